This design comes from an exercise in tuning for small area and few clock cycles on the open sky130 flow, not from production work. Only simulation tests tie the RTL to the original design; equivalence was not proved. The runs stand in the order in which they began. Some may have run side by side, so a run need not build on the results above it, and the first need not be the original design. Some runs may be left out. An edit can pass the tests and still lose a function that they never use. Power is estimated from default activity; no workload was simulated.

<file path="design/flow/config.mk">
export PLATFORM = sky130hd
export DESIGN_NAME = qca7k_core
export DESIGN_NICKNAME = qca7k_core
export VERILOG_FILES = /design/flow/design.v
export SDC_FILE = /design/flow/constraint.sdc
export NUM_CORES = 4
export LEC_CHECK = 0
export CAP_MARGIN = 20
export CORE_MARGIN = 2
export CORE_UTILIZATION = 40
export PLACE_DENSITY = 0.6
export SLEW_MARGIN = 20
</file>
<file path="design/flow/constraint.sdc">
create_clock -name core_clock -period 7.0 [get_ports {clk}]
set_input_delay 1.4000 -clock core_clock [delete_from_list [all_inputs] [get_ports {clk}]]
set_output_delay 1.4000 -clock core_clock [all_outputs]
set_load 0.01 [all_outputs]
</file>
<file path="design/flow/design.v">
module qca7k_core (
    input  wire        clk,
    input  wire        rst,
    input  wire        req_valid,
    output wire        req_ready,
    input  wire [7:0]  req_op,
    input  wire        req_read,
    input  wire        req_internal,
    input  wire [15:0] req_reg,
    input  wire [15:0] req_val,
    input  wire [15:0] req_size,
    input  wire        req_dst_valid,
    input  wire [7:0]  req_dst,
    output reg         rsp_valid,
    output reg  [3:0]  rsp_code,
    output reg  [15:0] rsp_data,
    output reg         bus_valid,
    output reg  [1:0]  bus_kind,
    output reg  [7:0]  bus_txd,
    input  wire        bus_ready,
    input  wire [7:0]  bus_rxd,
    output wire        src_req,
    output wire [10:0] src_addr,
    input  wire        src_ack,
    input  wire [7:0]  src_data,
    output reg         mw_valid,
    output reg  [7:0]  mw_buf,
    output reg  [10:0] mw_addr,
    output reg  [7:0]  mw_data
);
    localparam [1:0] K_BEGIN = 2'd0, K_END = 2'd1, K_TX = 2'd2, K_RX = 2'd3;
    localparam [7:0] OP_ENCODE_CMD  = 8'h00, OP_REG_READ    = 8'h01,
                     OP_REG_WRITE   = 8'h02, OP_GET_MASK    = 8'h03,
                     OP_SET_MASK    = 8'h04, OP_ENABLE_ALL  = 8'h05,
                     OP_DISABLE_ALL = 8'h06, OP_ENABLE      = 8'h07,
                     OP_DISABLE     = 8'h08, OP_FETCH_ACK   = 8'h09,
                     OP_READ_SIG    = 8'h0A, OP_STARTUP     = 8'h0B,
                     OP_SOFT_RESET  = 8'h0C, OP_SEND        = 8'h0D,
                     OP_RECEIVE     = 8'h0E;
    localparam [3:0] R_OK = 4'd0, R_BAD_SIGNATURE = 4'd1, R_FRAME_OVERFLOW = 4'd2,
                     R_WRITE_BUFFER_INSUFFICIENT = 4'd3, R_NULL_RECEIVE_BUFFER = 4'd4,
                     R_EMPTY_READ_BUFFER = 4'd5, R_INTERNAL_ERROR = 4'd6,
                     R_SUCCESS = 4'd7, R_IN_PROGRESS = 4'd8, R_REFUSED = 4'd15;
    localparam [15:0] REG_BFR_SIZE       = 16'h0100, REG_WRBUF_SPC_AVA = 16'h0200,
                      REG_RDBUF_BYTE_AVA = 16'h0300, REG_SPI_CONFIG    = 16'h0400,
                      REG_INTR_CAUSE     = 16'h0C00, REG_INTR_ENABLE   = 16'h0D00,
                      REG_SIGNATURE      = 16'h1A00;
    localparam [15:0] FRAME_MAX = 16'd1522, FRAME_MIN = 16'd60;
    localparam [15:0] SIGNATURE_EXPECTED = 16'hAA55;
    localparam [15:0] INT_ALL = 16'h0047;
    localparam [15:0] SPI_CONFIG_RESET = 16'h0040;
    localparam [7:0] SOF_BYTE = 8'hAA, RSVD_BYTE = 8'h00, EOF_BYTE = 8'h55;
    localparam [2:0] S_SOF = 3'd0, S_FL = 3'd1, S_RSVD = 3'd2, S_FRAME = 3'd3,
                     S_EOF = 3'd4, S_SUCCESS = 3'd5, S_IERR = 3'd6;
    localparam [3:0] P_IDLE    = 4'd0,  P_BEGIN   = 4'd1,  P_CMD_HI  = 4'd2,
                     P_CMD_LO  = 4'd3,  P_DATA_HI = 4'd4,  P_DATA_LO = 4'd5,
                     P_END     = 4'd6,  P_DECIDE  = 4'd7,  P_SRC     = 4'd8,
                     P_STREAM  = 4'd9,  P_RXLOOP  = 4'd10, P_RESP    = 4'd11;
    localparam [1:0] T_REG_READ = 2'd0, T_REG_WRITE = 2'd1, T_EXT_WRITE = 2'd2,
                     T_EXT_READ = 2'd3;
    reg [3:0]  phase;
    reg [1:0]  step;           
    reg [7:0]  op;
    reg [15:0] opnd;           
    reg [10:0] size;           
    reg [1:0]  tkind;          
    reg [15:0] cmd;            
    reg [15:0] wdata;          
    reg [15:0] rdata;          
    reg [10:0] pos;            
    reg [7:0]  src_byte;       
    reg [15:0] remain;         
    reg [3:0]  res_code;
    reg [15:0] res_data;
    reg [2:0]  rx_state;
    reg [10:0] rx_cnt;         
    reg [7:0]  rx_sent;        
    reg [10:0] rx_len;
    reg [10:0] rx_cur;
    reg        rx_buf_valid;
    reg [7:0]  rx_buf;
    assign req_ready = (phase == P_IDLE);
    wire req_fire = req_valid && req_ready;
    reg reg_known;
    always @(*) begin
        case (req_reg)
            REG_BFR_SIZE, REG_WRBUF_SPC_AVA, REG_RDBUF_BYTE_AVA, REG_SPI_CONFIG,
            REG_INTR_CAUSE, REG_INTR_ENABLE, REG_SIGNATURE: reg_known = 1'b1;
            default: reg_known = 1'b0;
        endcase
    end
    wire [15:0] encoded_cmd = {req_read, req_internal,
                               req_internal ? req_reg[13:0] : 14'd0};
    wire [10:0] send_n    = (size < FRAME_MIN[10:0]) ? FRAME_MIN[10:0] : size;
    wire [10:0] send_need = send_n + 11'd10;
    wire [10:0] pay_idx   = pos - 11'd8;
    wire        in_pay    = (pos >= 11'd8) && (pos < send_n + 11'd8);
    wire        need_src  = in_pay && (pay_idx < size);
    wire        last_pos  = (pos == send_need - 11'd1);
    reg [7:0] env_byte;
    always @(*) begin
        if (pos < 11'd4)          env_byte = SOF_BYTE;
        else if (pos == 11'd4)    env_byte = send_n[7:0];
        else if (pos == 11'd5)    env_byte = {5'd0, send_n[10:8]};
        else if (pos < 11'd8)     env_byte = RSVD_BYTE;
        else if (need_src)        env_byte = src_byte;
        else if (in_pay)          env_byte = 8'h00;
        else                      env_byte = EOF_BYTE;
    end
    assign src_req  = (phase == P_SRC);
    assign src_addr = pay_idx;
    reg [2:0]  ns_state;
    reg [10:0] ns_cnt;
    reg [7:0]  ns_sent;
    reg [10:0] ns_len;
    reg [10:0] ns_cur;
    reg        bs_done;
    reg        bs_ierr;
    reg        bs_mem;
    wire [7:0]  b = bus_rxd;
    wire [15:0] fl_len = {b, rx_len[7:0]};    
    always @(*) begin
        ns_state = rx_state;
        ns_cnt   = rx_cnt;
        ns_sent  = rx_sent;
        ns_len   = rx_len;
        ns_cur   = rx_cur;
        bs_done  = 1'b0;
        bs_ierr  = 1'b0;
        bs_mem   = 1'b0;
        case (rx_state)
            S_SOF, S_RSVD, S_EOF: begin
                if (b == rx_sent) begin
                    ns_cnt = rx_cnt - 11'd1;
                    if (ns_cnt == 11'd0) begin
                        if (rx_state == S_SOF) begin
                            ns_state = S_FL;
                            ns_cnt   = 11'd2;
                            ns_len   = 11'd0;
                        end else if (rx_state == S_RSVD) begin
                            ns_cur = 11'd0;
                            if (rx_len == 11'd0) begin
                                ns_state = S_EOF;
                                ns_cnt   = 11'd2;
                                ns_sent  = EOF_BYTE;
                            end else begin
                                ns_state = S_FRAME;
                                ns_cnt   = rx_len;
                            end
                        end else begin
                            bs_done  = 1'b1;
                            ns_state = S_SUCCESS;
                            ns_cnt   = 11'd4;
                            ns_sent  = SOF_BYTE;
                            ns_len   = 11'd0;
                            ns_cur   = 11'd0;
                        end
                    end
                end else begin
                    ns_state = S_SOF;
                    ns_cnt   = 11'd4;
                    ns_sent  = SOF_BYTE;
                    ns_len   = 11'd0;
                    ns_cur   = 11'd0;
                    if (rx_state != S_SOF && b == SOF_BYTE)
                        ns_cnt = 11'd3;
                end
            end
            S_FL: begin
                if (rx_cnt == 11'd2)
                    ns_len = rx_len | {3'd0, b};
                else
                    ns_len = fl_len[10:0];
                ns_cnt = rx_cnt - 11'd1;
                if (ns_cnt == 11'd0) begin
                    if (fl_len > FRAME_MAX) begin
                        ns_state = S_SOF;
                        ns_cnt   = 11'd4;
                        ns_sent  = SOF_BYTE;
                        ns_len   = 11'd0;
                        ns_cur   = 11'd0;
                    end else begin
                        ns_state = S_RSVD;
                        ns_cnt   = 11'd2;
                        ns_sent  = RSVD_BYTE;
                    end
                end
            end
            S_FRAME: begin
                bs_mem = 1'b1;
                ns_cur = rx_cur + 11'd1;
                ns_cnt = rx_cnt - 11'd1;
                if (ns_cnt == 11'd0) begin
                    ns_state = S_EOF;
                    ns_cnt   = 11'd2;
                    ns_sent  = EOF_BYTE;
                end
            end
            default: begin
                bs_ierr  = 1'b1;
                ns_state = S_IERR;
                ns_cnt   = 11'd4;
                ns_sent  = SOF_BYTE;
                ns_len   = 11'd0;
                ns_cur   = 11'd0;
            end
        endcase
    end
    always @(*) begin
        bus_valid = 1'b0;
        bus_kind  = K_TX;
        bus_txd   = 8'h00;
        case (phase)
            P_BEGIN:   begin bus_valid = 1'b1; bus_kind = K_BEGIN; end
            P_CMD_HI:  begin bus_valid = 1'b1; bus_txd = cmd[15:8]; end
            P_CMD_LO:  begin bus_valid = 1'b1; bus_txd = cmd[7:0]; end
            P_DATA_HI: begin
                bus_valid = 1'b1;
                if (tkind == T_REG_READ) bus_kind = K_RX;
                else                     bus_txd  = wdata[15:8];
            end
            P_DATA_LO: begin
                bus_valid = 1'b1;
                if (tkind == T_REG_READ) bus_kind = K_RX;
                else                     bus_txd  = wdata[7:0];
            end
            P_STREAM:  begin bus_valid = 1'b1; bus_txd = env_byte; end
            P_RXLOOP:  begin bus_valid = 1'b1; bus_kind = K_RX; end
            P_END:     begin bus_valid = 1'b1; bus_kind = K_END; end
            default: ;
        endcase
    end
    wire bus_fire = bus_valid && bus_ready;
    task start_reg;
        input        is_write;
        input [13:0] addr;
        input [15:0] value;
        begin
            tkind <= is_write ? T_REG_WRITE : T_REG_READ;
            cmd   <= {~is_write, 1'b1, addr};
            wdata <= value;
            phase <= P_BEGIN;
        end
    endtask
    task finish;
        input [3:0]  code;
        input [15:0] data;
        begin
            res_code <= code;
            res_data <= data;
            phase    <= P_RESP;
        end
    endtask
    always @(posedge clk) begin
        if (rst) begin
            phase        <= P_IDLE;
            step         <= 2'd0;
            rsp_valid    <= 1'b0;
            mw_valid     <= 1'b0;
            rx_state     <= S_SOF;
            rx_cnt       <= 11'd4;
            rx_sent      <= SOF_BYTE;
            rx_len       <= 11'd0;
            rx_cur       <= 11'd0;
            rx_buf_valid <= 1'b0;
            rx_buf       <= 8'd0;
        end else begin
            rsp_valid <= 1'b0;
            mw_valid  <= 1'b0;
            case (phase)
                P_IDLE: begin
                    if (req_fire) begin
                        op   <= req_op;
                        opnd <= req_val;
                        size <= req_size[10:0];
                        step <= 2'd0;
                        case (req_op)
                            OP_ENCODE_CMD: finish(R_OK, encoded_cmd);
                            OP_REG_READ:
                                if (reg_known) start_reg(1'b0, req_reg[13:0], 16'd0);
                                else           finish(R_REFUSED, 16'd0);
                            OP_REG_WRITE:
                                if (reg_known) start_reg(1'b1, req_reg[13:0], req_val);
                                else           finish(R_REFUSED, 16'd0);
                            OP_GET_MASK:    start_reg(1'b0, REG_INTR_ENABLE[13:0], 16'd0);
                            OP_SET_MASK:    start_reg(1'b1, REG_INTR_ENABLE[13:0], req_val);
                            OP_ENABLE_ALL:  start_reg(1'b1, REG_INTR_ENABLE[13:0], INT_ALL);
                            OP_DISABLE_ALL: start_reg(1'b1, REG_INTR_ENABLE[13:0], 16'd0);
                            OP_ENABLE,
                            OP_DISABLE:     start_reg(1'b0, REG_INTR_ENABLE[13:0], 16'd0);
                            OP_FETCH_ACK:   start_reg(1'b1, REG_INTR_ENABLE[13:0], 16'd0);
                            OP_READ_SIG,
                            OP_STARTUP:     start_reg(1'b0, REG_SIGNATURE[13:0], 16'd0);
                            OP_SOFT_RESET:  start_reg(1'b0, REG_SPI_CONFIG[13:0], 16'd0);
                            OP_SEND:
                                if (req_size > FRAME_MAX) finish(R_FRAME_OVERFLOW, 16'd0);
                                else start_reg(1'b0, REG_WRBUF_SPC_AVA[13:0], 16'd0);
                            OP_RECEIVE: begin
                                if (!req_dst_valid) begin
                                    finish(R_NULL_RECEIVE_BUFFER, 16'd0);
                                end else begin
                                    if (!rx_buf_valid || rx_buf != req_dst ||
                                        rx_state == S_SUCCESS || rx_state == S_IERR) begin
                                        rx_state     <= S_SOF;
                                        rx_cnt       <= 11'd4;
                                        rx_sent      <= SOF_BYTE;
                                        rx_len       <= 11'd0;
                                        rx_cur       <= 11'd0;
                                        rx_buf_valid <= 1'b1;
                                        rx_buf       <= req_dst;
                                    end
                                    start_reg(1'b0, REG_RDBUF_BYTE_AVA[13:0], 16'd0);
                                end
                            end
                            default: finish(R_REFUSED, 16'd0);
                        endcase
                    end
                end
                P_BEGIN:  if (bus_fire) phase <= P_CMD_HI;
                P_CMD_HI: if (bus_fire) phase <= P_CMD_LO;
                P_CMD_LO: if (bus_fire) begin
                    case (tkind)
                        T_EXT_WRITE: phase <= need_src ? P_SRC : P_STREAM;
                        T_EXT_READ:  phase <= P_RXLOOP;
                        default:     phase <= P_DATA_HI;
                    endcase
                end
                P_DATA_HI: if (bus_fire) begin
                    rdata[15:8] <= bus_rxd;
                    phase <= P_DATA_LO;
                end
                P_DATA_LO: if (bus_fire) begin
                    rdata[7:0] <= bus_rxd;
                    phase <= P_END;
                end
                P_SRC: if (src_ack) begin
                    src_byte <= src_data;
                    phase    <= P_STREAM;
                end
                P_STREAM: if (bus_fire) begin
                    pos <= pos + 11'd1;
                    if (last_pos) phase <= P_END;
                    else if (in_pay && (pay_idx + 11'd1 < size)) phase <= P_SRC;
                    else if ((pos + 11'd1 == 11'd8) && (size != 11'd0)) phase <= P_SRC;
                end
                P_RXLOOP: if (bus_fire) begin
                    rx_state <= ns_state;
                    rx_cnt   <= ns_cnt;
                    rx_sent  <= ns_sent;
                    rx_len   <= ns_len;
                    rx_cur   <= ns_cur;
                    remain   <= remain - 16'd1;
                    if (bs_mem) begin
                        mw_valid <= 1'b1;
                        mw_buf   <= rx_buf;
                        mw_addr  <= rx_cur;
                        mw_data  <= b;
                    end
                    if (bs_done) begin
                        res_code <= R_SUCCESS;
                        res_data <= {5'd0, rx_len};
                        phase    <= P_END;
                    end else if (bs_ierr) begin
                        res_code <= R_INTERNAL_ERROR;
                        res_data <= 16'd0;
                        phase    <= P_END;
                    end else if (remain == 16'd1) begin
                        res_code <= R_IN_PROGRESS;
                        res_data <= {13'd0, ns_state};
                        phase    <= P_END;
                    end
                end
                P_END: if (bus_fire) phase <= P_DECIDE;
                P_DECIDE: begin
                    step <= step + 2'd1;
                    case (op)
                        OP_ENABLE:
                            if (step == 2'd0) start_reg(1'b1, REG_INTR_ENABLE[13:0], rdata | opnd);
                            else              finish(R_OK, 16'd0);
                        OP_DISABLE:
                            if (step == 2'd0) start_reg(1'b1, REG_INTR_ENABLE[13:0], rdata & ~opnd);
                            else              finish(R_OK, 16'd0);
                        OP_FETCH_ACK:
                            if (step == 2'd0)      start_reg(1'b0, REG_INTR_CAUSE[13:0], 16'd0);
                            else if (step == 2'd1) start_reg(1'b1, REG_INTR_CAUSE[13:0], rdata);
                            else                   finish(R_OK, wdata);
                        OP_STARTUP:
                            if (step == 2'd0)      start_reg(1'b0, REG_SIGNATURE[13:0], 16'd0);
                            else if (step == 2'd1) begin
                                if (rdata != SIGNATURE_EXPECTED) finish(R_BAD_SIGNATURE, 16'd0);
                                else start_reg(1'b1, REG_INTR_ENABLE[13:0], INT_ALL);
                            end
                            else                   finish(R_OK, 16'd0);
                        OP_SOFT_RESET:
                            if (step == 2'd0) start_reg(1'b1, REG_SPI_CONFIG[13:0], rdata | SPI_CONFIG_RESET);
                            else              finish(R_OK, 16'd0);
                        OP_SEND:
                            if (step == 2'd0) begin
                                if (rdata < {5'd0, send_need}) finish(R_WRITE_BUFFER_INSUFFICIENT, 16'd0);
                                else start_reg(1'b1, REG_BFR_SIZE[13:0], {5'd0, send_need});
                            end else if (step == 2'd1) begin
                                tkind <= T_EXT_WRITE;
                                cmd   <= 16'h0000;
                                pos   <= 11'd0;
                                phase <= P_BEGIN;
                            end else begin
                                finish(R_OK, 16'd0);
                            end
                        OP_RECEIVE:
                            if (step == 2'd0) begin
                                if (rdata == 16'd0) finish(R_EMPTY_READ_BUFFER, 16'd0);
                                else begin
                                    tkind  <= T_EXT_READ;
                                    cmd    <= 16'h8000;
                                    remain <= rdata;
                                    phase  <= P_BEGIN;
                                end
                            end else begin
                                phase <= P_RESP;
                            end
                        OP_REG_READ, OP_GET_MASK, OP_READ_SIG:
                            finish(R_OK, rdata);
                        default:
                            finish(R_OK, 16'd0);
                    endcase
                end
                P_RESP: begin
                    rsp_valid <= 1'b1;
                    rsp_code  <= res_code;
                    rsp_data  <= res_data;
                    phase     <= P_IDLE;
                end
                default: phase <= P_IDLE;
            endcase
        end
    end
endmodule
</file>
<file path="design/flow/run.sh">
#!/bin/bash
# synth_recipe.tcl (not shown) runs the flow's synth.tcl, then flattens the netlist and writes it again
# the make line also repeats each setting of config.mk as NAME=value (left out here)
make -C /OpenROAD-flow-scripts/flow DESIGN_CONFIG=/design/flow/config.mk WORK_HOME=/design/flow/orfs CLKGATE_MAP_FILE= SYNTH_SCRIPT=/design/flow/synth_recipe.tcl finish
</file>
==> results of run 1 <==
[layout by cell type (no fill, tap or decap), drive strengths merged, types with 14 or more instances in the layout]
master,n
a21oi,100
nor2b,20
o211ai,16
nor4,25
a31oi,19
nor2,143
and2,28
mux2i,26
clkdlybuf4s50,160
nand4,15
nand3,57
nor3,42
a211oi,19
edfxtp,187
o21ai,134
ha,59
nand2,169
xnor2,48
dfxtp,55
buf,24
nand2b,21
xor2,24
a21o,15
o22ai,14
and3,15
a22oi,16
clkbuf,36
inv,50
[sequential cells by signal, indices dropped and copies added, names as in the netlist, 3 cells and up]
name      cells
cmd          16
mw_addr      11
mw_buf        8
mw_data       8
op            8
opnd         16
phase         4
pos          11
rdata        16
remain       16
res_code      4
res_data     16
rsp_code      4
rsp_data     16
rx_buf        8
rx_cnt       11
rx_cur       11
rx_len       11
rx_state      3
size         11
src_byte      8
wdata        16
[power groups by stage]
stage	clock network (mW)	registers, mW	logic [mW]
finish	1.43	1.74	0.865
global route	1.50	1.75	0.930
CTS	1.45	1.74	0.846
detailed placement	0	1.77	0.840
global placement	0	1.77	0.841
floorplan	0	1.71	0.539
[critical path: stages (launching register included)]
cell and delay [ns]:
edfxtp_1 0.50, or4_4 0.63, o21ai_1 0.16, buf_4 0.18, ha_1 0.26, nand3_1 0.15
xnor2_1 0.17, ha_1 0.29, a21o_1 0.17, a221oi_1 0.29, o211ai_1 0.25, nand2b_1 0.25
nor2_1 0.23, a211oi_1 0.11, o21ai_0 0.23, clkdlybuf4s50_1 0.58
[per-stage QoR]
stage	total power, mW	hold slack, ns
floorplan	2.246	0.4003
global placement	2.607	0.4033
detailed placement	2.609	0.4057
CTS	4.033	0.4191
global route	4.179	0.4254
finish	4.031	0.4183
[routing by layer]
metal	wire length, um	track usage	vias to the layer above	part of all wire
li1	-	-	6217	-
met1	24420	0.4059	6620	0.47
met2	22330	0.3937	683	0.43
met3	4274	0.04038	70	0.082
met4	1253	0.06238	0	0.024
met5	0	0	-	0
[layout make-up]
| cell class | count | area [um2] |
|---|---|---|
| fill | 3490 | 18830 |
| clock inverter | 16 | 147.6 |
| inverter | 48 | 180.2 |
| clock buffer | 36 | 750.7 |
| multi-input combinational | 1208 | 7602 |
| tap | 468 | 585.6 |
| timing repair buffer | 184 | 1794 |
| sequential | 242 | 6716 |
[worst paths after layout]
kind           startpoint            to  slack [ns]
max              size[10]    bus_txd[5]        0.55
min          res_data[10]  rsp_data[10]        0.42
max reg2reg      size[10]   res_data[5]        1.64
min reg2reg  res_data[10]  rsp_data[10]        0.42
[cell families after synthesis]
family                     synth area share
and+or+nand+nor                      0.1930
AOI/OAI and AO/OA                    0.2021
DFF                                  0.4523
buffers and inverters               0.03994
xor gates and xnor gates            0.04398
adders and majority gates           0.05039
muxes                               0.01828
==> impl_metrics.py, run 1 <==
metrics = {
    "pwr": {
        "max-vdd-ir-drop_uv": 180.7,
        "p_comb_frac": 0.215,
        "p_int_mw": 2.802,
        "leakagePower_nw": 6.202,
        "switchingPower_mw": 1.229,
        "pwr-share-seq": 0.432,
        "swShare": 0.3049,
        "p_per_area_nw_per_um2": 226.8,
        "clkPwrFrac": 0.354,
    },
    "worst_setup_path": {
        "startpoint_type": "flip-flop",
        "endpoint_kind": "output port",
        "critPathKind": "flip-flop to output port",
        "worstPathMaxFanout": 10,
        "required_ns": 5.60,
        "reg2reg_depth": 19,
        "crit_arrival_ns": 5.05,
    },
    "clocking": {
        "cts_tree": "built",
        "cts_htree_levels": 1,
        "cts_setup_buffers": 0,
        "clk_pin_slew_ns": 0.06,
        "clockRootBuffer": "clkbuf_16",
        "cts_hold_buffers": 0,
        "clk_latency_ns": 0.57,
        "ctsResizeCount": 0,
        "cts_sinks": 242,
        "cts_buffers": 28,
        "cts_buffer_depth": 3,
    },
    "drt": {
        "post_drt_wl_per_cell_um": 23.74,
        "first_iter_violations": 1510,
        "drc": 0,
        "postRouteAntennaNets": 0,
        "vias_per_cell": 6.172,
        "drtPass1Iterations": 5,
        "vias": 13590,
        "wl_um": 52280,
    },
    "synthesis": {
        "synth-edff-count": 187,
        "postSynthAreaPerCell_um2": 9.287,
        "ys_top_cells_by_area": "edfxtp_1 (38%), dfxtp_1 (7.4%), ha_1 (5.0%), o21ai_0 (4.3%), nand2_1 (4.3%)",
        "yosys.area.top_type": "edfxtp_1",
        "syn-num-nets": 1746,
        "ys_top_cells_by_count": "edfxtp_1 (187), nand2_1 (169), nor2_1 (143), o21ai_0 (128), a21oi_1 (99)",
        "synth.distinct_cells": 87,
        "seq_area_frac_synth": 0.4523,
        "post-synth-top-count-cell": "edfxtp_1",
        "netlist_instances": 1599,
        "synth-seq-cells": 242,
        "async_flop_share": 0,
        "synth.top_cell.area_share": 0.3782,
        "synthesis.area_um2": 14850,
        "synthFlopType": "edfxtp_1",
        "yosysWarnings": 1,
    },
    "place": {
        "place_inst": 2149,
        "portBuffers": 160,
        "globalplace.congestion": 0.9862,
        "post_dp_cell_area_um2": 16850,
        "dp_slack_ns": 1.181,
        "dpl.hpwl_um": 39360,
    },
    "global_routing": {
        "grt_max_degree": 71,
        "overflow": 0,
        "grt_pass1_vias": 12470,
        "antenna_found_initial": 1,
        "grt_pass1_wl_um": 78150,
        "track_usage": 0.2656,
    },
    "layout": {
        "layout-drive-gt1-share": 0.05825,
        "utilization": 0.4856,
        "syn_to_final_growth_pct": 19.72,
        "diodes": 0,
        "stdcell_area_um2": 17780,
        "stdcell_count": 2202,
        "final_nets": 1859,
    },
    "floorplanning": {
        "pin_count": 161,
        "die_y_um": 196.7,
        "rows": 70,
        "die_x_um": 196.7,
        "coreArea_um2": 36610,
        "start_util": 0.4056,
        "die_area_um2": 38680,
    },
    "sta": {
        "worst_slew_pin_slew_ns": 1.086,
        "rsz0062_at_grt": "false",
        "fmax_mhz": 155.0,
        "setup_slack_ns": 0.5498,
        "fin_crit_ns": 6.450,
        "finalHoldViolations": 0,
        "setup_violations": 0,
        "relSlewSlack": 0.2695,
        "finClkSkew_ns": 0.02019,
        "setup_tns_ns": 0,
        "fin_crit_sh": 0.9215,
        "drv_slew": 0,
    },
    "min_path": {
        "hold_path_class": "flip-flop to flip-flop",
        "whs_path_depth": 0,
    },
    "run_status": {
        "status": "complete, no violations",
    },
    "flow_run": {
        "maxCapViolCount": 0,
    },
}
Testbench counts, summed over its fixed seeds: cycles 1,578,837.
==> inputs of run 2 (changes only) <==
==> design/flow/design.v (replaced) <==
module qca7k_core (
    input  wire        clk,
    input  wire        rst,
    input  wire        req_valid,
    output wire        req_ready,
    input  wire [7:0]  req_op,
    input  wire        req_read,
    input  wire        req_internal,
    input  wire [15:0] req_reg,
    input  wire [15:0] req_val,
    input  wire [15:0] req_size,
    input  wire        req_dst_valid,
    input  wire [7:0]  req_dst,
    output wire        rsp_valid,
    output reg  [3:0]  rsp_code,
    output reg  [15:0] rsp_data,
    output wire        bus_valid,
    output reg  [1:0]  bus_kind,
    output reg  [7:0]  bus_txd,
    input  wire        bus_ready,
    input  wire [7:0]  bus_rxd,
    output wire        src_req,
    output wire [10:0] src_addr,
    input  wire        src_ack,
    input  wire [7:0]  src_data,
    output wire        mw_valid,
    output wire [7:0]  mw_buf,
    output wire [10:0] mw_addr,
    output wire [7:0]  mw_data
);
    localparam [1:0] K_BEGIN = 2'd0, K_END = 2'd1, K_TX = 2'd2, K_RX = 2'd3;
    localparam [3:0] OP_ENCODE_CMD  = 4'h0, OP_REG_READ    = 4'h1,
                     OP_REG_WRITE   = 4'h2, OP_GET_MASK    = 4'h3,
                     OP_SET_MASK    = 4'h4, OP_ENABLE_ALL  = 4'h5,
                     OP_DISABLE_ALL = 4'h6, OP_ENABLE      = 4'h7,
                     OP_DISABLE     = 4'h8, OP_FETCH_ACK   = 4'h9,
                     OP_READ_SIG    = 4'hA, OP_STARTUP     = 4'hB,
                     OP_SOFT_RESET  = 4'hC, OP_SEND        = 4'hD,
                     OP_RECEIVE     = 4'hE, OP_RESERVED    = 4'hF;
    localparam [3:0] R_OK = 4'd0, R_BAD_SIGNATURE = 4'd1, R_FRAME_OVERFLOW = 4'd2,
                     R_WRITE_BUFFER_INSUFFICIENT = 4'd3, R_NULL_RECEIVE_BUFFER = 4'd4,
                     R_EMPTY_READ_BUFFER = 4'd5, R_INTERNAL_ERROR = 4'd6,
                     R_SUCCESS = 4'd7, R_IN_PROGRESS = 4'd8, R_REFUSED = 4'd15;
    localparam [4:0] RH_BFR_SIZE = 5'h01, RH_WRBUF_SPC_AVA = 5'h02,
                     RH_RDBUF_BYTE_AVA = 5'h03, RH_SPI_CONFIG = 5'h04,
                     RH_INTR_CAUSE = 5'h0C, RH_INTR_ENABLE = 5'h0D,
                     RH_SIGNATURE = 5'h1A;
    localparam [10:0] FRAME_MAX = 11'd1522, FRAME_MIN = 11'd60;
    localparam [15:0] SIGNATURE_EXPECTED = 16'hAA55;
    localparam [15:0] INT_ALL = 16'h0047;
    localparam [15:0] SPI_CONFIG_RESET = 16'h0040;
    localparam [7:0] SOF_BYTE = 8'hAA, RSVD_BYTE = 8'h00, EOF_BYTE = 8'h55;
    localparam [2:0] S_SOF = 3'd0, S_FL = 3'd1, S_RSVD = 3'd2, S_FRAME = 3'd3,
                     S_EOF = 3'd4, S_SUCCESS = 3'd5, S_IERR = 3'd6;
    localparam [3:0] P_IDLE = 4'd0, P_RESP = 4'd1, P_BEGIN = 4'd2, P_CMD_HI = 4'd3,
                     P_CMD_LO = 4'd4, P_DATA_HI = 4'd5, P_DATA_LO = 4'd6,
                     P_END = 4'd7, P_HDR = 4'd8, P_PAY = 4'd9, P_TAIL = 4'd10,
                     P_RXLOOP = 4'd11;
    localparam [1:0] T_REG_READ = 2'd0, T_REG_WRITE = 2'd1, T_EXT_WRITE = 2'd2,
                     T_EXT_READ = 2'd3;
    reg [3:0]  phase;
    reg [1:0]  step;           
    reg [3:0]  op;             
    reg [1:0]  tkind;          
    reg [4:0]  rh;             
    reg [15:0] d;              
    reg [10:0] size;           
    reg [10:0] sa;             
    reg [7:0]  sb;             
    reg        sv;             
    reg [2:0]  rx_state;
    reg [1:0]  rx_k;           
    reg [10:0] rx_len;
    reg [10:0] rx_cur;
    reg        rx_buf_valid;
    reg [7:0]  rx_buf;
    reg reg_known;
    always @(*) begin
        case (req_reg)
            16'h0100, 16'h0200, 16'h0300, 16'h0400,
            16'h0C00, 16'h0D00, 16'h1A00: reg_known = 1'b1;
            default: reg_known = 1'b0;
        endcase
    end
    wire [3:0] req_opc = (req_op[7:4] == 4'd0) ? req_op[3:0] : OP_RESERVED;
    wire        size_small = (size < FRAME_MIN);
    wire [10:0] send_n     = size_small ? FRAME_MIN : size;
    wire [10:0] send_need  = send_n + 11'd10;
    wire        sa_end     = (sa == size);
    wire [7:0] b = bus_rxd;
    reg [2:0]  ns_state;
    reg [1:0]  ns_k;
    reg [10:0] ns_len;
    reg [10:0] ns_cur;
    reg        bs_end;         
    reg        bs_mem;
    reg [7:0] sent;
    always @(*) begin
        case (rx_state)
            S_RSVD:  sent = RSVD_BYTE;
            S_EOF:   sent = EOF_BYTE;
            default: sent = SOF_BYTE;
        endcase
    end
    wire [15:0] fl_len = {b, rx_len[7:0]};
    wire [10:0] cur_inc = rx_cur + 11'd1;
    always @(*) begin
        ns_state = rx_state;
        ns_k     = rx_k - 2'd1;
        ns_len   = rx_len;
        ns_cur   = rx_cur;
        bs_end   = 1'b0;
        bs_mem   = 1'b0;
        case (rx_state)
            S_SOF, S_RSVD, S_EOF: begin
                if (b == sent) begin
                    if (rx_k == 2'd0) begin
                        ns_k = 2'd1;
                        if (rx_state == S_SOF) begin
                            ns_state = S_FL;
                        end else if (rx_state == S_RSVD) begin
                            ns_cur = 11'd0;
                            ns_state = (rx_len == 11'd0) ? S_EOF : S_FRAME;
                        end else begin
                            bs_end   = 1'b1;
                            ns_state = S_SUCCESS;
                        end
                    end
                end else begin
                    ns_state = S_SOF;
                    ns_k     = (rx_state != S_SOF && b == SOF_BYTE) ? 2'd2 : 2'd3;
                end
            end
            S_FL: begin
                if (rx_k == 2'd1) begin
                    ns_len = {3'd0, b};
                end else begin
                    ns_len = fl_len[10:0];
                    if (fl_len > {5'd0, FRAME_MAX}) begin
                        ns_state = S_SOF;
                        ns_k     = 2'd3;
                    end else begin
                        ns_state = S_RSVD;
                        ns_k     = 2'd1;
                    end
                end
            end
            S_FRAME: begin
                bs_mem = 1'b1;
                ns_cur = cur_inc;
                if (cur_inc == rx_len) begin
                    ns_state = S_EOF;
                    ns_k     = 2'd1;
                end
            end
            default: begin
                bs_end   = 1'b1;
                ns_state = S_IERR;
            end
        endcase
    end
    wire       fetch   = (op == OP_SEND) && (step != 2'd0);
    wire       pay_src = !sa_end || sv;               
    wire       sb_pop  = (phase == P_PAY) && bus_ready && sv;
    assign src_req  = fetch && !sa_end && (!sv || sb_pop);
    assign src_addr = sa;
    wire   sb_push  = src_req && src_ack;
    reg bv;
    always @(*) begin
        bv       = 1'b1;
        bus_kind = K_TX;
        bus_txd  = 8'h00;
        case (phase)
            P_BEGIN:   bus_kind = K_BEGIN;
            P_CMD_HI:
                case (tkind)
                    T_REG_READ:  bus_txd = {3'b110, rh};
                    T_REG_WRITE: bus_txd = {3'b010, rh};
                    T_EXT_READ:  bus_txd = 8'h80;
                    default:     bus_txd = 8'h00;
                endcase
            P_CMD_LO:  ;
            P_DATA_HI: if (tkind == T_REG_READ) bus_kind = K_RX; else bus_txd = d[15:8];
            P_DATA_LO: if (tkind == T_REG_READ) bus_kind = K_RX; else bus_txd = d[7:0];
            P_HDR:
                case (d[15:13])
                    3'd4:    bus_txd = send_n[7:0];
                    3'd5:    bus_txd = {5'd0, send_n[10:8]};
                    3'd6, 3'd7: bus_txd = 8'h00;
                    default: bus_txd = SOF_BYTE;
                endcase
            P_PAY: begin
                if (pay_src) begin
                    bus_txd = sb;
                    bv      = sv;
                end
            end
            P_TAIL:    bus_txd = EOF_BYTE;
            P_RXLOOP:  bus_kind = K_RX;
            P_END:     bus_kind = K_END;
            default:   bv = 1'b0;
        endcase
    end
    assign bus_valid = bv;
    wire bus_fire = bv && bus_ready;
    assign mw_valid = (phase == P_RXLOOP) && bus_ready && bs_mem;
    assign mw_buf   = rx_buf;
    assign mw_addr  = rx_cur;
    assign mw_data  = bus_rxd;
    wire sig_ok   = (d == SIGNATURE_EXPECTED);
    wire space_ok = !(d < {5'd0, send_need});
    reg last;                  
    always @(*) begin
        case (op)
            OP_ENABLE, OP_DISABLE, OP_SOFT_RESET: last = (step == 2'd1);
            OP_FETCH_ACK:                         last = (step == 2'd2);
            OP_STARTUP:  last = (step == 2'd2) || (step == 2'd1 && !sig_ok);
            OP_SEND:     last = (step == 2'd2) || (step == 2'd0 && !space_ok);
            OP_RECEIVE:  last = (step == 2'd1) || (d == 16'd0);
            default:     last = 1'b1;
        endcase
    end
    wire end_fire  = (phase == P_END) && bus_ready;
    wire finishing = end_fire && last;
    assign rsp_valid = (phase == P_RESP) || finishing;
    assign req_ready = (phase == P_IDLE) || rsp_valid;
    wire   req_fire  = req_valid && req_ready;
    always @(*) begin
        rsp_code = R_OK;
        rsp_data = 16'd0;
        if (phase == P_RESP) begin
            case (op)
                OP_ENCODE_CMD: begin rsp_code = R_OK; rsp_data = d; end
                OP_SEND:       rsp_code = R_FRAME_OVERFLOW;
                OP_RECEIVE:    rsp_code = R_NULL_RECEIVE_BUFFER;
                default:       rsp_code = R_REFUSED;
            endcase
        end else begin
            case (op)
                OP_REG_READ, OP_GET_MASK, OP_READ_SIG, OP_FETCH_ACK: rsp_data = d;
                OP_STARTUP: if (step == 2'd1) rsp_code = R_BAD_SIGNATURE;
                OP_SEND:    if (step == 2'd0) rsp_code = R_WRITE_BUFFER_INSUFFICIENT;
                OP_RECEIVE:
                    if (step == 2'd0) rsp_code = R_EMPTY_READ_BUFFER;
                    else if (rx_state == S_SUCCESS) begin
                        rsp_code = R_SUCCESS;
                        rsp_data = {5'd0, rx_len};
                    end else if (rx_state == S_IERR) begin
                        rsp_code = R_INTERNAL_ERROR;
                    end else begin
                        rsp_code = R_IN_PROGRESS;
                        rsp_data = {13'd0, rx_state};
                    end
                default: ;
            endcase
        end
    end
    wire [7:0] rd_old = (phase == P_DATA_HI) ? d[15:8] : d[7:0];
    reg  [7:0] rd_new;
    always @(*) begin
        case (op)
            OP_ENABLE, OP_SOFT_RESET: rd_new = b | rd_old;
            OP_DISABLE:               rd_new = b & ~rd_old;
            default:                  rd_new = b;
        endcase
    end
    integer i;
    always @(posedge clk) begin
        if (rst) begin
            phase        <= P_IDLE;
            step         <= 2'd0;
            sv           <= 1'b0;
            rx_state     <= S_SOF;
            rx_buf_valid <= 1'b0;
        end else begin
            if (sb_push) begin
                sb <= src_data;
                sa <= sa + 11'd1;
            end
            sv <= sb_push || (sv && !sb_pop);
            if (phase == P_RESP || finishing) phase <= P_IDLE;
            case (phase)
                P_BEGIN:  if (bus_fire) phase <= P_CMD_HI;
                P_CMD_HI: if (bus_fire) phase <= P_CMD_LO;
                P_CMD_LO: if (bus_fire) begin
                    case (tkind)
                        T_EXT_WRITE: phase <= P_HDR;
                        T_EXT_READ:  phase <= P_RXLOOP;
                        default:     phase <= P_DATA_HI;
                    endcase
                end
                P_DATA_HI: if (bus_fire) begin
                    if (tkind == T_REG_READ) d[15:8] <= rd_new;
                    phase <= P_DATA_LO;
                end
                P_DATA_LO: if (bus_fire) begin
                    if (tkind == T_REG_READ) d[7:0] <= rd_new;
                    phase <= P_END;
                end
                P_HDR: if (bus_fire) begin
                    d[15:13] <= d[15:13] + 3'd1;
                    if (d[15:13] == 3'd7) phase <= P_PAY;
                end
                P_PAY: if (bus_fire) begin
                    d <= d - 16'd1;
                    if (d[10:0] == 11'd11) phase <= P_TAIL;
                end
                P_TAIL: if (bus_fire) begin
                    d <= d - 16'd1;
                    if (d[10:0] == 11'd9) phase <= P_END;
                end
                P_RXLOOP: if (bus_fire) begin
                    rx_state <= ns_state;
                    rx_k     <= ns_k;
                    rx_len   <= ns_len;
                    rx_cur   <= ns_cur;
                    d        <= d - 16'd1;
                    if (bs_end || d == 16'd1) phase <= P_END;
                end
                P_END: if (bus_fire && !last) begin
                    step  <= step + 2'd1;
                    phase <= P_BEGIN;
                    case (op)
                        OP_ENABLE, OP_DISABLE, OP_SOFT_RESET:
                            tkind <= T_REG_WRITE;
                        OP_FETCH_ACK: begin
                            tkind <= (step == 2'd0) ? T_REG_READ : T_REG_WRITE;
                            rh    <= RH_INTR_CAUSE;
                        end
                        OP_STARTUP:
                            if (step == 2'd1) begin
                                tkind <= T_REG_WRITE;
                                rh    <= RH_INTR_ENABLE;
                                d     <= INT_ALL;
                            end
                        OP_SEND:
                            if (step == 2'd0) begin
                                tkind <= T_REG_WRITE;
                                rh    <= RH_BFR_SIZE;
                                d     <= {5'd0, send_need};
                                sa    <= 11'd0;
                            end else begin
                                tkind <= T_EXT_WRITE;
                            end
                        default:  
                            tkind <= T_EXT_READ;
                    endcase
                end
                default: ;
            endcase
            if (req_fire) begin
                op    <= req_opc;
                step  <= 2'd0;
                size  <= req_size[10:0];
                phase <= P_BEGIN;
                tkind <= T_REG_READ;
                d     <= 16'd0;
                case (req_opc)
                    OP_ENCODE_CMD: begin
                        phase <= P_RESP;
                        d     <= {req_read, req_internal,
                                  req_internal ? req_reg[13:0] : 14'd0};
                    end
                    OP_REG_READ: begin
                        rh <= req_reg[12:8];
                        if (!reg_known) phase <= P_RESP;
                    end
                    OP_REG_WRITE: begin
                        rh    <= req_reg[12:8];
                        tkind <= T_REG_WRITE;
                        if (!reg_known) phase <= P_RESP;
                        else            d <= req_val;
                    end
                    OP_GET_MASK: rh <= RH_INTR_ENABLE;
                    OP_SET_MASK: begin
                        rh <= RH_INTR_ENABLE; tkind <= T_REG_WRITE; d <= req_val;
                    end
                    OP_ENABLE_ALL: begin
                        rh <= RH_INTR_ENABLE; tkind <= T_REG_WRITE; d <= INT_ALL;
                    end
                    OP_DISABLE_ALL, OP_FETCH_ACK: begin
                        rh <= RH_INTR_ENABLE; tkind <= T_REG_WRITE;
                    end
                    OP_ENABLE, OP_DISABLE: begin
                        rh <= RH_INTR_ENABLE; d <= req_val;
                    end
                    OP_READ_SIG, OP_STARTUP: rh <= RH_SIGNATURE;
                    OP_SOFT_RESET: begin
                        rh <= RH_SPI_CONFIG; d <= SPI_CONFIG_RESET;
                    end
                    OP_SEND: begin
                        rh <= RH_WRBUF_SPC_AVA;
                        if (req_size > {5'd0, FRAME_MAX}) phase <= P_RESP;
                    end
                    OP_RECEIVE: begin
                        rh <= RH_RDBUF_BYTE_AVA;
                        if (!req_dst_valid) begin
                            phase <= P_RESP;
                        end else if (!rx_buf_valid || rx_buf != req_dst ||
                                     rx_state == S_SUCCESS || rx_state == S_IERR) begin
                            rx_state     <= S_SOF;
                            rx_k         <= 2'd3;
                            rx_buf_valid <= 1'b1;
                            rx_buf       <= req_dst;
                        end
                    end
                    default: phase <= P_RESP;
                endcase
            end
        end
    end
endmodule
--- a/design/flow/config.mk
+++ b/design/flow/config.mk
@@ -7,2 +7,3 @@
 export LEC_CHECK = 0
+export ABC_AREA = 1
 export CAP_MARGIN = 20
==> run 2 against run 1 <==
Synthesized area decreased by 42%. Clock power decreased by 63%. Register-to-register slack gained 0.36 ns. Clock skew shrank 0.0058 ns. Power decreased by 63%. Utilization up 2.5 points. First-iteration DRC count shrank 57%. Critical path depth rose by 7. Via count fell by 34%. Largest power group unchanged.
==> impl_metrics.py, run 2 <==
metrics = {
    "synthesis": {
        "synthesis.area_um2": 8591,
        "netlist_instances": 1205,
        "postSynthAreaPerCell_um2": 7.129,
        "synth_comb_area_leader": "simple AND/OR/NAND/NOR gates",
        "synth.distinct_cells": 60,
        "ys_top_cells_by_area": "edfxtp_1 (31%), nand2_1 (11%), inv_1 (7.3%), nor2_1 (6.6%), ha_1 (5.1%)",
        "synthAdderAreaFrac": 0.05098,
        "synth-edff-count": 89,
        "ys_top_cells_by_count": "nand2_1 (244), inv_1 (168), nor2_1 (150), edfxtp_1 (89), o21ai_0 (85)",
        "synth.top_cell.area_share": 0.3111,
        "seq_area_frac_synth": 0.3367,
        "synthFlopType": "edfxtp_1",
        "yosysWarnings": 1,
        "syn-num-nets": 1328,
        "synthSimpleGateAreaFrac": 0.3012,
        "synth_xor_area_frac": 0.03568,
        "muxShareOfSynthArea": 0,
        "async_flop_share": 0,
        "synth-seq-cells": 100,
        "yosys.area.top_type": "edfxtp_1",
        "post-synth-top-count-cell": "nand2_1",
        "synth_compound_area_frac": 0.1735,
    },
    "worst_setup_path": {
        "endpoint_kind": "output port",
        "required_ns": 5.60,
        "critPathKind": "flip-flop to output port",
        "worstPathMaxFanout": 6,
        "startpoint_type": "flip-flop",
        "crit_arrival_ns": 4.31,
    },
    "floorplanning": {
        "rows": 53,
        "die_y_um": 150.6,
        "coreArea_um2": 21020,
        "die_area_um2": 22670,
        "start_util": 0.4087,
        "die_x_um": 150.6,
        "pin_count": 161,
    },
    "drt": {
        "wl_met3_um": 2092,
        "highest-signal-layer": "met4",
        "post_drt_wl_per_cell_um": 19.21,
        "vias": 9014,
        "met2_wirelength_um": 14350,
        "drc": 0,
        "postRouteAntennaNets": 0,
        "first_iter_violations": 647,
        "drtPass1Iterations": 6,
        "wl_um": 31420,
        "vias_per_cell": 5.513,
        "wl_met1_um": 13360,
    },
    "layout": {
        "syn_to_final_growth_pct": 25.05,
        "final_common_cell": "nand2_1",
        "final_cell_mix": "nand2_1 (244), inv_1 (168), clkdlybuf4s50_1 (160)",
        "utilization": 0.5110,
        "diodes": 0,
        "final_nets": 1478,
        "top_register": "d",
        "layout-drive-gt1-share": 0.06176,
        "largest_reg_flops": 16,
    },
    "pwr": {
        "max-vdd-ir-drop_uv": 111.8,
        "pwr-share-seq": 0.464,
        "p_int_mw": 1.074,
        "swShare": 0.2858,
        "p_per_area_nw_per_um2": 139.9,
        "switchingPower_uw": 429.7,
        "clkPwrFrac": 0.355,
        "leakagePower_nw": 4.421,
        "p_comb_frac": 0.180,
    },
    "place": {
        "portBuffers": 160,
        "globalplace.congestion": 0.9842,
        "dpl.hpwl_um": 25900,
    },
    "flow_run": {
        "maxCapViolCount": 0,
    },
    "clocking": {
        "cts_buffers": 9,
        "cts_htree_levels": 3,
        "ctsResizeCount": 0,
        "clk_latency_ns": 0.37,
        "cts_sinks": 100,
        "clockRootBuffer": "clkbuf_16",
        "cts_hold_buffers": 0,
        "cts_tree": "built",
        "clk_pin_slew_ns": 0.08,
        "cts_buffer_depth": 2,
        "cts_setup_buffers": 0,
    },
    "global_routing": {
        "antenna_found_initial": 0,
        "overflow": 0,
        "track_usage": 0.2812,
        "grt_pass1_vias": 8751,
        "grt_max_degree": 44,
        "grt_pass1_wl_um": 47990,
    },
    "sta": {
        "fin_crit_sh": 0.8158,
        "worst_slew_pin_slew_ns": 0.9877,
        "fin_crit_ns": 5.710,
        "finalHoldViolations": 0,
        "finClkSkew_ns": 0.01444,
        "rsz0062_at_grt": "false",
        "setup_tns_ns": 0,
        "relSlewSlack": 0.3245,
        "drv_slew": 0,
        "setup_violations": 0,
        "fmax_mhz": 175.1,
    },
    "min_path": {
        "hold_path_class": "flip-flop to flip-flop",
    },
    "run_status": {
        "status": "complete, no violations",
    },
}
-- run 2: layout make-up --
cell class | count | area, um2
clock buffers | 9 | 225.2
inverters | 190 | 715.7
well taps | 275 | 344.1
fillers | 2117 | 10280
flip-flops and latches | 100 | 2893
repair buffers | 168 | 1662
multi-input cells | 886 | 4822
clock inverters | 7 | 81.33
-- run 2: worst paths after layout --
kind | startpoint | depth (start not counted) | to | slack, ns
setup / recovery | size[6] | 22 | req_ready | 1.29
hold / removal | rx_buf_valid | 2 | rx_buf_valid | 0.48
hold reg to reg | rx_buf_valid | 2 | rx_buf_valid | 0.48
setup reg to reg | size[6] | 25 | d[2] | 2.00
-- run 2: cells by family after synthesis --
family | count (synthesis)
fa+ha+maj | 35
simple gates | 574
compound gates | 242
xor+xnor | 35
flops | 100
buf+inv | 219
-- run 2: through the flow --
step	cell area, um2	std cells	setup WS, ns	power [mW]	hold WS, ns
after floorplan	8591	1205	2.683	0.8373	0.4359
after global placement	10440	1619	1.742	0.9801	0.4678
after detailed placement	10440	1619	1.707	0.9807	0.4745
after CTS	10740	1635	1.303	1.510	0.4860
after global routing	10740	1635	0.8601	1.558	0.5192
final	10740	1635	1.290	1.503	0.4826
-- run 2: worst max-delay path, cell delays in order (launching register included) --
cell and delay, ns:
edfxtp_1 0.48, nor2_1 0.13, nand2_1 0.06, nand2_1 0.13, inv_1 0.07, nor2_1 0.23
ha_1 0.22, or2_2 0.12, nand2_1 0.08, nor3_1 0.25, nand3_1 0.14, xor2_1 0.21
ha_1 0.27, a21oi_1 0.13, o21ai_0 0.12, nor4_2 0.22, nand2_1 0.10, nand2_1 0.06
nand2_1 0.09, nand2_2 0.10, nand2_4 0.09, nand2_4 0.08, clkdlybuf4s50_1 0.55
-- run 2: routing by layer --
metal | GRT usage | vias up
li1 | - | 4392
met1 | 0.3556 | 4182
met2 | 0.4593 | 358
met3 | 0.04788 | 82
met4 | 0.1476 | 0
met5 | 0 | -
-- run 2: power groups by stage --
stage | Sequential [mW] | Combinational [mW] | Clock, mW
2_1_floorplan | 0.699 | 0.138 | 0
3_3_place_gp | 0.711 | 0.269 | 0
3_5_place_dp | 0.711 | 0.270 | 0
4_1_cts | 0.697 | 0.271 | 0.542
5_1_grt | 0.700 | 0.298 | 0.560
6_report | 0.698 | 0.271 | 0.534
Testbench counts for the RTL of run 2, summed over its fixed seeds: cycles 1,340,418.
==> inputs of run 3 (changes only) <==
--- a/design/flow/config.mk
+++ b/design/flow/config.mk
@@ -10,4 +10,4 @@
 export CORE_MARGIN = 2
-export CORE_UTILIZATION = 40
-export PLACE_DENSITY = 0.6
+export CORE_UTILIZATION = 65
+export PLACE_DENSITY = 0.75
 export SLEW_MARGIN = 20
==> run 3 against run 2 <==
Sequential share of layout area rose by 0.38 points. First-iteration DRC count grew 130%. Wire length is 0.17% lower. Clock power decreased by 3.9%. Clock-buffer cell count stayed put.
==> impl_metrics.py, run 3 <==
metrics = {
    "layout": {
        "top_register": "d",
        "syn_to_final_growth_pct": 23.30,
        "largest_reg_flops": 16,
        "final_cell_mix": "nand2_1 (244), inv_1 (168), clkdlybuf4s50_1 (160)",
        "diodes": 0,
        "final_common_cell": "nand2_1",
        "final_nets": 1475,
        "stdcell_count": 1533,
        "layout-drive-gt1-share": 0.06116,
    },
    "synthesis": {
        "synth.distinct_cells": 60,
        "async_flop_share": 0,
        "synth-seq-cells": 100,
        "ys_top_cells_by_area": "edfxtp_1 (31%), nand2_1 (11%), inv_1 (7.3%), nor2_1 (6.6%), ha_1 (5.1%)",
        "synth-edff-count": 89,
        "synth.top_cell.area_share": 0.3111,
        "seq_area_frac_synth": 0.3367,
        "post-synth-top-count-cell": "nand2_1",
        "synthFlopType": "edfxtp_1",
        "synthesis.area_um2": 8591,
        "ys_top_cells_by_count": "nand2_1 (244), inv_1 (168), nor2_1 (150), edfxtp_1 (89), o21ai_0 (85)",
        "postSynthAreaPerCell_um2": 7.129,
        "syn-num-nets": 1328,
        "netlist_instances": 1205,
        "yosysWarnings": 1,
        "yosys.area.top_type": "edfxtp_1",
    },
    "clocking": {
        "ctsResizeCount": 0,
        "cts_htree_levels": 3,
        "clk_pin_slew_ns": 0.08,
        "cts_hold_buffers": 0,
        "clk_latency_ns": 0.36,
        "cts_setup_buffers": 0,
        "cts_buffer_depth": 2,
        "clockRootBuffer": "clkbuf_16",
        "cts_sinks": 100,
        "cts_buffers": 9,
        "cts_tree": "built",
    },
    "worst_setup_path": {
        "critPathKind": "flip-flop to output port",
        "critPathSlowestCell": "clkdlybuf4s50_1",
        "crit_arrival_ns": 4.38,
        "worstPathMaxFanout": 6,
        "endpoint_kind": "output port",
        "required_ns": 5.60,
        "slowest_delay_ns": 0.56,
        "crit_chain": "inv_1 -> nand2_1 -> nor2_1 -> nand2_1 -> inv_1 -> nor2_1 -> ha_1 -> or2_2 -> nand2_1 -> nor3_1 -> nand3_1 -> xor2_1 -> ha_1 -> a21oi_1 -> o21ai_0 -> nor4_2 -> nand2_1 -> nand2_1 -> nand2_1 -> nand2_2 -> nand2_4 -> nand2_1 -> clkdlybuf4s50_1",
        "critPathTopFamily": "simple AND/OR/NAND/NOR gates",
        "cp_common_cell": "nand2_1",
        "path_buf_inv": 3,
        "startpoint_type": "flip-flop",
    },
    "sta": {
        "fin_crit_ns": 5.780,
        "setup_violations": 0,
        "setup_tns_ns": 0,
        "finalHoldViolations": 0,
        "rsz0062_at_grt": "false",
        "finClkSkew_ns": 0.009707,
        "hold_slack_ns": 0.4830,
        "relSlewSlack": 0.3357,
        "fin_crit_sh": 0.8258,
        "drv_slew": 0,
        "fmax_mhz": 173.0,
        "worst_slew_pin_slew_ns": 0.9953,
    },
    "min_path": {
        "hold_path_class": "flip-flop to flip-flop",
    },
    "drt": {
        "post_drt_wl_per_cell_um": 20.46,
        "vias": 9814,
        "wl_um": 31360,
        "postRouteAntennaNets": 0,
        "drtPass1Iterations": 8,
        "drc": 0,
        "vias_per_cell": 6.402,
        "first_iter_violations": 1506,
    },
    "floorplanning": {
        "die_area_um2": 14150,
        "coreArea_um2": 13090,
        "die_y_um": 119.0,
        "start_util": 0.6565,
        "rows": 42,
        "pin_count": 161,
        "die_x_um": 119.0,
    },
    "global_routing": {
        "antenna_found_initial": 0,
        "grt_pass1_vias": 9342,
        "track_usage": 0.4431,
        "grt_pass1_wl_um": 49020,
        "grt_max_degree": 44,
        "overflow": 0,
    },
    "pwr": {
        "p_total_mw": 1.485,
        "p_per_area_nw_per_um2": 140.2,
        "max-vdd-ir-drop_uv": 207.5,
        "leakagePower_nw": 4.403,
    },
    "place": {
        "globalplace.congestion": 1.086,
        "place_inst": 1517,
        "dpl.hpwl_um": 24710,
        "portBuffers": 160,
    },
    "run_status": {
        "status": "complete, no violations",
    },
    "flow_run": {
        "maxCapViolCount": 0,
    },
}
## run 3: final cells by class
| class | count | area, um2 |
|---|---|---|
| clock buffer | 9 | 225.2 |
| clock inverter | 7 | 75.07 |
| fill | 877 | 2492 |
| inverter | 190 | 715.7 |
| multi-input combinational | 886 | 4825 |
| sequential | 100 | 2893 |
| tap | 176 | 220.2 |
| timing repair buffer | 165 | 1639 |
## run 3: cells by family (layout without fill, tap and decap cells)
kind of cell	count (synthesis)	in the layout	synth area share
and+or+nand+nor	574	574	0.3012
adders and majority gates	35	35	0.05098
AOI/OAI and AO/OA	242	242	0.1735
xor gates and xnor gates	35	35	0.03568
buffers and inverters	219	371	0.1019
DFF	100	100	0.3367
## run 3: worst paths after layout
check / startpoint / slack, ns / depth (start not counted) / end
setup reg to reg: size[9] / 1.90 / 26 / d[4]
hold / removal: rx_buf_valid / 0.48 / 2 / rx_buf_valid
hold reg to reg: rx_buf_valid / 0.48 / 2 / rx_buf_valid
setup / recovery: size[9] / 1.22 / 23 / rsp_valid
## run 3: metrics by stage
step	util	setup slack [ns]	instance area [um2]
6_report	0.8095	1.220	10590
5_1_grt	0.8095	0.8550	10590
3_3_place_gp	0.7864	1.821	10290
4_1_cts	0.8093	1.323	10590
3_5_place_dp	0.7864	1.727	10290
2_1_floorplan	-	2.683	8591
## run 3: layer usage
metal | track usage | vias to the layer above | wire length (um)
li1 | - | 4402 | -
met1 | 0.5887 | 4401 | 11430
met2 | 0.6968 | 850 | 14050
met3 | 0.09291 | 161 | 4213
met4 | 0.2016 | 0 | 1667
met5 | 0 | - | 0
## run 3: worst register-to-register path: cells and delay by family, from the launching register on
family | cells | cell delay [ns]
fa+ha+maj | 2 | 0.53
xor+xnor | 1 | 0.25
compound gates | 2 | 0.22
buf+inv | 2 | 0.17
flops | 1 | 0.42
simple gates | 19 | 3.14
## run 3: where the power goes
part	internal (mW)	switching, mW	total, mW
registers	0.669	0.0291	0.698
clock network	0.254	0.259	0.513
logic	0.120	0.154	0.274
total	1.04	0.442	1.49
==> inputs of run 4 (changes only) <==
==> design/flow/flow/run.sh (new file) <==
#!/bin/bash
# The standard layout (standard.sh, unchanged synthesis and steps),
# with the port buffers made of the smallest buffer cell instead of the
# default clkdlybuf4s50_1. Every input and output port still gets a buffer.
set -euo pipefail
export BUFFER_PORTS_ARGS="-buffer_cell sky130_fd_sc_hd__buf_1"
bash standard.sh > standard_flow.log 2>&1
==> design/flow/standard.sh (new file) <==
#!/bin/bash
# synth_recipe.tcl (not shown) runs the flow's synth.tcl, then flattens the netlist and writes it again
# the make line also repeats each setting of config.mk as NAME=value (left out here)
make -C /OpenROAD-flow-scripts/flow DESIGN_CONFIG=/design/flow/config.mk WORK_HOME=/design/flow/orfs CLKGATE_MAP_FILE= SYNTH_SCRIPT=/design/flow/synth_recipe.tcl "${@:-finish}"
--- a/design/flow/config.mk
+++ b/design/flow/config.mk
@@ -10,4 +10,4 @@
 export CORE_MARGIN = 2
-export CORE_UTILIZATION = 65
-export PLACE_DENSITY = 0.75
+export CORE_UTILIZATION = 40
+export PLACE_DENSITY = 0.6
 export SLEW_MARGIN = 20
removed: design/flow/run.sh
==> run 4 against run 3 <==
First-iteration DRC count shrank 43%. Die area grew 60%. Sequential power is essentially flat. Synthesized cell count is the same. Register-to-register slack gained 0.03 ns. Critical path type unchanged. Largest cell class unchanged. Clock skew grew 0.0043 ns. Still clean. Combinational power shrank 19%. Clock power grew 3%.
==> impl_metrics.py, run 4 <==
metrics = {
    "worst_setup_path": {
        "rr_endpoint": "rx_buf[2]",
        "reg2reg_depth": 25,
        "startpoint_type": "flip-flop",
        "rr_startpoint": "size[6]",
        "endpoint_kind": "output port",
        "critPathKind": "flip-flop to output port",
        "required_ns": 5.60,
        "worstPathMaxFanout": 6,
        "crit_arrival_ns": 4.00,
        "reg2reg_slack_ns": 1.93,
    },
    "global_routing": {
        "grt_max_degree": 44,
        "overflow": 0,
        "use_met2": 0.4259,
        "use_met3": 0.04000,
        "grt_pass1_wl_um": 45600,
        "use_met1": 0.3521,
        "grt_pass1_vias": 8320,
        "antenna_found_initial": 0,
        "track_usage": 0.2668,
        "grt_busiest_layer": "met2",
    },
    "synthesis": {
        "synthFlopType": "edfxtp_1",
        "netlist_instances": 1205,
        "post-synth-top-count-cell": "nand2_1",
        "synth.top_cell.area_share": 0.3111,
        "muxShareOfSynthArea": 0,
        "synthSimpleGateAreaFrac": 0.3012,
        "synth-edff-count": 89,
        "synthesis.area_um2": 8591,
        "synth_compound_area_frac": 0.1735,
        "synthAdderAreaFrac": 0.05098,
        "synth.distinct_cells": 60,
        "seq_area_frac_synth": 0.3367,
        "synth_comb_area_leader": "simple AND/OR/NAND/NOR gates",
        "ys_top_cells_by_area": "edfxtp_1 (31%), nand2_1 (11%), inv_1 (7.3%), nor2_1 (6.6%), ha_1 (5.1%)",
        "yosysWarnings": 1,
        "ys_top_cells_by_count": "nand2_1 (244), inv_1 (168), nor2_1 (150), edfxtp_1 (89), o21ai_0 (85)",
        "synth_xor_area_frac": 0.03568,
        "syn-num-nets": 1328,
        "yosys.area.top_type": "edfxtp_1",
        "postSynthAreaPerCell_um2": 7.129,
        "async_flop_share": 0,
        "synth-seq-cells": 100,
    },
    "sta": {
        "worst_slew_pin_slew_ns": 0.8901,
        "setup_tns_ns": 0,
        "fmax_mhz": 185.0,
        "drv_slew": 0,
        "rsz0062_at_grt": "false",
        "finClkSkew_ns": 0.01405,
        "setup_violations": 0,
        "finalHoldViolations": 0,
        "fin_crit_sh": 0.7720,
        "relSlewSlack": 0.3912,
        "fin_crit_ns": 5.404,
    },
    "layout": {
        "layout-drive-gt1-share": 0.06328,
        "stdcell_area_um2": 9753,
        "syn_to_final_growth_pct": 13.53,
        "largest_reg_flops": 16,
        "top_register": "d",
        "final_common_cell": "nand2_1",
        "nFillCells": 2190,
        "final_cell_mix": "nand2_1 (244), inv_1 (168), buf_1 (160)",
        "diodes": 0,
        "final_nets": 1477,
    },
    "floorplanning": {
        "coreArea_um2": 21020,
        "start_util": 0.4087,
        "die_y_um": 150.6,
        "die_x_um": 150.6,
        "pin_count": 161,
        "rows": 53,
        "die_area_um2": 22670,
    },
    "drt": {
        "vias_per_cell": 5.501,
        "drtPass1Iterations": 5,
        "post_drt_wl_per_cell_um": 18.50,
        "drc": 0,
        "first_iter_violations": 851,
        "wl_um": 30230,
        "vias": 8988,
        "postRouteAntennaNets": 0,
    },
    "run_status": {
        "status": "complete, no violations",
    },
    "min_path": {
        "hold_path_class": "flip-flop to flip-flop",
        "hp-start": "rx_buf_valid",
        "whs_path_depth": 2,
        "min_to": "rx_buf_valid",
    },
    "clocking": {
        "ctsResizeCount": 0,
        "cts_buffer_depth": 2,
        "cts_hold_buffers": 0,
        "cts_htree_levels": 3,
        "clockRootBuffer": "clkbuf_16",
        "cts_sinks": 100,
        "clk_pin_slew_ns": 0.08,
        "cts_setup_buffers": 0,
        "clk_latency_ns": 0.38,
        "cts_tree": "built",
        "cts_buffers": 9,
    },
    "pwr": {
        "leakagePower_nw": 3.992,
        "max-vdd-ir-drop_uv": 94.58,
        "p_per_area_nw_per_um2": 148.0,
    },
    "place": {
        "portBuffers": 160,
        "dpl.hpwl_um": 24550,
        "globalplace.congestion": 0.9881,
        "post_dp_cell_area_um2": 9437,
    },
    "flow_run": {
        "maxCapViolCount": 0,
    },
}
run 4: cell counts after synthesis:
Identical to the previous run, type by type.
run 4: power breakdown:
part / leakage (nW) / switching [mW] / internal, mW
Clock: 0.152 / 0.269 / 0.257
Sequential: 0.894 / 0.0286 / 0.669
Combinational: 2.95 / 0.150 / 0.0706
run 4: metrics by stage:
step                      cells  hold WS (ns)  setup slack [ns]  utilization  total power [mW]
final                      1634        0.4757             1.596       0.4640             1.444
after CTS                  1634        0.4878             1.639       0.4640             1.449
after detailed placement   1618        0.4748             1.984       0.4489            0.9282
after global placement     1618        0.4764             2.041       0.4488            0.9262
after global routing       1634        0.5146             1.217       0.4640             1.500
after floorplan            1205        0.4359             2.683            -            0.8373
run 4: layout make-up:
cell class / count / area, um2 / area share
inverter: 190 / 715.7 / 0.07338
clock inverter: 7 / 91.34 / 0.009365
sequential: 100 / 2893 / 0.2966
tap: 275 / 344.1 / 0.03528
timing repair buffer: 167 / 653.1 / 0.06697
clock buffer: 9 / 225.2 / 0.02309
multi-input combinational: 886 / 4831 / 0.4953
run 4: cells by family (layout without fill, tap and decap cells):
| logic type | after synthesis | in the layout |
|---|---|---|
| AOI/OAI and AO/OA | 242 | 242 |
| xor gates and xnor gates | 35 | 35 |
| adders and majority gates | 35 | 35 |
| buffers and inverters | 219 | 373 |
| DFF | 100 | 100 |
| and+or+nand+nor | 574 | 574 |
run 4: metal layers:
layer | up-vias | share of wire
li1 | 4395 | -
met1 | 4093 | 0.42
met2 | 423 | 0.45
met3 | 77 | 0.084
met4 | 0 | 0.045
met5 | - | 0
run 4: how the worst max path moves through the flow:
stage,from,to,depth (start not counted)
after global routing,size[5],rsp_valid,23
after floorplan,size[8],rsp_valid,22
after detailed placement,size[6],rx_buf[4],25
final,size[6],req_ready,22
after CTS,size[6],req_ready,22
after global placement,size[6],size[1],24
run 4: worst max-delay path, cell delays in order (launching register included):
cell      delay, ns
edfxtp_1       0.49
nor2_1         0.14
nand2_1        0.06
nand2_1        0.12
inv_1          0.07
nor2_1         0.21
ha_1           0.21
or2_2          0.12
nand2_1        0.07
nor3_1         0.28
nand3_1        0.14
xor2_1         0.24
ha_1           0.29
a21oi_1        0.15
o21ai_0        0.12
nor4_2         0.23
nand2_1        0.11
nand2_1        0.07
nand2_1        0.09
nand2_2        0.10
nand2_4        0.09
nand2_4        0.08
buf_1          0.17
==> inputs of run 5 (changes only) <==
==> design/flow/flow/run.sh (replaced) <==
#!/bin/bash
# Layout flow: the standard flow (standard.sh) with two changes.
#  1. After the standard synthesis, the combinational logic between the
#     registers is re-mapped by ABC with an area-oriented script (area.abc).
#     Every register keeps its instance name and cell type; ports are kept.
#  2. Port buffers use the smallest buffer cell (buf_1) instead of the
#     default clkdlybuf4s50_1. Every input and output port still gets one.
# Each tool's full output goes to a log file in this folder.
set -euo pipefail
WORK=$(pwd)
FLOWDIR=$WORK/flow
RES=$WORK/orfs/results/sky130hd/qca7k_core/base
LIB=$FLOW_HOME/platforms/sky130hd/lib/sky130_fd_sc_hd__tt_025C_1v80.lib
export TMPDIR=$WORK/tmp
mkdir -p "$TMPDIR"

# 1. standard synthesis
bash standard.sh synth > log_1_standard_synth.log 2>&1
cp "$RES/1_2_yosys.v" "$WORK/1_2_yosys.standard.v"

# 2. re-map the combinational logic, registers untouched
DU=$(grep -A40 '^export DONT_USE_CELLS' "$FLOW_HOME/platforms/sky130hd/config.mk" \
     | grep -o 'sky130_fd_sc_hd__[a-z0-9_]*' | sed 's/^/-dont_use /' | tr '\n' ' ')
FFS=$(grep -o 'sky130_fd_sc_hd__[a-z0-9_]*' "$WORK/1_2_yosys.standard.v" | sort -u \
      | grep -E '__(e|s|se)?df|__dl|__conb' | tr '\n' ' ')
cat > "$WORK/reopt.ys" <<EOT
read_liberty -ignore_miss_func $LIB
read_verilog $WORK/1_2_yosys.standard.v
hierarchy -top $FLOW_TOP
setattr -mod -set keep_hierarchy 1 $FFS
flatten
blackbox $FFS
opt_clean
tee -o $WORK/reopt_stat_before.txt stat -liberty $LIB
abc -liberty $LIB $DU -script $FLOWDIR/area.abc
opt_clean -purge
hilomap -singleton -hicell sky130_fd_sc_hd__conb_1 HI -locell sky130_fd_sc_hd__conb_1 LO
insbuf -buf sky130_fd_sc_hd__buf_1 A X
opt_clean -purge
tee -o $WORK/reopt_stat_after.txt stat -liberty $LIB
read_liberty -lib -ignore_redef $LIB
hierarchy -top $FLOW_TOP
check -assert -mapped
write_verilog -noattr -nohex -nodec $WORK/1_2_yosys.reopt.v
EOT
YOSYS=$FLOW_HOME/../tools/install/yosys/bin/yosys
[[ -x $YOSYS ]] || YOSYS=yosys
"$YOSYS" -s "$WORK/reopt.ys" > log_2_reopt_yosys.log 2>&1
cp "$WORK/1_2_yosys.reopt.v" "$RES/1_2_yosys.v"
rm -f "$RES/1_synth.odb"
touch "$RES/1_2_yosys.v"
bash standard.sh synth > log_3_synth_odb.log 2>&1

# 3. the rest of the standard flow, with small port buffers
export BUFFER_PORTS_ARGS="-buffer_cell sky130_fd_sc_hd__buf_1"
bash standard.sh > log_4_standard_finish.log 2>&1
==> design/flow/flow/area.abc (new file) <==
strash
dc2
balance; rewrite; refactor; balance; rewrite; rewrite -z; balance; refactor -z; rewrite -z; balance
balance; rewrite; refactor; balance; rewrite; rewrite -z; balance; refactor -z; rewrite -z; balance
&get -n
&dch -f
&nf -R 1000 -p
&put
topo
==> run 5 against run 4 <==
Clock-buffer cell count up 1. Worst setup slack got worse by 0.77 ns. Largest power group unchanged. Critical path depth down 2. Flip-flop and latch count stayed put. Critical endpoint unchanged. Sequential power grew 0.6%. Clock power fell by about 10%. Cell area shrank 14%. Still clean on timing, DRC and antenna. Non-clock buffer count grew 4. Synthesized cell count shrank 27%. Global-route usage is 0.96 points lower. First-iteration DRC count fell by 4.7%. Synthesized area shrank 16%.
==> impl_metrics.py, run 5 <==
metrics = {
    "worst_setup_path": {
        "critPathKind": "flip-flop to output port",
        "required_ns": 5.60,
        "crit_arrival_ns": 4.78,
        "path_buf_inv": 2,
        "crit_chain": "or3_1 -> nor3_1 -> o21ai_0 -> nand2_1 -> nor3_1 -> a21oi_1 -> a21oi_1 -> o21ai_0 -> o21ai_0 -> a21oi_1 -> a221oi_1 -> o21ai_0 -> o221ai_1 -> nand4_1 -> a32oi_1 -> or4_1 -> and3_1 -> nor2_1 -> clkinv_1 -> buf_1",
        "startpoint_type": "flip-flop",
        "reg2reg_slack_ns": 1.40,
        "critPathTopFamily": "simple AND/OR/NAND/NOR gates",
        "endpoint_kind": "output port",
        "cp_common_cell": "o21ai_0",
        "worstPathMaxFanout": 6,
        "critPathSlowestCell": "or4_1",
        "slowest_delay_ns": 0.57,
    },
    "drt": {
        "post_drt_wl_per_cell_um": 20.38,
        "vias": 7728,
        "drtPass1Iterations": 6,
        "vias_per_cell": 6.133,
        "first_iter_violations": 811,
        "wl_um": 25680,
        "postRouteAntennaNets": 0,
        "drc": 0,
    },
    "clocking": {
        "cts_setup_buffers": 0,
        "cts_hold_buffers": 0,
        "clk_pin_slew_ns": 0.06,
        "cts_sinks": 100,
        "cts_buffer_depth": 2,
        "clockRootBuffer": "clkbuf_16",
        "cts_tree": "built",
        "clk_latency_ns": 0.37,
        "cts_htree_levels": 3,
        "cts_buffers": 9,
        "ctsResizeCount": 0,
    },
    "global_routing": {
        "grt_pass1_vias": 6992,
        "track_usage": 0.2572,
        "grt_max_degree": 26,
        "antenna_found_initial": 0,
        "overflow": 0,
        "grt_pass1_wl_um": 39010,
    },
    "place": {
        "portBuffers": 160,
        "globalplace.congestion": 1.048,
        "dpl.hpwl_um": 19720,
    },
    "layout": {
        "nFillCells": 1848,
        "syn_to_final_growth_pct": 15.21,
        "top_register": "d",
        "final_nets": 1114,
        "final_common_cell": "buf_1",
        "diodes": 0,
        "largest_reg_flops": 16,
        "final_cell_mix": "buf_1 (160), nor2_1 (115), a21oi_1 (100)",
        "layout-drive-gt1-share": 0.02425,
        "utilization": 0.4669,
    },
    "floorplanning": {
        "rows": 49,
        "pin_count": 161,
        "die_area_um2": 19230,
        "coreArea_um2": 17900,
        "die_x_um": 138.7,
        "start_util": 0.4053,
        "die_y_um": 138.7,
    },
    "sta": {
        "finClkSkew_ns": 0.01381,
        "drv_slew": 0,
        "fin_crit_ns": 6.176,
        "rsz0062_at_grt": "false",
        "setup_tns_ns": 0,
        "worst_slew_pin_slew_ns": 1.004,
        "relSlewSlack": 0.3282,
        "fin_crit_sh": 0.8822,
        "fmax_mhz": 161.9,
        "finalHoldViolations": 0,
        "setup_violations": 0,
    },
    "run_status": {
        "status": "complete, no violations",
    },
    "synthesis": {
        "netlist_instances": 882,
        "yosysWarnings": 1,
        "syn-num-nets": 970,
        "postSynthAreaPerCell_um2": 8.226,
        "synthesis.area_um2": 7256,
    },
    "flow_run": {
        "maxCapViolCount": 0,
    },
    "pwr": {
        "leakagePower_nw": 2.642,
        "max-vdd-ir-drop_uv": 117.4,
        "p_per_area_nw_per_um2": 161.3,
    },
    "min_path": {
        "hold_path_class": "flip-flop to flip-flop",
    },
}
run 5: cell count changes in the layout (fill, tap and decap cells not counted), sizes merged, moves of 16 or more:
cell	delta
inv	-189
nand2	-171
a21oi	+50
nor2	-46
nand3	-41
ha	-35
o21ai	-35
clkinv	+21
a221oi	+17
and2	+17
nor2b	+17
xnor2	+17
nand2b	+16
run 5: final cells by class:
class,count,area (um2),share of cell area
Clock buffer,10,229.0,0.02739
Clock inverter,6,41.29,0.004939
Inverter,24,90.09,0.01078
Multi-Input combinational cell,720,4136,0.4948
Sequential cell,100,2893,0.3461
Tap cell,229,286.5,0.03428
Timing Repair Buffer,171,683.2,0.08172
run 5: per-stage QoR:
stage	power (mW)	hold slack (ns)	instances	area, um2	setup WS [ns]
floorplan	0.8035	0.4241	882	7256	1.852
global placement	0.8841	0.4503	1243	8082	1.360
detailed placement	0.8855	0.4496	1243	8082	1.303
CTS	1.350	0.4674	1259	8352	0.8995
global route	1.387	0.4816	1260	8359	0.3470
finish	1.349	0.4590	1260	8359	0.8243
run 5: final timing paths:
check	cells after the start	start	to
worst min-delay path	1	rx_buf_valid	rx_buf_valid
worst min register to register	1	rx_buf_valid	rx_buf_valid
worst max register to register	23	size[6]	rx_buf[5]
worst max-delay path	20	size[6]	req_ready
run 5: routing by layer:
metal | vias to the layer above | GRT usage | wire length [um]
met4 | 0 | 0.1122 | 969
met1 | 3551 | 0.3564 | 10910
met3 | 67 | 0.03453 | 2251
met5 | - | 0 | 0
li1 | 3652 | - | -
met2 | 458 | 0.4052 | 11550
run 5: worst register-to-register path: cells and delay by family (launching register included):
family	cells	cell delay [ns]
and+or+nand+nor	10	2.74
AOI/OAI and AO/OA	9	1.27
DFF	1	0.47
adders and majority gates	1	0.33
buffers and inverters	2	0.31
xor gates and xnor gates	1	0.12
run 5: power breakdown:
part           total (mW)  internal (mW)  switching (mW)
Sequential          0.702          0.669          0.0329
Combinational       0.175         0.0633           0.111
Clock               0.472          0.241           0.231
Total                1.35          0.973           0.375
==> inputs of run 6 (changes only) <==
--- a/design/flow/config.mk
+++ b/design/flow/config.mk
@@ -11,2 +11,3 @@
 export CORE_UTILIZATION = 40
+export CTS_BUF_LIST = sky130_fd_sc_hd__clkbuf_4 sky130_fd_sc_hd__clkbuf_8
 export PLACE_DENSITY = 0.6
==> run 6 against run 5 <==
Synthesized area is the same. Cell area down 1.2%. Critical path depth is the same. Register-to-register slack worse by 0.02 ns. Cell count is the same. Clock power down 26%. Highest routed layer unchanged.
==> impl_metrics.py, run 6 <==
metrics = {
    "sta": {
        "finalHoldViolations": 0,
        "fmax_mhz": 160.8,
        "setup_tns_ns": 0,
        "drv_slew": 0,
        "rsz0062_at_grt": "false",
        "setup_slack_ns": 0.7807,
        "finClkSkew_ns": 0.01444,
        "worst_slew_pin_slew_ns": 0.9422,
        "fin_crit_sh": 0.8885,
        "fin_crit_ns": 6.219,
        "setup_violations": 0,
        "hold_slack_ns": 0.4651,
        "relSlewSlack": 0.3696,
    },
    "place": {
        "dpl.hpwl_um": 19720,
        "globalplace.congestion": 1.048,
        "portBuffers": 160,
        "dp_slack_ns": 1.303,
    },
    "floorplanning": {
        "rows": 49,
        "start_util": 0.4053,
        "die_area_um2": 19230,
        "coreArea_um2": 17900,
        "die_y_um": 138.7,
        "die_x_um": 138.7,
        "pin_count": 161,
    },
    "drt": {
        "vias_per_cell": 6.166,
        "postRouteAntennaNets": 0,
        "drc": 0,
        "wl_um": 25650,
        "first_iter_violations": 868,
        "post_drt_wl_per_cell_um": 20.36,
        "drtPass1Iterations": 5,
        "vias": 7769,
    },
    "clocking": {
        "cts_tree": "built",
        "clk_latency_ns": 0.41,
        "clockRootBuffer": "clkbuf_8",
        "clk_pin_slew_ns": 0.10,
        "cts_setup_buffers": 0,
        "cts_hold_buffers": 0,
        "cts_sinks": 100,
        "cts_buffer_depth": 2,
        "cts_buffers": 9,
        "ctsResizeCount": 0,
        "cts_htree_levels": 3,
    },
    "min_path": {
        "hold_path_class": "flip-flop to flip-flop",
    },
    "global_routing": {
        "overflow": 0,
        "grt_max_degree": 26,
        "antenna_found_initial": 0,
        "grt_pass1_vias": 6979,
        "track_usage": 0.2566,
        "grt_pass1_wl_um": 38920,
    },
    "layout": {
        "final_cell_mix": "buf_1 (160), nor2_1 (115), a21oi_1 (100)",
        "largest_reg_flops": 16,
        "syn_to_final_growth_pct": 13.86,
        "diodes": 0,
        "top_register": "d",
        "utilization": 0.4615,
        "final_nets": 1114,
        "layout-drive-gt1-share": 0.02522,
        "final_common_cell": "buf_1",
    },
    "worst_setup_path": {
        "crit_arrival_ns": 4.82,
        "required_ns": 5.60,
        "startpoint_type": "flip-flop",
        "critPathKind": "flip-flop to output port",
        "worstPathMaxFanout": 6,
        "endpoint_kind": "output port",
    },
    "run_status": {
        "status": "complete, no violations",
    },
    "pwr": {
        "leakagePower_nw": 2.599,
        "max-vdd-ir-drop_uv": 80.60,
        "p_per_area_nw_per_um2": 148.5,
    },
    "synthesis": {
        "postSynthAreaPerCell_um2": 8.226,
        "synthesis.area_um2": 7256,
        "netlist_instances": 882,
        "syn-num-nets": 970,
        "yosysWarnings": 1,
    },
    "flow_run": {
        "maxCapViolCount": 0,
    },
}
[run 6: cell count changes in the layout (fill, tap and decap cells not counted)]
cell | before | now
clkbuf_4 | 1 | 2
clkbuf_1 | 1 | 0
clkbuf_8 | 0 | 9
clkbuf_16 | 9 | 0
[run 6: power by group]
part           switching [mW]  internal [mW]
combinational           0.111         0.0633
sequential             0.0330          0.669
clock                   0.218          0.133
[run 6: path summary, 6_finish.rpt]
kind	startpoint	end	slack, ns	cells past startpoint
worst max-delay path	size[9]	req_ready	0.78	20
worst min-delay path	rx_buf_valid	rx_buf_valid	0.47	1
worst max register to register	size[9]	rx_buf[0]	1.38	23
worst min register to register	rx_buf_valid	rx_buf_valid	0.47	1
[run 6: routing by layer]
layer	wire length, um	track usage	part of all wire
met1	10930	0.3572	0.43
met2	11450	0.4018	0.45
met3	2224	0.03211	0.087
met4	1052	0.1164	0.041
met5	0	0	0
[run 6: area by class of cell]
type	instances	area, um2
Fill cell	1863	9641
Multi-Input combinational cell	720	4136
Sequential cell	100	2893
Timing Repair Buffer	171	683.2
Tap cell	229	286.5
Clock buffer	10	131.4
Inverter	24	90.09
Clock inverter	6	41.29
[run 6: critical path, stage by stage (launching register included)]
cell,delay [ns]
edfxtp_1,0.49
or3_1,0.37
nor3_1,0.39
o21ai_0,0.31
nand2_1,0.23
nor3_1,0.07
a21oi_1,0.22
a21oi_1,0.10
o21ai_0,0.17
o21ai_0,0.10
a21oi_1,0.17
a221oi_1,0.05
o21ai_0,0.17
o221ai_1,0.14
nand4_1,0.11
a32oi_1,0.10
or4_1,0.57
and3_1,0.20
nor2_1,0.18
clkinv_1,0.11
buf_1,0.16
[run 6: through the flow]
stage          std cells  power (mW)  instance area (um2)
2_1_floorplan        882      0.8035                 7256
3_3_place_gp        1243      0.8841                 8082
3_5_place_dp        1243      0.8855                 8082
4_1_cts             1259       1.226                 8254
5_1_grt             1260       1.264                 8262
6_report            1260       1.227                 8262
==> inputs of run 7 (changes only) <==
--- a/design/flow/design.v
+++ b/design/flow/design.v
@@ -63,3 +63,2 @@
     reg [3:0]  op;             
-    reg [1:0]  tkind;          
     reg [4:0]  rh;             
@@ -67,3 +66,2 @@
     reg [10:0] size;           
-    reg [10:0] sa;             
     reg [7:0]  sb;             
@@ -88,3 +86,3 @@
     wire [10:0] send_need  = send_n + 11'd10;
-    wire        sa_end     = (sa == size);
+    wire        sa_end     = (d[10:0] >= size);       
     wire [7:0] b = bus_rxd;
@@ -161,3 +159,3 @@
     end
-    wire       fetch   = (op == OP_SEND) && (step != 2'd0);
+    wire       fetch   = (op == OP_SEND) && (step == 2'd2);
     wire       pay_src = !sa_end || sv;               
@@ -165,4 +163,36 @@
     assign src_req  = fetch && !sa_end && (!sv || sb_pop);
-    assign src_addr = sa;
+    assign src_addr = d[10:0];
     wire   sb_push  = src_req && src_ack;
+    reg [1:0] tkind;
+    reg [4:0] treg;
+    always @(*) begin
+        tkind = T_REG_READ;
+        treg  = RH_INTR_ENABLE;
+        case (op)
+            OP_REG_READ:  treg = rh;
+            OP_REG_WRITE: begin tkind = T_REG_WRITE; treg = rh; end
+            OP_SET_MASK, OP_ENABLE_ALL, OP_DISABLE_ALL: tkind = T_REG_WRITE;
+            OP_ENABLE, OP_DISABLE: if (step != 2'd0) tkind = T_REG_WRITE;
+            OP_SOFT_RESET: begin
+                treg = RH_SPI_CONFIG;
+                if (step != 2'd0) tkind = T_REG_WRITE;
+            end
+            OP_FETCH_ACK: begin
+                if (step != 2'd1) tkind = T_REG_WRITE;
+                if (step != 2'd0) treg = RH_INTR_CAUSE;
+            end
+            OP_READ_SIG: treg = RH_SIGNATURE;
+            OP_STARTUP:
+                if (step[1]) tkind = T_REG_WRITE;
+                else         treg  = RH_SIGNATURE;
+            OP_SEND:
+                if (step == 2'd0)      treg  = RH_WRBUF_SPC_AVA;
+                else if (step == 2'd1) begin tkind = T_REG_WRITE; treg = RH_BFR_SIZE; end
+                else                   tkind = T_EXT_WRITE;
+            OP_RECEIVE:
+                if (step == 2'd0) treg  = RH_RDBUF_BYTE_AVA;
+                else              tkind = T_EXT_READ;
+            default: ;
+        endcase
+    end
     reg bv;
@@ -176,4 +206,4 @@
                 case (tkind)
-                    T_REG_READ:  bus_txd = {3'b110, rh};
-                    T_REG_WRITE: bus_txd = {3'b010, rh};
+                    T_REG_READ:  bus_txd = {3'b110, treg};
+                    T_REG_WRITE: bus_txd = {3'b010, treg};
                     T_EXT_READ:  bus_txd = 8'h80;
@@ -182,4 +212,4 @@
             P_CMD_LO:  ;
-            P_DATA_HI: if (tkind == T_REG_READ) bus_kind = K_RX; else bus_txd = d[15:8];
-            P_DATA_LO: if (tkind == T_REG_READ) bus_kind = K_RX; else bus_txd = d[7:0];
+            P_DATA_HI, P_DATA_LO:
+                if (tkind == T_REG_READ) bus_kind = K_RX; else bus_txd = d[15:8];
             P_HDR:
@@ -257,3 +287,3 @@
     end
-    wire [7:0] rd_old = (phase == P_DATA_HI) ? d[15:8] : d[7:0];
+    wire [7:0] rd_old = d[15:8];
     reg  [7:0] rd_new;
@@ -275,7 +305,6 @@
         end else begin
-            if (sb_push) begin
-                sb <= src_data;
-                sa <= sa + 11'd1;
-            end
+            if (sb_push) sb <= src_data;
             sv <= sb_push || (sv && !sb_pop);
+            if (sb_push || (phase == P_PAY && bus_fire && !sv))
+                d[10:0] <= d[10:0] + 11'd1;
             if (phase == P_RESP || finishing) phase <= P_IDLE;
@@ -291,9 +320,5 @@
                 end
-                P_DATA_HI: if (bus_fire) begin
-                    if (tkind == T_REG_READ) d[15:8] <= rd_new;
-                    phase <= P_DATA_LO;
-                end
-                P_DATA_LO: if (bus_fire) begin
-                    if (tkind == T_REG_READ) d[7:0] <= rd_new;
-                    phase <= P_END;
+                P_DATA_HI, P_DATA_LO: if (bus_fire) begin
+                    d <= {d[7:0], (tkind == T_REG_READ) ? rd_new : d[15:8]};
+                    phase <= (phase == P_DATA_HI) ? P_DATA_LO : P_END;
                 end
@@ -304,8 +329,8 @@
                 P_PAY: if (bus_fire) begin
-                    d <= d - 16'd1;
-                    if (d[10:0] == 11'd11) phase <= P_TAIL;
+                    if (sv ? (sa_end && !size_small) : (d[10:0] == 11'd59))
+                        phase <= P_TAIL;
                 end
                 P_TAIL: if (bus_fire) begin
-                    d <= d - 16'd1;
-                    if (d[10:0] == 11'd9) phase <= P_END;
+                    d[15:13] <= d[15:13] + 3'd1;
+                    if (d[15:13] == 3'd1) phase <= P_END;
                 end
@@ -323,25 +348,8 @@
                     case (op)
-                        OP_ENABLE, OP_DISABLE, OP_SOFT_RESET:
-                            tkind <= T_REG_WRITE;
-                        OP_FETCH_ACK: begin
-                            tkind <= (step == 2'd0) ? T_REG_READ : T_REG_WRITE;
-                            rh    <= RH_INTR_CAUSE;
-                        end
                         OP_STARTUP:
-                            if (step == 2'd1) begin
-                                tkind <= T_REG_WRITE;
-                                rh    <= RH_INTR_ENABLE;
-                                d     <= INT_ALL;
-                            end
+                            if (step == 2'd1) d <= INT_ALL;
                         OP_SEND:
-                            if (step == 2'd0) begin
-                                tkind <= T_REG_WRITE;
-                                rh    <= RH_BFR_SIZE;
-                                d     <= {5'd0, send_need};
-                                sa    <= 11'd0;
-                            end else begin
-                                tkind <= T_EXT_WRITE;
-                            end
-                        default:  
-                            tkind <= T_EXT_READ;
+                            if (step == 2'd0) d <= {5'd0, send_need};
+                            else              d <= 16'd0;
+                        default: ;
                     endcase
@@ -355,3 +363,3 @@
                 phase <= P_BEGIN;
-                tkind <= T_REG_READ;
+                rh    <= req_reg[12:8];
                 d     <= 16'd0;
@@ -363,35 +371,15 @@
                     end
-                    OP_REG_READ: begin
-                        rh <= req_reg[12:8];
+                    OP_REG_READ:
                         if (!reg_known) phase <= P_RESP;
-                    end
-                    OP_REG_WRITE: begin
-                        rh    <= req_reg[12:8];
-                        tkind <= T_REG_WRITE;
+                    OP_REG_WRITE:
                         if (!reg_known) phase <= P_RESP;
                         else            d <= req_val;
-                    end
-                    OP_GET_MASK: rh <= RH_INTR_ENABLE;
-                    OP_SET_MASK: begin
-                        rh <= RH_INTR_ENABLE; tkind <= T_REG_WRITE; d <= req_val;
-                    end
-                    OP_ENABLE_ALL: begin
-                        rh <= RH_INTR_ENABLE; tkind <= T_REG_WRITE; d <= INT_ALL;
-                    end
-                    OP_DISABLE_ALL, OP_FETCH_ACK: begin
-                        rh <= RH_INTR_ENABLE; tkind <= T_REG_WRITE;
-                    end
-                    OP_ENABLE, OP_DISABLE: begin
-                        rh <= RH_INTR_ENABLE; d <= req_val;
-                    end
-                    OP_READ_SIG, OP_STARTUP: rh <= RH_SIGNATURE;
-                    OP_SOFT_RESET: begin
-                        rh <= RH_SPI_CONFIG; d <= SPI_CONFIG_RESET;
-                    end
-                    OP_SEND: begin
-                        rh <= RH_WRBUF_SPC_AVA;
+                    OP_SET_MASK, OP_ENABLE, OP_DISABLE: d <= req_val;
+                    OP_ENABLE_ALL: d <= INT_ALL;
+                    OP_SOFT_RESET: d <= SPI_CONFIG_RESET;
+                    OP_GET_MASK, OP_DISABLE_ALL, OP_FETCH_ACK,
+                    OP_READ_SIG, OP_STARTUP: ;
+                    OP_SEND:
                         if (req_size > {5'd0, FRAME_MAX}) phase <= P_RESP;
-                    end
                     OP_RECEIVE: begin
-                        rh <= RH_RDBUF_BYTE_AVA;
                         if (!req_dst_valid) begin
==> run 7 against run 6 <==
Still clean on timing, DRC and antenna. Clock-buffer cell count unchanged. Die area down 6.7%. Fmax down 5.3%. Hold slack better by 0.051 ns. Synthesized area down 6.9%. Wire length up 4.2%. Critical path type unchanged.
==> impl_metrics.py, run 7 <==
metrics = {
    "run_status": {
        "status": "complete, no violations",
    },
    "global_routing": {
        "grt_pass1_wl_um": 40200,
        "grt_pass1_vias": 7057,
        "overflow": 0,
        "antenna_found_initial": 0,
        "grt_max_degree": 24,
        "track_usage": 0.2942,
    },
    "floorplanning": {
        "coreArea_um2": 16520,
        "die_area_um2": 17950,
        "pin_count": 161,
        "rows": 47,
        "start_util": 0.4089,
        "die_y_um": 134.0,
        "die_x_um": 134.0,
    },
    "layout": {
        "top_register": "d",
        "final_common_cell": "buf_1",
        "syn_to_final_growth_pct": 16.43,
        "layout-drive-gt1-share": 0.03663,
        "stdcell_area_um2": 7866,
        "largest_reg_flops": 16,
        "final_nets": 1093,
        "final_cell_mix": "buf_1 (160), nand2_1 (106), nor2_1 (101)",
    },
    "drt": {
        "first_iter_violations": 943,
        "vias_per_cell": 6.193,
        "postRouteAntennaNets": 0,
        "post_drt_wl_per_cell_um": 21.71,
        "vias": 7623,
        "wl_um": 26730,
        "drtPass1Iterations": 6,
        "drc": 0,
    },
    "sta": {
        "rsz0062_at_grt": "false",
        "setup_tns_ns": 0,
        "fmax_mhz": 152.3,
        "finClkSkew_ns": 0.01239,
        "setup_slack_ns": 0.4328,
        "hold_slack_ns": 0.5161,
        "worst_slew_pin_slew_ns": 1.004,
        "fin_crit_sh": 0.9382,
        "relSlewSlack": 0.3304,
        "drv_slew": 0,
        "fin_crit_ns": 6.567,
        "setup_violations": 0,
        "finalHoldViolations": 0,
    },
    "clocking": {
        "cts_hold_buffers": 0,
        "clockRootBuffer": "clkbuf_8",
        "clk_latency_ns": 0.39,
        "cts_htree_levels": 3,
        "cts_tree": "built",
        "cts_sinks": 87,
        "cts_buffers": 9,
        "cts_buffer_depth": 2,
        "clk_pin_slew_ns": 0.10,
    },
    "place": {
        "dp_slack_ns": 0.7684,
        "globalplace.congestion": 0.9998,
        "post_dp_cell_area_um2": 7631,
        "dpl.hpwl_um": 20420,
        "portBuffers": 160,
    },
    "flow_run": {
        "maxCapViolCount": 0,
    },
    "synthesis": {
        "postSynthAreaPerCell_um2": 7.912,
        "synthesis.area_um2": 6756,
        "netlist_instances": 854,
        "syn-num-nets": 942,
        "yosysWarnings": 1,
    },
    "worst_setup_path": {
        "rr_startpoint": "size[6]",
        "crit_arrival_ns": 5.17,
        "worstPathMaxFanout": 8,
        "reg2reg_slack_ns": 1.02,
        "startpoint": "size[6]",
        "endpoint_kind": "output port",
        "rr_endpoint": "d[1]",
        "startpoint_type": "flip-flop",
        "reg2reg_depth": 18,
        "required_ns": 5.60,
        "crit_end": "req_ready",
        "critPathKind": "flip-flop to output port",
    },
    "pwr": {
        "max-vdd-ir-drop_uv": 106.5,
        "p_per_area_nw_per_um2": 153.0,
        "p_total_mw": 1.203,
        "leakagePower_nw": 2.473,
    },
    "min_path": {
        "hold_path_class": "flip-flop to flip-flop",
    },
}
run 7: worst min path at each step:
stage	startpoint	end	slack, ns	cells after the start
floorplan	rx_buf_valid	rx_buf_valid	0.44	2
CTS	rx_buf_valid	rx_buf_valid	0.52	2
global placement	rx_buf_valid	rx_buf_valid	0.51	2
finish	rx_buf_valid	rx_buf_valid	0.52	2
detailed placement	rx_buf_valid	rx_buf_valid	0.50	2
global route	rx_buf_valid	rx_buf_valid	0.57	2
run 7: metal layers:
metal | wire (um) | share of wire | track usage
met1 | 11350 | 0.42 | 0.4040
met2 | 11900 | 0.45 | 0.4613
met3 | 2554 | 0.096 | 0.05064
met4 | 924 | 0.035 | 0.1194
met5 | 0 | 0 | 0
run 7: critical path, cell delays in order, from the launching register on:
cell and delay [ns]:
edfxtp_1 0.50, or3_1 0.40, nor3_1 0.62, a211oi_1 0.24, nor4_1 0.70, nand2_1 0.15
xnor2_1 0.29, nor2_1 0.07, nor2_1 0.12, a222oi_1 0.10, o2111ai_1 0.36, a31oi_1 0.16
o311ai_1 0.63, o31ai_1 0.24, buf_1 0.19
run 7: area by class of cell:
type / instances / area (um2)
Fill cell: 1661 / 8658
Multi-Input combinational cell: 708 / 4046
Sequential cell: 87 / 2502
Timing Repair Buffer: 178 / 735.7
Tap cell: 220 / 275.3
Clock buffer: 10 / 131.4
Clock inverter: 6 / 93.84
Inverter: 21 / 78.83
Antenna cell: 1 / 2.502
run 7: report_power, final:
| part | internal [mW] | switching, mW |
|---|---|---|
| Sequential | 0.577 | 0.0366 |
| Combinational | 0.0659 | 0.113 |
| Clock | 0.208 | 0.202 |
| Total | 0.851 | 0.352 |
run 7: per-stage QoR:
step             util  std cells
4_1_cts        0.4754       1230
3_5_place_dp   0.4618       1214
6_report       0.4760       1231
2_1_floorplan       -        854
3_3_place_gp   0.4618       1214
5_1_grt        0.4759       1230
run 7: what timing repair did:
| item | 4_1_cts | 5_1_grt |
|---|---|---|
| resized for setup | 0 | 1 |
| setup endpoints to repair | 0 | 1 |
| setup buffers | 0 | 0 |
Testbench counts for the RTL of run 7, summed over its fixed seeds: cycles 1,340,452.
==> inputs of run 8 (changes only) <==
--- a/design/flow/flow/run.sh
+++ b/design/flow/flow/run.sh
@@ -3,4 +3,6 @@
 #  1. After the standard synthesis, the combinational logic between the
-#     registers is re-mapped by ABC with an area-oriented script (area.abc).
-#     Every register keeps its instance name and cell type; ports are kept.
+#     registers is re-mapped by ABC with area-oriented scripts (area*.abc);
+#     the smallest result is kept. Every register keeps its instance name
+#     and cell type, and the ports are kept. Internal net names are
+#     hidden so that register outputs drive output ports without buffers.
 #  2. Port buffers use the smallest buffer cell (buf_1) instead of the
@@ -13,2 +15,4 @@
 LIB=$FLOW_HOME/platforms/sky130hd/lib/sky130_fd_sc_hd__tt_025C_1v80.lib
+YOSYS=$FLOW_HOME/../tools/install/yosys/bin/yosys
+[[ -x $YOSYS ]] || YOSYS=yosys
 export TMPDIR=$WORK/tmp
@@ -25,3 +29,7 @@
       | grep -E '__(e|s|se)?df|__dl|__conb' | tr '\n' ' ')
-cat > "$WORK/reopt.ys" <<EOT
+best=""
+best_area=""
+for sc in "$FLOWDIR"/area*.abc; do
+  k=$(basename "$sc" .abc)
+  cat > "$WORK/reopt_$k.ys" <<EOT
 read_liberty -ignore_miss_func $LIB
@@ -31,6 +39,6 @@
 flatten
+rename -hide w:* i:* o:* %u %d
 blackbox $FFS
 opt_clean
-tee -o $WORK/reopt_stat_before.txt stat -liberty $LIB
-abc -liberty $LIB $DU -script $FLOWDIR/area.abc
+abc -liberty $LIB $DU -script $sc
 opt_clean -purge
@@ -39,3 +47,2 @@
 opt_clean -purge
-tee -o $WORK/reopt_stat_after.txt stat -liberty $LIB
 read_liberty -lib -ignore_redef $LIB
@@ -43,11 +50,20 @@
 check -assert -mapped
-write_verilog -noattr -nohex -nodec $WORK/1_2_yosys.reopt.v
+tee -o $WORK/reopt_$k.stat stat -liberty $LIB
+write_verilog -noattr -nohex -nodec $WORK/1_2_yosys.$k.v
 EOT
-YOSYS=$FLOW_HOME/../tools/install/yosys/bin/yosys
-[[ -x $YOSYS ]] || YOSYS=yosys
-"$YOSYS" -s "$WORK/reopt.ys" > log_2_reopt_yosys.log 2>&1
-cp "$WORK/1_2_yosys.reopt.v" "$RES/1_2_yosys.v"
-rm -f "$RES/1_synth.odb"
-touch "$RES/1_2_yosys.v"
-bash standard.sh synth > log_3_synth_odb.log 2>&1
+  if "$YOSYS" -s "$WORK/reopt_$k.ys" > "log_2_reopt_$k.log" 2>&1; then
+    a=$(grep 'Chip area' "$WORK/reopt_$k.stat" | grep -o '[0-9.]*$')
+    echo "$k $a" >> reopt_areas.txt
+    if [[ -z "$best" ]] || awk -v a="$a" -v b="$best_area" 'BEGIN{exit !(a < b)}'; then
+      best=$k; best_area=$a
+    fi
+  fi
+done
+echo "chosen $best $best_area" >> reopt_areas.txt
+if [[ -n "$best" ]]; then
+  cp "$WORK/1_2_yosys.$best.v" "$RES/1_2_yosys.v"
+  rm -f "$RES/1_synth.odb"
+  touch "$RES/1_2_yosys.v"
+  bash standard.sh synth > log_3_synth_odb.log 2>&1
+fi
 
==> design/flow/flow/area1.abc (new file) <==
strash
dc2
balance; rewrite; refactor; balance; rewrite; rewrite -z; balance; refactor -z; rewrite -z; balance
balance; rewrite; refactor; balance; rewrite; rewrite -z; balance; refactor -z; rewrite -z; balance
&get -n
&dch -f
&nf -R 1000 -p
&put
topo
==> design/flow/flow/area2.abc (new file) <==
strash
dc2
balance; rewrite; refactor; balance; rewrite; rewrite -z; balance; refactor -z; rewrite -z; balance
balance; rewrite; refactor; balance; rewrite; rewrite -z; balance; refactor -z; rewrite -z; balance
&get -n
&dch -f
&nf -R 1000 -p
&put
strash
dc2
balance; rewrite; refactor; balance; rewrite; rewrite -z; balance; refactor -z; rewrite -z; balance
&get -n
&dch -f
&nf -R 1000 -p
&put
topo
==> design/flow/flow/area3.abc (new file) <==
strash
&get -n
&fraig -x
&put
dc2
strash
&get -n
&dch -f
&nf -R 1000
&put
topo
==> design/flow/flow/area4.abc (new file) <==
strash
dc2
balance; rewrite; refactor; balance; rewrite; rewrite -z; balance; refactor -z; rewrite -z; balance
&get -n
&dch -f
&nf -R 1000
&put
topo
==> design/flow/flow/area5.abc (new file) <==
strash
&get -n
&fraig -x
&put
scorr
dc2
dretime
strash
&get -n
&dch -f
&nf -R 1000
&put
topo
==> design/flow/flow/area6.abc (new file) <==
strash
dch -f
map -a
topo
strash
dc2
balance; rewrite; refactor; balance; rewrite; rewrite -z; balance; refactor -z; rewrite -z; balance
&get -n
&dch -f
&nf -R 1000 -p
&put
topo
--- a/design/flow/config.mk
+++ b/design/flow/config.mk
@@ -12,2 +12,3 @@
 export CTS_BUF_LIST = sky130_fd_sc_hd__clkbuf_4 sky130_fd_sc_hd__clkbuf_8
+export GPL_TIMING_DRIVEN = 0
 export PLACE_DENSITY = 0.6
removed: design/flow/flow/area.abc
==> run 8 against run 7 <==
Critical path depth increased by 1. Hold slack worse by 0.063 ns. Cell count fell by 2.9%. Worst setup slack worse by 0.16 ns. Die area shrank 2.1%.
==> impl_metrics.py, run 8 <==
metrics = {
    "sta": {
        "finClkSkew_ns": 0.01790,
        "fin_crit_sh": 0.9605,
        "finalHoldViolations": 0,
        "worst_slew_pin_slew_ns": 1.074,
        "fin_crit_ns": 6.723,
        "setup_violations": 0,
        "fmax_mhz": 148.7,
        "relSlewSlack": 0.2766,
        "drv_slew": 0,
        "setup_tns_ns": 0,
        "rsz0062_at_grt": "false",
    },
    "synthesis": {
        "postSynthAreaPerCell_um2": 8.261,
        "yosysWarnings": 1,
        "syn-num-nets": 888,
        "netlist_instances": 800,
        "synthesis.area_um2": 6609,
    },
    "floorplanning": {
        "die_x_um": 132.5,
        "die_y_um": 132.5,
        "rows": 46,
        "coreArea_um2": 16000,
        "pin_count": 161,
        "start_util": 0.4130,
        "die_area_um2": 17570,
    },
    "worst_setup_path": {
        "critPathSlowestCell": "a2111oi_0",
        "critPathKind": "flip-flop to output port",
        "rr_startpoint": "size[8]",
        "worstPathMaxFanout": 8,
        "reg2reg_depth": 16,
        "crit_arrival_ns": 5.32,
        "reg2reg_slack_ns": 0.35,
        "required_ns": 5.60,
        "rr_endpoint": "d[13]",
        "endpoint_kind": "output port",
        "startpoint_type": "flip-flop",
        "slowest_delay_ns": 0.67,
        "crit_chain": "or3_1 -> nor3_2 -> a211oi_1 -> nor4_2 -> xnor2_1 -> a222oi_1 -> o21ai_0 -> a222oi_1 -> nor2_1 -> a2111oi_0 -> nor3_1 -> o21ai_0 -> nand3_1 -> o31ai_1 -> buf_1",
    },
    "layout": {
        "largest_reg_flops": 16,
        "diodes": 0,
        "layout-drive-gt1-share": 0.02758,
        "final_nets": 1062,
        "top_register": "d",
        "final_common_cell": "buf_1",
        "stdcell_count": 1195,
        "nFillCells": 1651,
        "syn_to_final_growth_pct": 16.89,
        "final_cell_mix": "buf_1 (168), nand2_1 (97), nor2_1 (87)",
    },
    "drt": {
        "vias": 7388,
        "drc": 0,
        "vias_per_cell": 6.182,
        "postRouteAntennaNets": 0,
        "wl_um": 24940,
        "post_drt_wl_per_cell_um": 20.87,
        "first_iter_violations": 927,
        "drtPass1Iterations": 6,
    },
    "global_routing": {
        "use_met2": 0.4372,
        "grt_pass1_wl_um": 37490,
        "grt_busiest_layer": "met2",
        "antenna_found_initial": 0,
        "grt_max_degree": 23,
        "grt_pass1_vias": 6591,
        "use_met1": 0.3802,
        "overflow": 0,
        "track_usage": 0.2753,
        "use_met3": 0.03985,
    },
    "place": {
        "portBuffers": 160,
        "dpl.hpwl_um": 19090,
        "globalplace.congestion": 0.9671,
        "place_inst": 1179,
    },
    "clocking": {
        "clk_latency_ns": 0.40,
        "clk_pin_slew_ns": 0.10,
        "cts_sinks": 87,
        "cts_hold_buffers": 0,
        "clockRootBuffer": "clkbuf_8",
        "cts_tree": "built",
        "cts_htree_levels": 3,
        "cts_buffer_depth": 2,
        "cts_buffers": 9,
    },
    "pwr": {
        "leakagePower_nw": 2.371,
        "p_per_area_nw_per_um2": 147.0,
        "max-vdd-ir-drop_uv": 104.9,
        "p_total_mw": 1.135,
    },
    "min_path": {
        "hp-start": "rx_buf_valid",
        "whs_path_depth": 2,
        "min_to": "rx_buf_valid",
        "hold_path_class": "flip-flop to flip-flop",
    },
    "run_status": {
        "status": "complete, no violations",
    },
    "flow_run": {
        "maxCapViolCount": 0,
    },
}
-- run 8: cell types whose count changed in the layout (fill, tap and decap cells not counted), sizes merged, moves of 4 or more --
cell	before	now
nor2	102	88
nand2	106	97
buf	178	171
a211oi	5	11
nor3	37	31
xnor2	27	33
a21oi	76	71
clkinv	24	19
o21ai	65	60
a21boi	5	1
a22oi	5	9
inv	1	5
-- run 8: worst max-delay path by stage --
stage | start | to | slack (ns)
finish | size[8] | req_ready | 0.28
global route | size[8] | req_ready | 0.12
CTS | size[8] | req_ready | 0.19
detailed placement | size[8] | rx_buf[2] | -0.27
global placement | size[8] | size[8] | -0.72
floorplan | size[8] | op[0] | 1.22
-- run 8: final cells by class --
cell class | count | area (um2) | area share
sequential | 87 | 2502 | 0.3239
multi-input combinational | 686 | 4041 | 0.5232
clock buffer | 9 | 123.9 | 0.01604
buffer | 8 | 30.03 | 0.003887
timing repair buffer | 163 | 624.3 | 0.08082
tap | 216 | 270.3 | 0.03499
inverter | 19 | 71.32 | 0.009232
clock inverter | 7 | 61.31 | 0.007937
-- run 8: repair_timing --
item                                    CTS  global route
resized for setup                         2             1
endpoints found under the setup margin    9            28
setup buffers                             0             0
-- run 8: metal layers --
| layer | part of all wire | up-vias |
|---|---|---|
| met2 | 0.45 | 462 |
| met3 | 0.095 | 48 |
| li1 | - | 3478 |
| met4 | 0.028 | 0 |
| met5 | 0 | - |
| met1 | 0.42 | 3400 |
-- run 8: stage by stage --
| stage | cell area, um2 | hold slack (ns) | setup slack [ns] | utilization |
|---|---|---|---|---|
| detailed placement | 7527 | 0.4411 | -0.2657 | 0.4704 |
| CTS | 7719 | 0.4548 | 0.1913 | 0.4824 |
| finish | 7725 | 0.4526 | 0.2766 | 0.4828 |
| global route | 7725 | 0.4956 | 0.1175 | 0.4828 |
| global placement | 7480 | 0.4367 | -0.7211 | 0.4675 |
| floorplan | 6609 | 0.4145 | 1.220 | - |
-- run 8: power breakdown --
| part | internal, mW | leakage [nW] | total (mW) | switching (mW) |
|---|---|---|---|---|
| Sequential | 0.577 | 0.830 | 0.613 | 0.0365 |
| Combinational | 0.0644 | 1.45 | 0.172 | 0.107 |
| Clock | 0.136 | 0.0892 | 0.350 | 0.214 |
-- run 8: critical path, delay by kind of cell (launching register included) --
family                 cells  cell delay, ns
flip-flops                 1            0.53
AND/OR/NAND/NOR            6            1.73
buffers and inverters      1            0.20
XOR/XNOR                   1            0.20
AO/OA/AOI/OAI              7            2.27
==> inputs of run 9 (changes only) <==
--- a/design/flow/design.v
+++ b/design/flow/design.v
@@ -63,3 +63,3 @@
     reg [3:0]  op;             
-    reg [4:0]  rh;             
+    reg [2:0]  rh;             
     reg [15:0] d;              
@@ -165,2 +165,4 @@
     wire   sb_push  = src_req && src_ack;
+    wire [4:0] rh_byte = {rh[2] & rh[1], rh[2], ~rh[1] & (rh[2] | ~rh[0]),
+                          rh[1], rh[0]};
     reg [1:0] tkind;
@@ -171,4 +173,4 @@
         case (op)
-            OP_REG_READ:  treg = rh;
-            OP_REG_WRITE: begin tkind = T_REG_WRITE; treg = rh; end
+            OP_REG_READ:  treg = rh_byte;
+            OP_REG_WRITE: begin tkind = T_REG_WRITE; treg = rh_byte; end
             OP_SET_MASK, OP_ENABLE_ALL, OP_DISABLE_ALL: tkind = T_REG_WRITE;
@@ -213,3 +215,6 @@
             P_DATA_HI, P_DATA_LO:
-                if (tkind == T_REG_READ) bus_kind = K_RX; else bus_txd = d[15:8];
+                if (tkind == T_REG_READ) bus_kind = K_RX;
+                else if (op == OP_SEND)    
+                    bus_txd = (phase == P_DATA_HI) ? {5'd0, send_need[10:8]} : send_need[7:0];
+                else                      bus_txd = d[15:8];
             P_HDR:
@@ -351,4 +356,3 @@
                         OP_SEND:
-                            if (step == 2'd0) d <= {5'd0, send_need};
-                            else              d <= 16'd0;
+                            d <= 16'd0;
                         default: ;
@@ -363,3 +367,3 @@
                 phase <= P_BEGIN;
-                rh    <= req_reg[12:8];
+                rh    <= {req_reg[11], req_reg[9], req_reg[8]};
                 d     <= 16'd0;
==> run 9 against run 8 <==
Combinational power fell by 5%. Synthesized cell count rose by 1.4%. Critical endpoint unchanged. Register-to-register slack improved by 0.62 ns. Wire length fell by 4.3%. Clock power rose by 3%.
==> impl_metrics.py, run 9 <==
metrics = {
    "run_status": {
        "status": "complete, no violations",
    },
    "pwr": {
        "leakagePower_nw": 2.357,
        "max-vdd-ir-drop_uv": 78.03,
        "p_per_area_nw_per_um2": 148.1,
        "p_total_mw": 1.130,
    },
    "sta": {
        "fmax_mhz": 157.2,
        "drv_slew": 0,
        "worst_slew_pin_slew_ns": 1.070,
        "fin_crit_ns": 6.363,
        "fin_crit_sh": 0.9090,
        "relSlewSlack": 0.2802,
        "rsz0062_at_grt": "false",
        "finalHoldViolations": 0,
        "setup_tns_ns": 0,
        "setup_violations": 0,
        "finClkSkew_ns": 0.01596,
    },
    "place": {
        "globalplace.congestion": 0.9816,
        "dpl.hpwl_um": 18320,
        "portBuffers": 160,
    },
    "worst_setup_path": {
        "critPathKind": "flip-flop to output port",
        "worstPathMaxFanout": 8,
        "crit_arrival_ns": 4.96,
        "startpoint_type": "flip-flop",
        "reg2reg_slack_ns": 0.97,
        "required_ns": 5.60,
        "endpoint_kind": "output port",
    },
    "global_routing": {
        "overflow": 0,
        "grt_pass1_vias": 6547,
        "grt_max_degree": 37,
        "track_usage": 0.2670,
        "grt_pass1_wl_um": 36760,
        "antenna_found_initial": 0,
    },
    "clocking": {
        "cts_sinks": 85,
        "cts_tree": "built",
        "clk_latency_ns": 0.38,
        "cts_buffers": 9,
        "cts_htree_levels": 3,
        "cts_buffer_depth": 2,
        "clk_pin_slew_ns": 0.09,
        "cts_setup_buffers": 0,
        "clockRootBuffer": "clkbuf_8",
        "ctsResizeCount": 0,
        "cts_hold_buffers": 0,
    },
    "floorplanning": {
        "die_area_um2": 17310,
        "die_x_um": 131.6,
        "start_util": 0.4097,
        "rows": 46,
        "pin_count": 161,
        "die_y_um": 131.6,
        "coreArea_um2": 15890,
    },
    "layout": {
        "final_cell_mix": "buf_1 (168), nand2_1 (111), nor2_1 (102)",
        "largest_reg_flops": 16,
        "top_register": "d",
        "diodes": 0,
        "nFillCells": 1661,
        "layout-drive-gt1-share": 0.02629,
        "final_nets": 1072,
        "final_common_cell": "buf_1",
        "syn_to_final_growth_pct": 17.25,
        "utilization": 0.4803,
    },
    "synthesis": {
        "yosysWarnings": 1,
        "syn-num-nets": 899,
        "netlist_instances": 811,
        "postSynthAreaPerCell_um2": 8.024,
        "synthesis.area_um2": 6507,
    },
    "drt": {
        "post_drt_wl_per_cell_um": 19.80,
        "drtPass1Iterations": 5,
        "vias": 7327,
        "postRouteAntennaNets": 0,
        "drc": 0,
        "wl_um": 23860,
        "vias_per_cell": 6.080,
        "first_iter_violations": 991,
    },
    "min_path": {
        "hold_path_class": "flip-flop to flip-flop",
    },
    "flow_run": {
        "maxCapViolCount": 0,
    },
}
## run 9: cell types whose count changed in the layout (fill, tap and decap cells not counted), moves of 5 or more
cell      delta
nand2_1     +14
clkinv_1    +11
o22ai_1      -6
xnor2_1      -7
nor2_1      +15
nor2b_1      +6
and3_1       -5
a21oi_1     -11
a31oi_1      +5
## run 9: power breakdown
part           internal [mW]  switching [mW]  leakage, nW
logic                 0.0625           0.101         1.51
registers              0.564          0.0411        0.751
clock network          0.169           0.192       0.0937
total                  0.795           0.335         2.36
## run 9: metrics by stage
step | cell area [um2] | cells | hold slack, ns | setup slack (ns)
CTS | 7611 | 1205 | 0.4968 | 0.4906
finish | 7630 | 1205 | 0.4959 | 0.6367
detailed placement | 7417 | 1189 | 0.4763 | 0.5540
global placement | 7378 | 1187 | 0.4589 | -0.2186
global route | 7630 | 1205 | 0.5111 | 0.2983
floorplan | 6507 | 811 | 0.4337 | 1.315
## run 9: final cells by class
class | count | area (um2) | area share
buffer | 8 | 30.03 | 0.003936
clock buffer | 10 | 131.4 | 0.01722
clock inverter | 6 | 62.56 | 0.008199
inverter | 29 | 108.9 | 0.01427
multi-input combinational | 689 | 3968 | 0.5200
sequential | 85 | 2442 | 0.3201
tap | 216 | 270.3 | 0.03542
timing repair buffer | 162 | 616.8 | 0.08085
## run 9: worst max-delay path: stages, from the launching register on
cell and delay (ns):
edfxtp_1 0.53, or3_1 0.43, nor3_2 0.37, a211oi_1 0.19, nor3_1 0.51, nand2_1 0.13
xor2_1 0.32, a222oi_1 0.14, o21ai_0 0.10, nor4b_1 0.40, a221oi_1 0.10, o21ai_0 0.21
a22oi_1 0.09, a211o_1 0.33, and2_0 0.21, nand2_1 0.18, o31ai_1 0.18, buf_1 0.17
## run 9: worst paths after layout
path                              startpoint            to  cells after the start
worst min register to register  rx_buf_valid  rx_buf_valid                      2
worst max register to register       size[6]          d[2]                     20
worst max-delay path                 size[6]     req_ready                     17
worst min-delay path            rx_buf_valid  rx_buf_valid                      2
## run 9: layer usage
layer  up-vias  GRT usage  routed length (um)
met5         -          0                   0
met4         0    0.06341                 311
met3        24    0.04437                2383
met2       420     0.3895               10060
met1      3427     0.4090               11110
li1       3456          -                   -
Testbench counts for the RTL of run 9, summed over its fixed seeds: cycles 1,340,452.

## what the ideal ports hide
The results above use ideal ports. As a check the final layouts listed here were re-extracted and re-timed, cells and wires unchanged. Step 1 (the two cells are an assumption about what drives the block):
set clk [get_ports {clk}]
set_driving_cell -lib_cell sky130_fd_sc_hd__clkbuf_16 $clk
set_driving_cell -lib_cell sky130_fd_sc_hd__buf_2 [delete_from_list [all_inputs] $clk]
Step 2 adds t to the input delays and takes it off the output delays; t is the mean of the earliest and latest rising clock arrival at the registers after step 1. Input paths then give back, and output paths get back, about the clock's delay inside the block. Slacks: no drivers / after step 1 / after step 2; pairs: no drivers / after step 1.
run | t, ns | setup slack, ns | hold slack, ns | worst setup path at the end
run 1 | 0.615 | 0.550 / 0.495 / 1.110 | 0.418 / 0.418 / 0.418 | register to output
run 2 | 0.408 | 1.290 / 1.242 / 1.651 | 0.483 / 0.483 / 0.483 | register to output
run 3 | 0.403 | 1.220 / 1.176 / 1.579 | 0.483 / 0.483 / 0.483 | register to output
run 4 | 0.420 | 1.596 / 1.546 / 1.928 | 0.476 / 0.476 / 0.476 | register to register
run 5 | 0.407 | 0.824 / 0.777 / 1.184 | 0.459 / 0.459 / 0.459 | register to output
run 6 | 0.442 | 0.781 / 0.738 / 1.180 | 0.465 / 0.465 / 0.465 | register to output
run 7 | 0.426 | 0.433 / 0.392 / 0.818 | 0.516 / 0.516 / 0.516 | register to output
run 8 | 0.432 | 0.277 / 0.237 / 0.347 | 0.453 / 0.453 / 0.453 | register to register
run 9 | 0.412 | 0.637 / 0.597 / 0.968 | 0.496 / 0.496 / 0.496 | register to register
After both steps setup and hold are still met in every run listed.
